This is an optimization exercise on Yosys and OpenROAD, whose aim is small area, a short achievable clock period and few clock cycles, not a production implementation.
Function was checked by simulation only, so behaviour that the tests miss may differ from the original.
Order is by start time. A run may have started before the one above it ended, and the first run may already hold edits.
The series may have gaps, and a smaller design here may also do less where the tests do not look.

==> design/flow/design.v <==
module vm_core (
    input  wire         clk,
    input  wire         rst,
    input  wire [159:0] image,
    output reg  [1:0]   run_state,
    output reg  [1:0]   fault_kind,
    output reg  [15:0]  fault_addr,
    output reg  [7:0]   fault_opcode,
    output reg  [2:0]   fault_op,
    output wire [15:0]  ip,
    output wire [15:0]  r1,
    output wire [15:0]  r2,
    output wire [159:0] mem
);
    localparam [1:0] S_RUNNING   = 2'd0;
    localparam [1:0] S_HALTED    = 2'd1;
    localparam [1:0] S_EXHAUSTED = 2'd2;
    localparam [1:0] S_FAULTED   = 2'd3;
    localparam [1:0] K_NONE    = 2'd0;
    localparam [1:0] K_ILLEGAL = 2'd1;
    localparam [1:0] K_OOB     = 2'd2;
    localparam [2:0] OP_NONE    = 3'd0;
    localparam [2:0] OP_FETCH   = 3'd1;
    localparam [2:0] OP_OPERAND = 3'd2;
    localparam [2:0] OP_READ16  = 3'd3;
    localparam [2:0] OP_WRITE16 = 3'd4;
    localparam [2:0] OP_JUMP    = 3'd5;
    localparam [7:0] OPC_LOAD  = 8'h01;
    localparam [7:0] OPC_STORE = 8'h02;
    localparam [7:0] OPC_ADD   = 8'h03;
    localparam [7:0] OPC_SUB   = 8'h04;
    localparam [7:0] OPC_JMP   = 8'h05;
    localparam [7:0] OPC_JE    = 8'h06;
    localparam [7:0] OPC_ADDI  = 8'h07;
    localparam [7:0] OPC_HALT  = 8'hFF;
    reg [159:0] m;       
    reg [15:0]  x0;      
    reg [15:0]  x1;      
    reg [15:0]  x2;      
    assign ip  = x0;
    assign r1  = x1;
    assign r2  = x2;
    assign mem = m;
    wire [4:0] p = x0[4:0];              
    wire [159:0] sh0 = m >> {p, 3'b000};
    wire [159:0] sh1 = m >> {p + 5'd1, 3'b000};
    wire [159:0] sh2 = m >> {p + 5'd2, 3'b000};
    wire [159:0] sh3 = m >> {p + 5'd3, 3'b000};
    wire [7:0]   opc = sh0[7:0];
    wire [7:0]   b1  = sh1[7:0];
    wire [7:0]   b2  = sh2[7:0];
    wire [7:0]   b3  = sh3[7:0];
    wire ip_neg     = x0[15];
    wire ip_past    = !x0[15] && (x0 >= 16'd20);
    reg       legal;
    reg [2:0] len;
    reg       uses_b1_reg;
    reg       uses_b2_reg;
    always @* begin
        legal       = 1'b1;
        len         = 3'd1;
        uses_b1_reg = 1'b0;
        uses_b2_reg = 1'b0;
        case (opc)
            OPC_LOAD:  begin len = 3'd3; uses_b1_reg = 1'b1; end
            OPC_STORE: begin len = 3'd3; uses_b1_reg = 1'b1; end
            OPC_ADD:   begin len = 3'd3; uses_b1_reg = 1'b1; uses_b2_reg = 1'b1; end
            OPC_SUB:   begin len = 3'd3; uses_b1_reg = 1'b1; uses_b2_reg = 1'b1; end
            OPC_JMP:   len = 3'd2;
            OPC_JE:    len = 3'd2;
            OPC_ADDI:  begin len = 3'd4; uses_b1_reg = 1'b1; end
            default:   legal = 1'b0;
        endcase
    end
    wire [5:0] last_addr   = {1'b0, p} + {3'b000, len} - 6'd1;
    wire       operand_oob = last_addr > 6'd19;
    wire bad_reg = (uses_b1_reg && b1 > 8'd2) || (uses_b2_reg && b2 > 8'd2);
    reg [15:0] src_a;    
    reg [15:0] src_b;    
    always @* begin
        case (b1[1:0])
            2'd0:    src_a = x0;
            2'd1:    src_a = x1;
            default: src_a = x2;
        endcase
        case (b2[1:0])
            2'd0:    src_b = x0;
            2'd1:    src_b = x1;
            default: src_b = x2;
        endcase
    end
    wire [159:0] ld_sh   = m >> {b2[4:0], 3'b000};
    wire [15:0]  ld_word = ld_sh[15:0];
    wire [15:0] imm = {b3, b2};
    reg [1:0]  n_state;
    reg [1:0]  n_kind;
    reg [15:0] n_faddr;
    reg [7:0]  n_fopc;
    reg [2:0]  n_fop;
    reg        reg_we;        
    reg [1:0]  reg_wsel;
    reg [15:0] reg_wval;
    reg        jump;          
    reg [15:0] jump_tgt;
    reg        mem_we;        
    always @* begin
        n_state  = run_state;
        n_kind   = fault_kind;
        n_faddr  = fault_addr;
        n_fopc   = fault_opcode;
        n_fop    = fault_op;
        reg_we   = 1'b0;
        reg_wsel = 2'd0;
        reg_wval = 16'd0;
        jump     = 1'b0;
        jump_tgt = 16'd0;
        mem_we   = 1'b0;
        if (run_state == S_RUNNING) begin
            if (ip_past) begin
                n_state = S_EXHAUSTED;
            end else if (ip_neg) begin
                n_state = S_FAULTED;
                n_kind  = K_OOB;
                n_faddr = x0;
                n_fopc  = 8'h00;
                n_fop   = OP_FETCH;
            end else if (opc == OPC_HALT) begin
                n_state = S_HALTED;
            end else if (!legal) begin
                n_state = S_FAULTED;
                n_kind  = K_ILLEGAL;
                n_faddr = x0;
                n_fopc  = opc;
                n_fop   = OP_NONE;
            end else if (operand_oob) begin
                n_state = S_FAULTED;
                n_kind  = K_OOB;
                n_faddr = 16'd20;
                n_fopc  = opc;
                n_fop   = OP_OPERAND;
            end else if (bad_reg) begin
                n_state = S_FAULTED;
                n_kind  = K_ILLEGAL;
                n_faddr = x0;
                n_fopc  = opc;
                n_fop   = OP_NONE;
            end else begin
                case (opc)
                    OPC_LOAD: begin
                        if (b2 > 8'd18) begin
                            n_state = S_FAULTED;
                            n_kind  = K_OOB;
                            n_faddr = {8'h00, b2};
                            n_fopc  = opc;
                            n_fop   = OP_READ16;
                        end else begin
                            reg_we   = 1'b1;
                            reg_wsel = b1[1:0];
                            reg_wval = ld_word;
                        end
                    end
                    OPC_STORE: begin
                        if (b2 > 8'd18) begin
                            n_state = S_FAULTED;
                            n_kind  = K_OOB;
                            n_faddr = {8'h00, b2};
                            n_fopc  = opc;
                            n_fop   = OP_WRITE16;
                        end else begin
                            mem_we = 1'b1;
                        end
                    end
                    OPC_ADD: begin
                        reg_we   = 1'b1;
                        reg_wsel = 2'd1;
                        reg_wval = src_a + src_b;
                    end
                    OPC_SUB: begin
                        reg_we   = 1'b1;
                        reg_wsel = 2'd1;
                        reg_wval = src_a - src_b;
                    end
                    OPC_JMP, OPC_JE: begin
                        if (opc == OPC_JMP || x1 == x2) begin
                            if (b1 > 8'd19) begin
                                n_state = S_FAULTED;
                                n_kind  = K_OOB;
                                n_faddr = {8'h00, b1};
                                n_fopc  = opc;
                                n_fop   = OP_JUMP;
                            end else begin
                                jump     = 1'b1;
                                jump_tgt = {8'h00, b1};
                            end
                        end
                    end
                    OPC_ADDI: begin
                        reg_we   = 1'b1;
                        reg_wsel = b1[1:0];
                        reg_wval = src_a + imm;
                    end
                    default: ;
                endcase
            end
        end
    end
    wire commit = (run_state == S_RUNNING) && (n_state == S_RUNNING);
    wire [15:0] ip_eff  = (reg_we && reg_wsel == 2'd0) ? reg_wval : x0;
    wire [15:0] ip_next = jump ? jump_tgt : ip_eff + {13'd0, len};
    integer i;
    always @(posedge clk) begin
        if (rst) begin
            m            <= image;
            x0           <= 16'd0;
            x1           <= 16'd0;
            x2           <= 16'd0;
            run_state    <= S_RUNNING;
            fault_kind   <= K_NONE;
            fault_addr   <= 16'd0;
            fault_opcode <= 8'h00;
            fault_op     <= OP_NONE;
        end else begin
            run_state    <= n_state;
            fault_kind   <= n_kind;
            fault_addr   <= n_faddr;
            fault_opcode <= n_fopc;
            fault_op     <= n_fop;
            if (commit) begin
                x0 <= ip_next;
                if (reg_we && reg_wsel == 2'd1) x1 <= reg_wval;
                if (reg_we && reg_wsel == 2'd2) x2 <= reg_wval;
                if (mem_we) begin
                    for (i = 0; i < 20; i = i + 1) begin
                        if ({24'd0, b2} == i)     m[8*i +: 8] <= src_a[7:0];
                        if ({24'd0, b2} + 1 == i) m[8*i +: 8] <= src_a[15:8];
                    end
                end
            end
        end
    end
endmodule
==> design/flow/run.sh <==
#!/bin/bash
# synth_recipe.tcl (not shown) runs the flow's synth.tcl, then flattens the netlist and writes it again
# the make line also repeats each setting of config.mk as NAME=value (left out here)
make -C /OpenROAD-flow-scripts/flow DESIGN_CONFIG=/design/flow/config.mk WORK_HOME=/design/flow/orfs CLKGATE_MAP_FILE= SYNTH_SCRIPT=/design/flow/synth_recipe.tcl finish
==> design/flow/config.mk <==
export PLATFORM = sky130hd
export DESIGN_NAME = vm_core
export DESIGN_NICKNAME = vm_core
export VERILOG_FILES = /design/flow/design.v
export SDC_FILE = /design/flow/constraint.sdc
export NUM_CORES = 4
export LEC_CHECK = 0
export CAP_MARGIN = 20
export CORE_MARGIN = 2
export CORE_UTILIZATION = 30
export SLEW_MARGIN = 20
==> design/flow/constraint.sdc <==
create_clock -name core_clock -period 10.0 [get_ports {clk}]
set_input_delay 2.0000 -clock core_clock [delete_from_list [all_inputs] [get_ports {clk}]]
set_output_delay 2.0000 -clock core_clock [all_outputs]
set_load 0.01 [all_outputs]
==> results_dict.tcl, run 1 <==
set metrics [dict create \
    postSynthCellCount 2693 \
    syn_to_final_growth_pct 25.7 \
    core_um2 77700 \
    die_w_um 285 \
    ys_seq_elements 239 \
    die_height_um 285 \
    drive_gt1_share_pct 13.5 \
    startpoint_type "register" \
    grt_overflow 0 \
    grt_pass1_wl_mm 182 \
    drt-pass1-iter-count 6 \
    drt-initial-drc-count 3896 \
    wl_per_cell_um 32.2 \
    whs_ns 0.453 \
    cts_tree "done" \
    grt_pass1_vias 24200 \
    ff2ff_setup_slack_ns 0.80 \
    path_clk_slew_ns 0.10 \
    via_count 25800 \
    rsz0062_at_grt "no" \
    gp_congestion 1.05 \
    htree_levels 1 \
    yosysUniqueCellTypes 101 \
    multi_input_area_um2 16100 \
    synth_nets 2889 \
    numCtsBuffers 27 \
    cap_violations 0 \
    hold_viol_final 0 \
    antenna_found_initial 11 \
    setup_viol 0 \
    relSlewSlack_pct 23.0 \
    worst_pin_slew_ns 1.15 \
    end_kind "register" \
    fin_nets 3188 \
    drc 0 \
    place_hpwl_mm 97.0 \
    instances_no_fill 4053 \
    clockRootBuffer "clkbuf_16" \
    synth_area_um2 23600 \
    worstPathRequired_ns 10.42 \
    layout_commonest_cell "nand2_1" \
    cts_buffer_depth 3 \
    status "finished clean" \
    clk_latency_ns 0.62 \
    cts_hold_buf 0 \
    ant_nets 0 \
    rows 102 \
    mostFrequentLayoutCells "495 x nand2_1, 399 x clkdlybuf4s50_1, 306 x mux2i_1, 218 x o21ai_0, 160 x edfxtp_1" \
    synth-edff-count 160 \
    ioPinCount 401 \
    syn_avg_cell_area_um2 8.77 \
    path_max_fanout 40 \
    drt_wl_total_mm 131 \
    viasPerCell 6.35 \
    grt_use_total_pct 30.8 \
    grt_max_degree 222 \
    seq_area_um2 6390 \
    io_buffers 400 \
    finalClockSkew_ns 0.0685 \
    fmax_mhz 109 \
    crit_type "reg -> reg" \
    initial_core_util_pct 30.4 \
    synthFlopType "edfxtp_1" \
    clock_sinks 239 \
    arrival_ns 9.62 \
    synthArstFlopShare_pct 0 \
    cp_slowest_stage_delay_ns 0.70 \
    seq_area_frac_synth_pct 27.0 \
    dieArea_um2 81000 \
    hp-class "reg -> reg" \
    fin_crit_sh_pct 92.0 \
    setup_tns_ns 0 \
    ys_warn_count 1 \
    crit_slowest_cell "dfxtp_4" \
    fillers 7898 \
    dp.cells 4001 \
    cpMostUsedCell "inv_1" \
    slew_violations 0 \
    fin_crit_ns 9.20 \
]
## Yosys cell counts (21+ instances only)
library cell  instances  area share, %
a211oi_1             32            1.0
a21o_1               26           0.83
a21oi_1              77            1.6
a22oi_1              32            1.0
a31oi_1              38            1.0
and3_1               21           0.56
buf_1                30           0.48
buf_2                57            1.2
clkbuf_1            136            2.2
dfxtp_1              79            6.7
edfxtp_1            160             20
ha_1                 31            1.6
inv_1                36           0.57
mux2_2               45            2.1
mux2i_1             306             13
mux4_2              127             12
nand2_1             496            7.9
nand3_1              79            1.7
nand4_1              35           0.93
nor2_1              148            2.4
nor2b_1              27           0.71
nor3_1               45           0.95
o211ai_1             25           0.79
o21ai_0             235            5.0
o22ai_1              21           0.56
xnor2_1              49            1.8
## cells by family (layout without fill, tap and decap cells)
| logic type | Yosys count | count (layout) | share of synthesized area, % |
|---|---|---|---|
| AO/OA/AOI/OAI | 631 | 631 | 17.3 |
| XOR/XNOR | 65 | 65 | 2.47 |
| flip-flops | 239 | 239 | 27.0 |
| buffers and inverters | 288 | 604 | 5.53 |
| other | 0 | 4 | 0 |
| AND/OR/NAND/NOR | 957 | 957 | 18.5 |
| adder cells (fa/ha/maj) | 34 | 34 | 1.90 |
| multiplexers | 479 | 479 | 27.3 |
## critical path, delay by kind of cell (launching register included)
family / cells / cell delay [ns]
AO/OA/AOI/OAI: 11 / 2.83
AND/OR/NAND/NOR: 8 / 2.80
buffers and inverters: 7 / 1.11
adder cells (fa/ha/maj): 4 / 0.86
flip-flops: 1 / 0.70
multiplexers: 1 / 0.39
XOR/XNOR: 2 / 0.27
## per-stage QoR
step	utilization (%)	worst slack [ns]	area (um2)
final	38.2	0.798	29700
after global routing	38.2	0.188	29700
after CTS	38.1	0.704	29600
after detailed placement	37.1	0.761	28900
after global placement	37.1	0.864	28900
after floorplan	-	2.24	23600
## sequential cells by signal, indices dropped and copies added, names as in the netlist
register      cells
m               160
fault_addr       16
x0               16
x1               16
x2               16
fault_opcode      8
fault_op          3
fault_kind        2
run_state         2
## worst paths after layout
path                         from         endpoint  cells past startpoint
hold / removal    fault_opcode[0]  fault_opcode[0]                      2
setup / recovery            x0[1]           x0[15]                     33
hold reg to reg   fault_opcode[0]  fault_opcode[0]                      2
setup reg to reg            x0[1]           x0[15]                     33
## metal layers
metal	track usage, %	vias up	routed length, um
met2	45.4	2117	55200
met5	0	-	159
met1	40.2	12500	50100
met4	15.2	10	7370
li1	-	10700	-
met3	10.3	411	17700
## timing repair
action | 4_1_cts | 5_1_grt
setup buffers | 0 | 1
gates resized for setup | 0 | 1
endpoints found under the setup margin | 0 | 6
## final cells by class
cell class	instances	share of cell area (%)
Antenna cell	4	0.0337
Clock buffer	35	2.39
Clock inverter	11	0.287
Inverter	41	0.518
Multi-Input combinational cell	2166	54.3
Sequential cell	239	21.5
Tap cell	1040	4.38
Timing Repair Buffer	517	16.6
Testbench counts, summed over its fixed seeds: cycles 106,892.
Power of run 1 is not shown: the default activity estimate is doubtful for this run.
==> run 2: changes to the inputs <==
==> design/flow/design.v (replaced) <==
module vm_core (
    input  wire         clk,
    input  wire         rst,
    input  wire [159:0] image,
    output reg  [1:0]   run_state,
    output reg  [1:0]   fault_kind,
    output reg  [15:0]  fault_addr,
    output reg  [7:0]   fault_opcode,
    output reg  [2:0]   fault_op,
    output wire [15:0]  ip,
    output wire [15:0]  r1,
    output wire [15:0]  r2,
    output wire [159:0] mem
);
    localparam [1:0] S_RUNNING   = 2'd0;
    localparam [1:0] S_HALTED    = 2'd1;
    localparam [1:0] S_EXHAUSTED = 2'd2;
    localparam [1:0] S_FAULTED   = 2'd3;
    localparam [1:0] K_NONE    = 2'd0;
    localparam [1:0] K_ILLEGAL = 2'd1;
    localparam [1:0] K_OOB     = 2'd2;
    localparam [2:0] OP_NONE    = 3'd0;
    localparam [2:0] OP_FETCH   = 3'd1;
    localparam [2:0] OP_OPERAND = 3'd2;
    localparam [2:0] OP_READ16  = 3'd3;
    localparam [2:0] OP_WRITE16 = 3'd4;
    localparam [2:0] OP_JUMP    = 3'd5;
    localparam [7:0] OPC_LOAD  = 8'h01;
    localparam [7:0] OPC_STORE = 8'h02;
    localparam [7:0] OPC_ADD   = 8'h03;
    localparam [7:0] OPC_SUB   = 8'h04;
    localparam [7:0] OPC_JMP   = 8'h05;
    localparam [7:0] OPC_JE    = 8'h06;
    localparam [7:0] OPC_ADDI  = 8'h07;
    localparam [7:0] OPC_HALT  = 8'hFF;
    reg [159:0] m;       
    reg [15:0]  x0;      
    reg [15:0]  x1;      
    reg [15:0]  x2;      
    reg         pend3;   
    reg         pend4;   
    assign ip  = x0;
    assign r1  = x1;
    assign r2  = x2;
    assign mem = m;
    wire pend = pend3 | pend4;
    wire [7:0] mb [0:19];
    genvar gi;
    generate
        for (gi = 0; gi < 20; gi = gi + 1) begin : g_mb
            assign mb[gi] = m[8*gi +: 8];
        end
    endgenerate
    wire [4:0] p0 = x0[4:0];
    wire [7:0] s16 [0:22];
    wire [7:0] s8  [0:14];
    wire [7:0] s4  [0:10];
    wire [7:0] s2  [0:8];
    wire [7:0] w0  [0:7];
    generate
        for (gi = 0; gi < 23; gi = gi + 1) begin : g_s16
            if (gi + 16 < 20)  assign s16[gi] = p0[4] ? mb[gi + 16] : mb[gi];
            else if (gi < 20)  assign s16[gi] = mb[gi];
            else               assign s16[gi] = mb[gi - 20];
        end
        for (gi = 0; gi < 15; gi = gi + 1) begin : g_s8
            assign s8[gi] = p0[3] ? s16[gi + 8] : s16[gi];
        end
        for (gi = 0; gi < 11; gi = gi + 1) begin : g_s4
            assign s4[gi] = p0[2] ? s8[gi + 4] : s8[gi];
        end
        for (gi = 0; gi < 9; gi = gi + 1) begin : g_s2
            assign s2[gi] = p0[1] ? s4[gi + 2] : s4[gi];
        end
        for (gi = 0; gi < 8; gi = gi + 1) begin : g_s1
            assign w0[gi] = p0[0] ? s2[gi + 1] : s2[gi];
        end
    endgenerate
    wire in0  = (x0[15:5] == 11'd0) && (p0 <= 5'd19);
    wire eq   = (x1 == x2);
    wire lead = !pend && in0 && (w0[0] == OPC_JE) && !eq && (p0 <= 5'd17);
    wire [7:0] opc = lead ? w0[2] : w0[0];
    wire [7:0] b1  = lead ? w0[3] : w0[1];
    wire [7:0] b2  = lead ? w0[4] : w0[2];
    wire [7:0] b3  = lead ? w0[5] : w0[3];
    wire [4:0] px  = lead ? p0 + 5'd2 : p0;
    wire       inx = lead | in0;
    wire is_load  = (opc == OPC_LOAD);
    wire is_store = (opc == OPC_STORE);
    wire is_add   = (opc == OPC_ADD);
    wire is_sub   = (opc == OPC_SUB);
    wire is_jmp   = (opc == OPC_JMP);
    wire is_je    = (opc == OPC_JE);
    wire is_addi  = (opc == OPC_ADDI);
    wire is_halt  = (opc == OPC_HALT);
    wire legal    = is_load | is_store | is_add | is_sub | is_jmp | is_je | is_addi;
    wire len3        = is_load | is_store | is_add | is_sub;
    wire operand_oob = (is_addi && px > 5'd16) || (len3 && px > 5'd17) ||
                       ((is_jmp || is_je) && px > 5'd18);
    wire b1_bad  = (b1 > 8'd2);
    wire b2_bad  = (b2 > 8'd2);
    wire bad_reg = ((is_load | is_store | is_addi) && b1_bad) ||
                   ((is_add | is_sub) && (b1_bad || b2_bad));
    wire addr_bad = (b2 > 8'd18);
    wire tgt_bad  = (b1 > 8'd19);
    wire taken    = is_jmp | (is_je & eq);
    reg [1:0]  st;
    reg [1:0]  f_kind;
    reg [15:0] f_addr;
    reg [7:0]  f_opc;
    reg [2:0]  f_op;
    always @* begin
        st     = S_RUNNING;
        f_kind = K_NONE;
        f_addr = 16'd0;
        f_opc  = 8'h00;
        f_op   = OP_NONE;
        if (!inx) begin
            if (!x0[15]) begin
                st = S_EXHAUSTED;
            end else begin
                st     = S_FAULTED;
                f_kind = K_OOB;
                f_addr = x0;
                f_op   = OP_FETCH;
            end
        end else if (is_halt) begin
            st = S_HALTED;
        end else if (!legal) begin
            st     = S_FAULTED;
            f_kind = K_ILLEGAL;
            f_addr = {11'd0, px};
            f_opc  = opc;
        end else if (operand_oob) begin
            st     = S_FAULTED;
            f_kind = K_OOB;
            f_addr = 16'd20;
            f_opc  = opc;
            f_op   = OP_OPERAND;
        end else if (bad_reg) begin
            st     = S_FAULTED;
            f_kind = K_ILLEGAL;
            f_addr = {11'd0, px};
            f_opc  = opc;
        end else if ((is_load | is_store) && addr_bad) begin
            st     = S_FAULTED;
            f_kind = K_OOB;
            f_addr = {8'h00, b2};
            f_opc  = opc;
            f_op   = is_load ? OP_READ16 : OP_WRITE16;
        end else if (taken && tgt_bad) begin
            st     = S_FAULTED;
            f_kind = K_OOB;
            f_addr = {8'h00, b1};
            f_opc  = opc;
            f_op   = OP_JUMP;
        end
    end
    always @* begin
        if (pend || lead) begin
            run_state    = S_RUNNING;
            fault_kind   = K_NONE;
            fault_addr   = 16'd0;
            fault_opcode = 8'h00;
            fault_op     = OP_NONE;
        end else begin
            run_state    = st;
            fault_kind   = f_kind;
            fault_addr   = f_addr;
            fault_opcode = f_opc;
            fault_op     = f_op;
        end
    end
    wire exec = !pend && (st == S_RUNNING);
    reg [15:0] src_a;    
    reg [15:0] src_b;    
    always @* begin
        case (b1[1:0])
            2'd0:    src_a = {11'd0, px};
            2'd1:    src_a = x1;
            default: src_a = x2;
        endcase
        case (b2[1:0])
            2'd0:    src_b = {11'd0, px};
            2'd1:    src_b = x1;
            default: src_b = x2;
        endcase
    end
    wire [4:0] pl = b2[4:0];
    wire [7:0] l16 [0:20];
    wire [7:0] l8  [0:8];
    wire [7:0] l4  [0:4];
    wire [7:0] l2  [0:2];
    wire [7:0] lw  [0:1];
    generate
        for (gi = 0; gi < 17; gi = gi + 1) begin : g_l16
            if (gi + 16 < 20) assign l16[gi] = pl[4] ? mb[gi + 16] : mb[gi];
            else              assign l16[gi] = mb[gi];
        end
        for (gi = 0; gi < 9; gi = gi + 1) begin : g_l8
            assign l8[gi] = pl[3] ? l16[gi + 8] : l16[gi];
        end
        for (gi = 0; gi < 5; gi = gi + 1) begin : g_l4
            assign l4[gi] = pl[2] ? l8[gi + 4] : l8[gi];
        end
        for (gi = 0; gi < 3; gi = gi + 1) begin : g_l2
            assign l2[gi] = pl[1] ? l4[gi + 2] : l4[gi];
        end
        for (gi = 0; gi < 2; gi = gi + 1) begin : g_l1
            assign lw[gi] = pl[0] ? l2[gi + 1] : l2[gi];
        end
    endgenerate
    wire [15:0] ld_word = {lw[1], lw[0]};
    wire [15:0] imm   = {b3, b2};
    wire [15:0] opb   = is_addi ? imm : (is_sub ? ~src_b : src_b);
    wire [15:0] alu   = src_a + opb + {15'd0, is_sub};
    wire wr_ip  = (is_load | is_addi) && (b1[1:0] == 2'd0);
    wire [15:0] wval = is_load ? ld_word : alu;
    wire [4:0] pn     = px + (is_addi ? 5'd4 : 5'd3);
    wire       t_ok   = (is_load | is_add | is_sub | is_addi) && !wr_ip;
    wire [7:0] t_opc  = lead ? (is_addi ? w0[6] : w0[5]) : (is_addi ? w0[4] : w0[3]);
    wire [7:0] t_b1   = lead ? (is_addi ? w0[7] : w0[6]) : (is_addi ? w0[5] : w0[4]);
    wire       trail  = t_ok && (pn <= 5'd18) && (t_opc == OPC_JMP) && (t_b1 <= 8'd19);
    reg [4:0] ip_next;
    always @* begin
        if (taken)             ip_next = b1[4:0];
        else if (is_je)        ip_next = px + 5'd2;
        else if (trail)        ip_next = t_b1[4:0];
        else                   ip_next = pn;
    end
    integer i;
    always @(posedge clk) begin
        if (rst) begin
            m     <= image;
            x0    <= 16'd0;
            x1    <= 16'd0;
            x2    <= 16'd0;
            pend3 <= 1'b0;
            pend4 <= 1'b0;
        end else if (pend) begin
            x0    <= x0 + (pend3 ? 16'd3 : 16'd4);
            pend3 <= 1'b0;
            pend4 <= 1'b0;
        end else if (exec) begin
            if (wr_ip) begin
                x0    <= wval;
                pend3 <= is_load;
                pend4 <= is_addi;
            end else begin
                x0    <= {11'd0, ip_next};
            end
            if (((is_load | is_addi) && b1[1:0] == 2'd1) || is_add || is_sub) x1 <= wval;
            if ((is_load | is_addi) && b1[1:0] == 2'd2) x2 <= wval;
            if (is_store) begin
                for (i = 0; i < 20; i = i + 1) begin
                    if (b2[4:0] == i)        m[8*i +: 8] <= (b2[0] == i[0]) ? src_a[7:0] : src_a[15:8];
                    if (b2[4:0] + 5'd1 == i) m[8*i +: 8] <= (b2[0] == i[0]) ? src_a[7:0] : src_a[15:8];
                end
            end
        end else if (lead) begin
            x0 <= {11'd0, px};
        end
    end
endmodule
--- a/design/flow/config.mk
+++ b/design/flow/config.mk
@@ -7,2 +7,3 @@
 export LEC_CHECK = 0
+export ABC_AREA = 1
 export CAP_MARGIN = 20
==> results_dict.tcl, run 2 <==
set metrics [dict create \
    min-delay-start "x2[2]" \
    seq_area_um2 5820 \
    postSynthCellCount 2875 \
    clock_sinks 210 \
    fillers 6596 \
    grt_pass1_wl_mm 148 \
    ys_seq_elements 210 \
    arrival_ns 6.84 \
    rows 91 \
    dp.cells 3999 \
    via_count 22600 \
    ys_warn_count 1 \
    largest_register_ffs 160 \
    worst_path_dominant_cell_family "simple AND/OR/NAND/NOR gates" \
    cts_hold_buf 0 \
    startpoint_type "register" \
    status "finished clean" \
    cts_resized 0 \
    cts_setup_buffers 0 \
    antenna_found_initial 2 \
    layout_commonest_cell "nand2_1" \
    ff2ff_setup_slack_ns 1.64 \
    yosysUniqueCellTypes 68 \
    path_max_fanout 41 \
    clk_latency_ns 0.56 \
    crit_slowest_cell "dfxtp_2" \
    mostFrequentLayoutCells "978 x nand2_1, 399 x clkdlybuf4s50_1, 278 x o21ai_0, 249 x inv_1, 182 x nand3_1" \
    slew_violations 0 \
    r2r_cells 44 \
    worstPathRequired_ns 8.00 \
    drive_gt1_share_pct 6.51 \
    htree_levels 1 \
    seq_area_frac_synth_pct 31.1 \
    ys_top_cells_by_count "979 x nand2_1, 278 x o21ai_0, 249 x inv_1" \
    largest-register "m" \
    drt_wl_total_mm 104 \
    drt-pass1-iter-count 6 \
    critPathBufInv 6 \
    hp-class "reg -> reg" \
    io_buffers 400 \
    reg2reg_to "x0[15]" \
    synthArstFlopShare_pct 0 \
    setup_tns_ns 0 \
    core_um2 61600 \
    instances_no_fill 4046 \
    grt_max_degree 78 \
    place_hpwl_mm 82.8 \
    path_clk_slew_ns 0.06 \
    cts_buffer_depth 3 \
    worst_pin_slew_ns 1.17 \
    synth_top_area_share_pct 25.8 \
    crit_type "reg -> out" \
    grt_overflow 0 \
    cp_slowest_stage_delay_ns 0.89 \
    hold_viol_final 0 \
    drc 0 \
    end_kind "primary output" \
    ioPinCount 401 \
    cp_num_cells 27 \
    viasPerCell 5.57 \
    synth-edff-count 160 \
    grt_use_total_pct 31.6 \
    initial_core_util_pct 30.3 \
    gp_congestion 1.02 \
    dieArea_um2 64200 \
    die_w_um 253 \
    numCtsBuffers 25 \
    setup_viol 0 \
    wl_per_cell_um 25.7 \
    fin_crit_ns 8.84 \
    die_height_um 253 \
    drt-initial-drc-count 3101 \
    grt_pass1_vias 21000 \
    synth_nets 3066 \
    synth_area_um2 18700 \
    ant_nets 0 \
    hold_end "x2[2]" \
    cpMostUsedCell "nand2_1" \
    relSlewSlack_pct 21.7 \
    r2r-start "x0[2]" \
    synthFlopType "edfxtp_1" \
    worst_slack_ns 1.16 \
    cts_tree "done" \
    rsz0062_at_grt "no" \
    pre_cts_slack_ns 1.86 \
    syn_avg_cell_area_um2 6.49 \
    synth.largest_area_cell "edfxtp_1" \
    fin_crit_sh_pct 88.4 \
    clockRootBuffer "clkbuf_16" \
    syn_to_final_growth_pct 29.4 \
    yosys-top-cells-area "edfxtp_1 26%, nand2_1 20%, o21ai_0 7.5%" \
    yosysMostFrequentCell "nand2_1" \
    cap_violations 0 \
    finalClockSkew_ns 0.00969 \
    whs_path_depth 2 \
    fmax_mhz 113 \
    fin_nets 3381 \
    multi_input_area_um2 11000 \
]
==> run 2: cell count changes after synthesis, sizes merged, moves of 61 or more <==
cell,before,now
mux4,127,0
clkbuf,136,75
inv,38,275
o21ai,240,310
nand3,79,188
nand2,497,993
a21oi,81,178
mux2i,307,17
==> run 2: final cells by class <==
class	instances	area share, %
clock inverter	16	0.601
sequential	210	24.1
timing repair buffer	453	18.2
clock buffer	29	2.65
tap	837	4.34
multi-input combinational	2220	45.7
antenna	1	0.0104
inverter	280	4.41
==> run 2: routing by layer <==
metal	part of all wire [%]	GRT usage [%]
met1	41	43.0
met4	5.0	14.4
met5	0.016	0
met3	11	6.70
met2	43	48.0
==> run 2: worst min-delay path: stages, from the launching register on <==
cell	delay (ns)
dfxtp_1	0.33
nor2_1	0.10
a211oi_1	0.05
==> run 2: how the worst max path moves through the flow <==
stage           from              end
6_report       x0[2]  fault_opcode[7]
5_1_grt        x0[2]  fault_opcode[2]
4_1_cts        x0[2]  fault_opcode[0]
3_5_place_dp   x0[2]  fault_opcode[0]
3_3_place_gp   x0[2]  fault_opcode[1]
2_1_floorplan  x0[2]           x1[14]
==> run 2: kinds of logic after synthesis <==
kind of cell / after synthesis / synth area share, %
DFF: 210 / 31.1
adders and majority gates: 29 / 2.07
and+or+nand+nor: 1450 / 32.7
buffers and inverters: 445 / 10.0
xor gates and xnor gates: 31 / 1.46
AOI/OAI and AO/OA: 693 / 21.7
muxes: 17 / 0.912
==> run 2: metrics by stage <==
step,util [%],cell area (um2),hold WS (ns)
2_1_floorplan,-,18700,0.531
3_3_place_gp,37.9,23300,0.519
3_5_place_dp,37.9,23300,0.517
4_1_cts,39.1,24100,0.526
5_1_grt,39.2,24100,0.563
6_report,39.2,24100,0.523
Testbench counts for the RTL of run 2, summed over its fixed seeds: cycles 42,873.
Power of run 2 is not shown: the default activity estimate is doubtful for this run.
==> run 3: changes to the inputs <==
--- a/design/flow/config.mk
+++ b/design/flow/config.mk
@@ -7,6 +7,7 @@
 export LEC_CHECK = 0
-export ABC_AREA = 1
+export ABC_AREA = 0
 export CAP_MARGIN = 20
 export CORE_MARGIN = 2
-export CORE_UTILIZATION = 30
+export CORE_UTILIZATION = 50
+export SETUP_SLACK_MARGIN = 2
 export SLEW_MARGIN = 20
==> results_dict.tcl, run 3 <==
set metrics [dict create \
    status "finished clean" \
    clk_latency_ns 0.57 \
    drt_wl_total_mm 93.1 \
    viasPerCell 6.93 \
    io_buffers 400 \
    arrival_ns 5.93 \
    rsz0062_at_grt "yes" \
    n_antenna_cell 0 \
    drt-initial-drc-count 3048 \
    slew_violations 0 \
    syn_to_final_growth_pct 30.0 \
    postSynthCellCount 2189 \
    post-route-cell-area_um2 24900 \
    yosysUniqueCellTypes 101 \
    mostFrequentLayoutCells "398 x clkdlybuf4s50_1, 373 x nand2_1, 201 x mux2i_1, 160 x edfxtp_1, 143 x nor2_1" \
    grt_pass1_wl_mm 134 \
    largest-register "m" \
    hp-class "reg -> reg" \
    worst_pin_slew_ns 1.15 \
    antenna_found_initial 4 \
    relSlewSlack_pct 22.4 \
    grt_overflow 0 \
    crit_type "reg -> out" \
    drt-pass1-iter-count 12 \
    place_hpwl_mm 69.6 \
    via_count 21200 \
    die_height_um 200 \
    hold_viol_final 0 \
    numCtsBuffers 23 \
    grt_max_degree 100 \
    synth.largest_area_cell "edfxtp_1" \
    die_w_um 200 \
    seq_area_um2 5820 \
    clock_sinks 210 \
    ioPinCount 401 \
    fillers 3180 \
    fmax_mhz 126 \
    wl_met2_mm 39.4 \
    synth_top_area_share_pct 25.1 \
    path_max_fanout 15 \
    top_layer "met5" \
    initial_core_util_pct 50.7 \
    cts_tree "done" \
    rows 71 \
    ys_seq_elements 210 \
    routedLengthMet1_mm 34.0 \
    whs_ns 0.551 \
    cts_buffer_depth 3 \
    ant_nets 0 \
    gp_congestion 1.06 \
    fin_nets 2727 \
    fin_crit_ns 7.93 \
    drive_gt1_share_pct 12.1 \
    core_um2 37700 \
    worstPathRequired_ns 8.00 \
    wl_per_cell_um 30.4 \
    layout_commonest_cell "clkdlybuf4s50_1" \
    ys_warn_count 1 \
    yosys-top-cells-area "edfxtp_1 25%, mux2i_1 11%, nand2_1 7.4%" \
    dieArea_um2 39800 \
    ys_top_cells_by_count "375 x nand2_1, 211 x mux2i_1, 160 x edfxtp_1" \
    syn_avg_cell_area_um2 8.73 \
    cap_violations 0 \
    startpoint_type "register" \
    fin_crit_sh_pct 79.3 \
    finalClockSkew_ns 0.0237 \
    multi_input_area_um2 12700 \
    synthFlopType "edfxtp_1" \
    setup_tns_ns 0 \
    synth-edff-count 160 \
    largest_register_ffs 160 \
    synth_nets 2380 \
    yosysMostFrequentCell "nand2_1" \
    met3_length_mm 13.5 \
    synth_area_um2 19100 \
    clockRootBuffer "clkbuf_16" \
    htree_levels 1 \
    path_clk_slew_ns 0.07 \
    end_kind "primary output" \
    seq_area_frac_synth_pct 30.4 \
    placed_cell_area_um2 23500 \
    setup_viol 0 \
    grt_use_total_pct 45.9 \
    synthArstFlopShare_pct 0 \
    grt_pass1_vias 19900 \
    drc 0 \
]
run 3: changes by cell type after synthesis, sizes merged, moves of 29 or more:
cell and change:
a21o +109, a21oi -36, a22oi +34, inv -232, mux2 +55, mux2i +194
mux4 +51, nand2 -617, nand3 -152, nor2 -38, o21ai -207, xnor2 +29
run 3: logic make-up (layout without fill, tap and decap cells):
family | count (synthesis) | count (layout) | synth area share (%)
muxes | 317 | 317 | 20.3
adders and majority gates | 30 | 30 | 2.07
and+or+nand+nor | 734 | 734 | 17.3
DFF | 210 | 210 | 30.4
buffers and inverters | 209 | 571 | 4.67
AOI/OAI and AO/OA | 634 | 634 | 22.8
xor gates and xnor gates | 55 | 55 | 2.52
run 3: path summary, 6_finish.rpt:
path / start / end / slack [ns] / cells past startpoint
setup / recovery: x0[2] / fault_addr[7] / 2.07 / 17
hold / removal: x2[15] / x2[15] / 0.55 / 2
setup reg to reg: x0[2] / x2[14] / 2.39 / 29
hold reg to reg: x2[15] / x2[15] / 0.55 / 2
run 3: cell type report:
| class | count | area share [%] |
|---|---|---|
| flip-flops and latches | 210 | 23.4 |
| well taps | 511 | 2.57 |
| repair buffers | 485 | 19.3 |
| clock inverters | 14 | 0.378 |
| multi-input cells | 1770 | 51.2 |
| inverters | 46 | 0.760 |
| clock buffers | 26 | 2.36 |
run 3: timing repair:
action | in CTS | in global routing
hold buffers | 0 | 0
endpoints found under the hold margin | 0 | 0
setup endpoints to repair | 43 | 33
gates cloned | 2 | 0
pin swaps | 5 | 4
resized for setup | 37 | 29
setup buffers | 19 | 16
run 3: routing by layer:
layer	global-route usage, %	vias to the layer above
met1	59.7	10100
li1	-	8895
met3	13.6	394
met4	23.9	4
met5	0	-
met2	69.1	1863
run 3: worst max-delay path, stage by stage, from the launching register on:
cell	delay, ns
dfxtp_4	0.58
inv_1	0.12
ha_1	0.19
and3b_1	0.17
o21ai_1	0.41
and4_2	0.47
and4_1	0.34
nor3b_1	0.55
nand4_1	0.23
a21oi_1	0.24
o311a_1	0.46
nand2_1	0.22
nand2b_1	0.24
nand3_2	0.15
nor2_4	0.15
o21ai_0	0.12
a21oi_1	0.16
clkdlybuf4s50_1	0.56
run 3: through the flow:
step                worst slack [ns]  cells  utilization (%)
floorplan                       2.09   2189                -
global placement                1.40   2984             62.4
detailed placement              1.21   2984             62.4
CTS                             1.99   3045             65.3
global route                    1.96   3062             66.0
finish                          2.07   3062             66.0
Power of run 3 is not shown: the default activity estimate is doubtful for this run.
==> run 4: changes to the inputs <==
--- a/design/flow/config.mk
+++ b/design/flow/config.mk
@@ -7,3 +7,3 @@
 export LEC_CHECK = 0
-export ABC_AREA = 0
+export ABC_AREA = 1
 export CAP_MARGIN = 20
==> results_dict.tcl, run 4 <==
set metrics [dict create \
    wl_per_cell_um 28.2 \
    cts_hold_buf 0 \
    hp-class "reg -> reg" \
    gp_congestion 1.13 \
    startpoint_type "register" \
    syn_to_final_growth_pct 28.2 \
    drt_wl_total_mm 104 \
    dieArea_um2 38900 \
    die_height_um 197 \
    cts_tree "done" \
    setup_tns_ns 0 \
    ys_warn_count 1 \
    r2r-start "x0[3]" \
    grt_overflow 0 \
    htree_levels 1 \
    whs_path_depth 2 \
    worst_pin_slew_ns 1.17 \
    ant_nets 0 \
    cap_violations 0 \
    final_util_pct 65.2 \
    clock_sinks 210 \
    clockRootBuffer "clkbuf_16" \
    path_clk_slew_ns 0.07 \
    min-delay-start "x2[2]" \
    grt_pass1_vias 22000 \
    numCtsBuffers 24 \
    synth-edff-count 160 \
    whs_ns 0.554 \
    fmax_mhz 127 \
    relSlewSlack_pct 21.1 \
    r2r_cells 22 \
    setup_viol 0 \
    ys_top_cells_by_count "979 x nand2_1, 278 x o21ai_0, 249 x inv_1" \
    synth_area_um2 18700 \
    die_w_um 197 \
    fin_nets 3386 \
    initial_core_util_pct 50.8 \
    synthXorXnorAreaFrac_pct 1.46 \
    crit_type "reg -> out" \
    synth_compound_area_share_pct 21.7 \
    synth_comb_area_leader "simple AND/OR/NAND/NOR gates" \
    largest-register "m" \
    antenna_found_initial 3 \
    mostFrequentLayoutCells "976 x nand2_1, 399 x clkdlybuf4s50_1, 278 x o21ai_0, 247 x inv_1, 182 x nand3_1" \
    synth_nets 3066 \
    place_hpwl_mm 79.1 \
    postSynthCellCount 2875 \
    synth_top_area_share_pct 25.8 \
    drive_gt1_share_pct 6.91 \
    fin_crit_sh_pct 78.6 \
    ff2ff_setup_slack_ns 2.56 \
    slew_violations 0 \
    drt-initial-drc-count 4196 \
    fin_crit_ns 7.86 \
    synthMuxAreaShare_pct 0.912 \
    dp.cells 3616 \
    status "finished clean" \
    yosys-top-cells-area "edfxtp_1 26%, nand2_1 20%, o21ai_0 7.5%" \
    synthAdderAreaFrac_pct 2.07 \
    grt_pass1_wl_mm 146 \
    drt-pass1-iter-count 14 \
    rsz0062_at_grt "no" \
    worstPathRequired_ns 8.00 \
    syn_avg_cell_area_um2 6.49 \
    synthArstFlopShare_pct 0 \
    hold_viol_final 0 \
    finalClockSkew_ns 0.0199 \
    ys_seq_elements 210 \
    rows 70 \
    seq_area_frac_synth_pct 31.1 \
    arrival_ns 5.86 \
    via_count 24200 \
    crit_slowest_cell "clkdlybuf4s50_1" \
    viasPerCell 6.57 \
    hold_end "x2[2]" \
    yosysUniqueCellTypes 68 \
    reg2reg_to "m[31]" \
    cpMostUsedCell "nand2_1" \
    io_buffers 400 \
    largest_register_ffs 160 \
    end_kind "primary output" \
    ioPinCount 401 \
    layout_commonest_cell "nand2_1" \
    cp_slowest_stage_delay_ns 0.56 \
    instances_no_fill 3682 \
    core_um2 36700 \
    synth.largest_area_cell "edfxtp_1" \
    grt_max_degree 117 \
    drc 0 \
    grt_use_total_pct 51.3 \
    synthFlopType "edfxtp_1" \
    synthSimpleGateAreaFrac_pct 32.7 \
    cts_buffer_depth 3 \
    yosysMostFrequentCell "nand2_1" \
    path_max_fanout 18 \
    clk_latency_ns 0.56 \
]
run 4: changes by cell type after synthesis, sizes merged, moves of 109 or more:
cell	change
nand2	+617
o21ai	+207
a21o	-109
inv	+232
nand3	+152
mux2i	-194
run 4: kinds of logic after synthesis:
family / count (synthesis)
DFF: 210
AOI/OAI and AO/OA: 693
xor gates and xnor gates: 31
and+or+nand+nor: 1450
buffers and inverters: 445
muxes: 17
adders and majority gates: 29
run 4: what timing repair did:
action                                  CTS  global route
cloned                                    1             4
endpoints found under the setup margin   23            34
setup buffers                             3            13
hold endpoints to repair                  0             0
pin swaps                                 1             5
resized for setup                        14            26
run 4: worst max path at each step:
stage,slack (ns),end,cells after the start,from
after floorplan,3.10,x1[14],46,x0[2]
after CTS,2.00,fault_opcode[3],29,x0[2]
after detailed placement,2.13,fault_opcode[3],30,x0[2]
after global placement,2.20,fault_opcode[3],30,x0[2]
final,2.14,fault_addr[7],25,x0[3]
after global routing,1.96,fault_op[0],26,x0[3]
run 4: layer usage:
metal  up-vias  GRT usage, %  wire length, um
li1      10300             -                -
met1     11100          65.5            36300
met2      2354          74.0            41500
met3       487          18.8            17800
met4         8          30.2             7950
met5         -          1.28              109
run 4: worst max-delay path: cells and delay by family, from the launching register on:
kind	cells	cell delay (ns)
AND/OR/NAND/NOR	18	3.51
AO/OA/AOI/OAI	2	0.33
flip-flops	1	0.42
buffers and inverters	5	1.00
run 4: stage by stage:
stage               setup slack (ns)  area (um2)
floorplan                       3.10       18700
global placement                2.20       22700
detailed placement              2.13       22700
CTS                             2.00       23600
global route                    1.96       23900
finish                          2.14       23900
run 4: area by class of cell:
cell class,count,area [um2]
timing repair buffer,454,4490
sequential,210,5820
clock inverter,16,164
fill,3170,12800
multi-input combinational,2224,11100
timing repair inverter,1,7.51
clock buffer,28,637
antenna,1,2.50
inverter,280,1090
tap,468,586
Power of run 4 is not shown: the default activity estimate is doubtful for this run.
==> run 5: changes to the inputs <==
--- a/design/flow/design.v
+++ b/design/flow/design.v
@@ -37,7 +37,12 @@
     reg [15:0]  x0;      
-    reg [15:0]  x1;      
-    reg [15:0]  x2;      
-    reg         pend3;   
-    reg         pend4;   
+    reg [15:0]  u1, v1;  
+    reg         c1;
+    reg [15:0]  u2, v2;  
+    reg         c2;
+    reg         pend;    
+    reg [4:0]   padd;
+    reg [19:0]  je;      
     assign ip  = x0;
+    wire [15:0] x1 = u1 + v1 + {15'd0, c1};
+    wire [15:0] x2 = u2 + v2 + {15'd0, c2};
     assign r1  = x1;
@@ -45,3 +50,2 @@
     assign mem = m;
-    wire pend = pend3 | pend4;
     wire [7:0] mb [0:19];
@@ -80,3 +84,10 @@
     wire eq   = (x1 == x2);
-    wire lead = !pend && in0 && (w0[0] == OPC_JE) && !eq && (p0 <= 5'd17);
+    reg  je_at;
+    integer k;
+    always @* begin
+        je_at = 1'b0;
+        for (k = 0; k < 18; k = k + 1)
+            if (p0 == k) je_at = je[k];
+    end
+    wire lead = !pend && (x0[15:5] == 11'd0) && je_at && !eq;
     wire [7:0] opc = lead ? w0[2] : w0[0];
@@ -94,81 +105,50 @@
     wire is_addi  = (opc == OPC_ADDI);
-    wire is_halt  = (opc == OPC_HALT);
-    wire legal    = is_load | is_store | is_add | is_sub | is_jmp | is_je | is_addi;
-    wire len3        = is_load | is_store | is_add | is_sub;
-    wire operand_oob = (is_addi && px > 5'd16) || (len3 && px > 5'd17) ||
-                       ((is_jmp || is_je) && px > 5'd18);
-    wire b1_bad  = (b1 > 8'd2);
-    wire b2_bad  = (b2 > 8'd2);
-    wire bad_reg = ((is_load | is_store | is_addi) && b1_bad) ||
-                   ((is_add | is_sub) && (b1_bad || b2_bad));
-    wire addr_bad = (b2 > 8'd18);
-    wire tgt_bad  = (b1 > 8'd19);
     wire taken    = is_jmp | (is_je & eq);
-    reg [1:0]  st;
-    reg [1:0]  f_kind;
-    reg [15:0] f_addr;
-    reg [7:0]  f_opc;
-    reg [2:0]  f_op;
-    always @* begin
-        st     = S_RUNNING;
-        f_kind = K_NONE;
-        f_addr = 16'd0;
-        f_opc  = 8'h00;
-        f_op   = OP_NONE;
-        if (!inx) begin
-            if (!x0[15]) begin
-                st = S_EXHAUSTED;
-            end else begin
-                st     = S_FAULTED;
-                f_kind = K_OOB;
-                f_addr = x0;
-                f_op   = OP_FETCH;
-            end
-        end else if (is_halt) begin
-            st = S_HALTED;
-        end else if (!legal) begin
-            st     = S_FAULTED;
-            f_kind = K_ILLEGAL;
-            f_addr = {11'd0, px};
-            f_opc  = opc;
-        end else if (operand_oob) begin
-            st     = S_FAULTED;
-            f_kind = K_OOB;
-            f_addr = 16'd20;
-            f_opc  = opc;
-            f_op   = OP_OPERAND;
-        end else if (bad_reg) begin
-            st     = S_FAULTED;
-            f_kind = K_ILLEGAL;
-            f_addr = {11'd0, px};
-            f_opc  = opc;
-        end else if ((is_load | is_store) && addr_bad) begin
-            st     = S_FAULTED;
-            f_kind = K_OOB;
-            f_addr = {8'h00, b2};
-            f_opc  = opc;
-            f_op   = is_load ? OP_READ16 : OP_WRITE16;
-        end else if (taken && tgt_bad) begin
-            st     = S_FAULTED;
-            f_kind = K_OOB;
-            f_addr = {8'h00, b1};
-            f_opc  = opc;
-            f_op   = OP_JUMP;
-        end
-    end
-    always @* begin
-        if (pend || lead) begin
-            run_state    = S_RUNNING;
-            fault_kind   = K_NONE;
-            fault_addr   = 16'd0;
-            fault_opcode = 8'h00;
-            fault_op     = OP_NONE;
-        end else begin
-            run_state    = st;
-            fault_kind   = f_kind;
-            fault_addr   = f_addr;
-            fault_opcode = f_opc;
-            fault_op     = f_op;
-        end
-    end
+    function [30:0] step_check;
+        input        inr;
+        input [15:0] ipv;
+        input [7:0]  o;
+        input [7:0]  c1;
+        input [7:0]  c2;
+        input        e;
+        reg l3, l4, l2, lg, oob, badr;
+        begin
+            l3   = (o == OPC_LOAD) || (o == OPC_STORE) || (o == OPC_ADD) || (o == OPC_SUB);
+            l2   = (o == OPC_JMP) || (o == OPC_JE);
+            l4   = (o == OPC_ADDI);
+            lg   = l3 | l2 | l4;
+            oob  = (l4 && ipv[4:0] > 5'd16) || (l3 && ipv[4:0] > 5'd17) ||
+                   (l2 && ipv[4:0] > 5'd18);
+            badr = ((o == OPC_LOAD || o == OPC_STORE || o == OPC_ADDI) && c1 > 8'd2) ||
+                   ((o == OPC_ADD || o == OPC_SUB) && (c1 > 8'd2 || c2 > 8'd2));
+            if (!inr)
+                step_check = ipv[15] ? {S_FAULTED, K_OOB, ipv, 8'h00, OP_FETCH}
+                                     : {S_EXHAUSTED, K_NONE, 16'd0, 8'h00, OP_NONE};
+            else if (o == OPC_HALT)
+                step_check = {S_HALTED, K_NONE, 16'd0, 8'h00, OP_NONE};
+            else if (!lg)
+                step_check = {S_FAULTED, K_ILLEGAL, ipv, o, OP_NONE};
+            else if (oob)
+                step_check = {S_FAULTED, K_OOB, 16'd20, o, OP_OPERAND};
+            else if (badr)
+                step_check = {S_FAULTED, K_ILLEGAL, ipv, o, OP_NONE};
+            else if (o == OPC_LOAD && c2 > 8'd18)
+                step_check = {S_FAULTED, K_OOB, 8'h00, c2, o, OP_READ16};
+            else if (o == OPC_STORE && c2 > 8'd18)
+                step_check = {S_FAULTED, K_OOB, 8'h00, c2, o, OP_WRITE16};
+            else if ((o == OPC_JMP || (o == OPC_JE && e)) && c1 > 8'd19)
+                step_check = {S_FAULTED, K_OOB, 8'h00, c1, o, OP_JUMP};
+            else
+                step_check = {S_RUNNING, K_NONE, 16'd0, 8'h00, OP_NONE};
+        end
+    endfunction
+    wire [30:0] chk0 = step_check(in0, x0, w0[0], w0[1], w0[2], eq);
+    always @* begin
+        if (pend)
+            {run_state, fault_kind, fault_addr, fault_opcode, fault_op} = 31'd0;
+        else
+            {run_state, fault_kind, fault_addr, fault_opcode, fault_op} = chk0;
+    end
+    wire [30:0] chkx = step_check(inx, inx ? {11'd0, px} : x0, opc, b1, b2, eq);
+    wire [1:0]  st   = chkx[30:29];
     wire exec = !pend && (st == S_RUNNING);
@@ -215,5 +195,6 @@
     wire [15:0] opb   = is_addi ? imm : (is_sub ? ~src_b : src_b);
-    wire [15:0] alu   = src_a + opb + {15'd0, is_sub};
+    wire [15:0] nu    = is_load ? ld_word : src_a;
+    wire [15:0] nv    = is_load ? 16'd0 : opb;
+    wire        nc    = is_sub;
     wire wr_ip  = (is_load | is_addi) && (b1[1:0] == 2'd0);
-    wire [15:0] wval = is_load ? ld_word : alu;
     wire [4:0] pn     = px + (is_addi ? 5'd4 : 5'd3);
@@ -223,2 +204,4 @@
     wire       trail  = t_ok && (pn <= 5'd18) && (t_opc == OPC_JMP) && (t_b1 <= 8'd19);
+    wire lo_je = (src_a[7:0] == OPC_JE);
+    wire hi_je = (src_a[15:8] == OPC_JE);
     reg [4:0] ip_next;
@@ -235,15 +218,20 @@
             x0    <= 16'd0;
-            x1    <= 16'd0;
-            x2    <= 16'd0;
-            pend3 <= 1'b0;
-            pend4 <= 1'b0;
+            u1    <= 16'd0;
+            v1    <= 16'd0;
+            c1    <= 1'b0;
+            u2    <= 16'd0;
+            v2    <= 16'd0;
+            c2    <= 1'b0;
+            pend  <= 1'b0;
+            padd  <= 5'd0;
+            for (i = 0; i < 20; i = i + 1)
+                je[i] <= (image[8*i +: 8] == OPC_JE);
         end else if (pend) begin
-            x0    <= x0 + (pend3 ? 16'd3 : 16'd4);
-            pend3 <= 1'b0;
-            pend4 <= 1'b0;
+            x0    <= x0 + {11'd0, padd};
+            pend  <= 1'b0;
         end else if (exec) begin
             if (wr_ip) begin
-                x0    <= wval;
-                pend3 <= is_load;
-                pend4 <= is_addi;
+                x0    <= is_load ? ld_word : imm;
+                pend  <= 1'b1;
+                padd  <= is_load ? 5'd3 : px + 5'd4;
             end else begin
@@ -251,8 +239,18 @@
             end
-            if (((is_load | is_addi) && b1[1:0] == 2'd1) || is_add || is_sub) x1 <= wval;
-            if ((is_load | is_addi) && b1[1:0] == 2'd2) x2 <= wval;
+            if (((is_load | is_addi) && b1[1:0] == 2'd1) || is_add || is_sub) begin
+                u1 <= nu;
+                v1 <= nv;
+                c1 <= nc;
+            end
+            if ((is_load | is_addi) && b1[1:0] == 2'd2) begin
+                u2 <= nu;
+                v2 <= nv;
+                c2 <= nc;
+            end
             if (is_store) begin
                 for (i = 0; i < 20; i = i + 1) begin
-                    if (b2[4:0] == i)        m[8*i +: 8] <= (b2[0] == i[0]) ? src_a[7:0] : src_a[15:8];
-                    if (b2[4:0] + 5'd1 == i) m[8*i +: 8] <= (b2[0] == i[0]) ? src_a[7:0] : src_a[15:8];
+                    if (b2[4:0] == i || b2[4:0] + 5'd1 == i) begin
+                        m[8*i +: 8] <= (b2[0] == i[0]) ? src_a[7:0] : src_a[15:8];
+                        je[i]       <= (b2[0] == i[0]) ? lo_je : hi_je;
+                    end
                 end
--- a/design/flow/config.mk
+++ b/design/flow/config.mk
@@ -10,4 +10,4 @@
 export CORE_MARGIN = 2
-export CORE_UTILIZATION = 50
-export SETUP_SLACK_MARGIN = 2
+export CORE_UTILIZATION = 45
+export SETUP_SLACK_MARGIN = 4
 export SLEW_MARGIN = 20
==> results_dict.tcl, run 5 <==
set metrics [dict create \
    synth_area_um2 22400 \
    cts_buffer_depth 3 \
    synth_top_area_share_pct 23.9 \
    wl_per_cell_um 28.1 \
    yosysUniqueCellTypes 67 \
    dp.cells 4353 \
    synth-edff-count 178 \
    status "finished clean" \
    fin_crit_sh_pct 64.2 \
    finalClockSkew_ns 0.0211 \
    place_hpwl_mm 94.0 \
    grt_overflow 0 \
    path_clk_slew_ns 0.07 \
    fmax_mhz 156 \
    ant_nets 0 \
    drt-pass1-iter-count 6 \
    final_util_pct 63.2 \
    initial_core_util_pct 45.6 \
    antenna_found_initial 3 \
    dieArea_um2 51600 \
    hold_end "v1[14]" \
    gp_congestion 1.07 \
    synthFlopType "edfxtp_1" \
    worst_pin_slew_ns 1.09 \
    core_um2 49100 \
    min-delay-start "v1[14]" \
    htree_levels 1 \
    startpoint_type "register" \
    synth.largest_area_cell "edfxtp_1" \
    fin_nets 4084 \
    ioPinCount 401 \
    setup_tns_ns 0 \
    path_max_fanout 16 \
    slew_violations 0 \
    rsz0062_at_grt "yes" \
    drt_wl_total_mm 128 \
    mostFrequentLayoutCells "891 x nand2_1, 381 x clkdlybuf4s50_1, 348 x o21ai_0, 343 x inv_1, 258 x nor2_1" \
    largest-register "m" \
    synthSimpleGateAreaFrac_pct 28.1 \
    syn_to_final_growth_pct 38.5 \
    numCtsBuffers 29 \
    hp-class "reg -> reg" \
    synthArstFlopShare_pct 0 \
    via_count 29500 \
    end_kind "primary output" \
    ys_seq_elements 266 \
    yosysMostFrequentCell "nand2_1" \
    r2r-start "u1[6]" \
    seq_area_frac_synth_pct 31.7 \
    ff2ff_setup_slack_ns 3.97 \
    cap_violations 0 \
    drive_gt1_share_pct 14.6 \
    drc 0 \
    grt_use_total_pct 47.8 \
    r2r_cells 28 \
    layout_commonest_cell "nand2_1" \
    arrival_ns 4.42 \
    postSynthCellCount 3416 \
    ys_warn_count 1 \
    instances_no_fill 4563 \
    clk_latency_ns 0.61 \
    synthMuxAreaShare_pct 0.805 \
    synthXorXnorAreaFrac_pct 1.61 \
    synth_nets 3626 \
    fin_crit_ns 6.42 \
    yosys-top-cells-area "edfxtp_1 24%, nand2_1 16%, o21ai_0 9.2%" \
    hold_viol_final 0 \
    clock_sinks 266 \
    setup_viol 0 \
    die_height_um 227 \
    crit_type "reg -> out" \
    drt-initial-drc-count 5160 \
    syn_avg_cell_area_um2 6.55 \
    whs_path_depth 2 \
    synth_compound_area_share_pct 24.6 \
    largest_register_ffs 160 \
    clockRootBuffer "clkbuf_16" \
    grt_pass1_vias 27000 \
    whs_ns 0.454 \
    viasPerCell 6.47 \
    grt_pass1_wl_mm 180 \
    die_w_um 227 \
    io_buffers 400 \
    relSlewSlack_pct 27.2 \
    worstPathRequired_ns 8.00 \
    ys_top_cells_by_count "932 x nand2_1, 412 x o21ai_0, 370 x inv_1" \
    cts_tree "done" \
    largest_registers "m: 160 flops, je: 18 flops" \
    reg2reg_to "u1[13]" \
    rows 81 \
    synth_comb_area_leader "simple AND/OR/NAND/NOR gates" \
    synthAdderAreaFrac_pct 2.88 \
    grt_max_degree 94 \
]
-- run 5: changes by cell type in the layout (fill, tap and decap cells not counted), moves of 21 or more --
cell | previous run | this run
buf_4 | 42 | 162
o21ai_1 | 26 | 88
a21oi_1 | 175 | 204
o211ai_1 | 34 | 56
dfxtp_1 | 45 | 79
o21ai_0 | 278 | 348
o21ai_2 | 4 | 25
nand3_1 | 182 | 144
nand2_2 | 14 | 39
nand2_1 | 976 | 891
buf_12 | 4 | 28
nor2_1 | 167 | 258
inv_1 | 247 | 343
-- run 5: timing repair --
item,4_1_cts,5_1_grt
hold buffers,0,0
endpoints found under the setup margin,467,295
endpoints found under the hold margin,0,0
pin swaps,58,38
setup buffers,101,43
gates cloned,8,2
gates resized for setup,390,93
-- run 5: per-layer routing --
metal | vias to the layer above | part of all wire [%] | track usage, %
li1 | 12500 | - | -
met3 | 622 | 15 | 13.0
met4 | 2 | 7.8 | 28.6
met1 | 13600 | 36 | 61.8
met5 | - | 0.0078 | 0
met2 | 2725 | 42 | 71.3
-- run 5: kinds of logic (layout without fill, tap and decap cells) --
group	count (synthesis)	after routing
and+or+nand+nor	1513	1516
buffers and inverters	582	1059
xor gates and xnor gates	36	36
DFF	266	266
other	0	3
adders and majority gates	48	48
AOI/OAI and AO/OA	953	953
muxes	18	18
-- run 5: how the worst max path moves through the flow --
stage	startpoint	endpoint	slack, ns	depth (start not counted)
after floorplan	x0[2]	fault_op[1]	4.46	14
after global placement	x0[4]	je[17]	2.15	30
after detailed placement	x0[4]	m[143]	2.11	27
after CTS	x0[3]	fault_addr[4]	3.65	25
after global routing	x0[3]	fault_addr[1]	3.41	26
final	x0[4]	fault_addr[4]	3.58	22
-- run 5: cell type report --
type | instances | area (um2)
clock buffer | 34 | 774
fill | 4566 | 18000
tap | 664 | 831
timing repair buffer | 612 | 6090
antenna | 3 | 7.51
inverter | 393 | 1570
multi-input combinational | 2571 | 14300
clock inverter | 19 | 299
sequential | 266 | 7130
timing repair inverter | 1 | 8.76
-- run 5: critical path, stage by stage, from the launching register on --
cell      delay, ns
dfxtp_4        0.35
buf_12         0.14
buf_12         0.16
o211ai_1       0.50
o221ai_4       0.28
a22o_4         0.33
inv_2          0.08
nand2_2        0.07
nand4_1        0.15
buf_6          0.15
nor2_4         0.04
nand2_2        0.06
nand2_2        0.05
buf_4          0.14
o21ai_2        0.15
nand2_2        0.12
buf_4          0.18
a21oi_4        0.13
a21oi_2        0.07
a21oi_1        0.15
a21oi_1        0.10
a211oi_2       0.22
buf_2          0.17
-- run 5: stage by stage --
stage	setup slack, ns	instance area, um2
global route	3.41	31000
finish	3.58	31000
detailed placement	2.11	26900
global placement	2.15	26900
floorplan	4.46	22400
CTS	3.65	30200
Testbench counts for the RTL of run 5, summed over its fixed seeds: cycles 42,873.
Power of run 5 is not shown: the default activity estimate is doubtful for this run.
==> run 6: changes to the inputs <==
--- a/design/flow/design.v
+++ b/design/flow/design.v
@@ -37,12 +37,8 @@
     reg [15:0]  x0;      
-    reg [15:0]  u1, v1;  
-    reg         c1;
-    reg [15:0]  u2, v2;  
-    reg         c2;
-    reg         pend;    
-    reg [4:0]   padd;
+    reg [15:0]  x1;      
+    reg [15:0]  x2;      
+    reg         pend3;   
+    reg         pend4;   
     reg [19:0]  je;      
     assign ip  = x0;
-    wire [15:0] x1 = u1 + v1 + {15'd0, c1};
-    wire [15:0] x2 = u2 + v2 + {15'd0, c2};
     assign r1  = x1;
@@ -50,2 +46,3 @@
     assign mem = m;
+    wire pend = pend3 | pend4;
     wire [7:0] mb [0:19];
@@ -195,6 +192,5 @@
     wire [15:0] opb   = is_addi ? imm : (is_sub ? ~src_b : src_b);
-    wire [15:0] nu    = is_load ? ld_word : src_a;
-    wire [15:0] nv    = is_load ? 16'd0 : opb;
-    wire        nc    = is_sub;
+    wire [15:0] alu   = src_a + opb + {15'd0, is_sub};
     wire wr_ip  = (is_load | is_addi) && (b1[1:0] == 2'd0);
+    wire [15:0] wval = is_load ? ld_word : alu;
     wire [4:0] pn     = px + (is_addi ? 5'd4 : 5'd3);
@@ -218,10 +214,6 @@
             x0    <= 16'd0;
-            u1    <= 16'd0;
-            v1    <= 16'd0;
-            c1    <= 1'b0;
-            u2    <= 16'd0;
-            v2    <= 16'd0;
-            c2    <= 1'b0;
-            pend  <= 1'b0;
-            padd  <= 5'd0;
+            x1    <= 16'd0;
+            x2    <= 16'd0;
+            pend3 <= 1'b0;
+            pend4 <= 1'b0;
             for (i = 0; i < 20; i = i + 1)
@@ -229,9 +221,10 @@
         end else if (pend) begin
-            x0    <= x0 + {11'd0, padd};
-            pend  <= 1'b0;
+            x0    <= x0 + (pend3 ? 16'd3 : 16'd4);
+            pend3 <= 1'b0;
+            pend4 <= 1'b0;
         end else if (exec) begin
             if (wr_ip) begin
-                x0    <= is_load ? ld_word : imm;
-                pend  <= 1'b1;
-                padd  <= is_load ? 5'd3 : px + 5'd4;
+                x0    <= wval;
+                pend3 <= is_load;
+                pend4 <= is_addi;
             end else begin
@@ -239,12 +232,4 @@
             end
-            if (((is_load | is_addi) && b1[1:0] == 2'd1) || is_add || is_sub) begin
-                u1 <= nu;
-                v1 <= nv;
-                c1 <= nc;
-            end
-            if ((is_load | is_addi) && b1[1:0] == 2'd2) begin
-                u2 <= nu;
-                v2 <= nv;
-                c2 <= nc;
-            end
+            if (((is_load | is_addi) && b1[1:0] == 2'd1) || is_add || is_sub) x1 <= wval;
+            if ((is_load | is_addi) && b1[1:0] == 2'd2) x2 <= wval;
             if (is_store) begin
==> results_dict.tcl, run 6 <==
set metrics [dict create \
    status "finished clean" \
    path_max_fanout 23 \
    synth_nets 3104 \
    syn_avg_cell_area_um2 6.75 \
    wl_per_cell_um 28.1 \
    grt_max_degree 94 \
    ys_top_cells_by_count "810 x nand2_1, 335 x o21ai_0, 311 x inv_1" \
    gp_congestion 1.12 \
    clockRootBuffer "clkbuf_16" \
    setup_viol 0 \
    synthArstFlopShare_pct 0 \
    ioPinCount 401 \
    crit_type "reg -> out" \
    synth.largest_area_cell "edfxtp_1" \
    clock_sinks 228 \
    die_w_um 213 \
    grt_overflow 0 \
    postSynthCellCount 2913 \
    ys_seq_elements 228 \
    mostFrequentLayoutCells "776 x nand2_1, 380 x clkdlybuf4s50_1, 290 x inv_1, 276 x o21ai_0, 178 x edfxtp_1" \
    numCtsBuffers 24 \
    drt_wl_total_mm 113 \
    seq_area_frac_synth_pct 32.3 \
    fin_crit_ns 6.56 \
    rows 76 \
    final_util_pct 64.8 \
    arrival_ns 4.56 \
    fin_crit_sh_pct 65.6 \
    largest-register "m" \
    drt-initial-drc-count 4549 \
    worst_pin_slew_ns 1.08 \
    hp-class "reg -> reg" \
    grt_use_total_pct 47.4 \
    place_hpwl_mm 83.7 \
    synthFlopType "edfxtp_1" \
    slew_violations 0 \
    cts_buffer_depth 3 \
    io_buffers 400 \
    htree_levels 1 \
    drt-pass1-iter-count 7 \
    ys_warn_count 1 \
    dp.cells 3805 \
    instances_no_fill 4011 \
    finalClockSkew_ns 0.0325 \
    core_um2 43100 \
    via_count 26000 \
    setup_tns_ns 0 \
    viasPerCell 6.48 \
    clk_latency_ns 0.58 \
    largest_register_ffs 160 \
    yosys-top-cells-area "edfxtp_1 27%, nand2_1 15%, o21ai_0 8.5%" \
    fmax_mhz 153 \
    dieArea_um2 45400 \
    syn_to_final_growth_pct 41.9 \
    synth-edff-count 178 \
    drive_gt1_share_pct 17.1 \
    hold_viol_final 0 \
    ant_nets 0 \
    cts_tree "done" \
    whs_ns 0.542 \
    drc 0 \
    path_clk_slew_ns 0.08 \
    die_height_um 213 \
    grt_pass1_vias 23900 \
    largest_registers "m: 160 flops, je: 18 flops" \
    synth_area_um2 19700 \
    end_kind "primary output" \
    rsz0062_at_grt "yes" \
    yosysMostFrequentCell "nand2_1" \
    cap_violations 0 \
    startpoint_type "register" \
    synth_top_area_share_pct 27.2 \
    initial_core_util_pct 45.6 \
    antenna_found_initial 3 \
    yosysUniqueCellTypes 68 \
    worstPathRequired_ns 8.00 \
    layout_commonest_cell "nand2_1" \
    grt_pass1_wl_mm 158 \
    fin_nets 3597 \
    relSlewSlack_pct 28.3 \
]
[run 6: changes by cell type in the layout (fill, tap and decap cells not counted), sizes merged, moves of 11 or more]
cell / previous run / this run
nand2: 942 / 824
o21ai: 470 / 377
inv: 381 / 340
a21oi: 216 / 159
nor4: 16 / 27
nor2: 285 / 172
buf: 223 / 240
dfxtp: 88 / 50
ha: 42 / 25
nor3: 39 / 27
[run 6: logic make-up (layout without fill, tap and decap cells)]
group           count (synthesis)  count (layout)  share of synthesized area, %
compound gates                817             817                          24.8
mux                            27              27                          1.37
xor+xnor                       33              33                          1.47
fa+ha+maj                      29              29                          2.00
simple gates                 1267            1268                          27.6
flops                         228             228                          32.3
other cells                     0               2                             0
buf+inv                       512            1022                          10.5
[run 6: path summary, 6_finish.rpt]
kind | from | end | slack [ns] | cells after the start
worst max-delay path | x0[3] | fault_addr[0] | 3.44 | 22
worst min-delay path | x1[13] | x1[13] | 0.54 | 2
worst max register to register | x0[3] | x2[14] | 3.61 | 40
worst min register to register | x1[13] | x1[13] | 0.54 | 2
[run 6: what timing repair did]
action,CTS,global route
cloned,9,4
gates resized for setup,356,152
setup buffers,93,54
hold buffers,0,0
pin swaps,62,61
endpoints found under the setup margin,265,228
[run 6: stage by stage]
step | setup slack, ns | instance area (um2)
global route | 3.34 | 27900
finish | 3.44 | 27900
detailed placement | 1.73 | 24200
CTS | 3.68 | 26900
global placement | 1.74 | 24200
floorplan | 4.03 | 19700
[run 6: area by class of cell]
class	instances	area, um2
Fill cell	3747	15200
Clock buffer	35	718
Timing Repair inverter	5	58.8
Multi-Input combinational cell	2174	12400
Inverter	348	1420
Timing Repair Buffer	625	6070
Clock inverter	9	130
Antenna cell	2	5.00
Sequential cell	228	6360
Tap cell	585	732
[run 6: worst max-delay path: stages (launching register included)]
cell,delay [ns]
dfxtp_4,0.42
buf_4,0.17
buf_16,0.16
o21ai_0,0.37
o221ai_2,0.19
a22o_1,0.26
inv_2,0.09
nand2_4,0.08
buf_4,0.15
inv_4,0.05
nor2_2,0.04
o21ai_4,0.20
nor2_2,0.06
buf_6,0.13
o2111a_2,0.15
a31oi_4,0.23
nand2_4,0.14
nor2_4,0.16
buf_6,0.13
buf_6,0.08
o211ai_1,0.12
a221oi_2,0.34
buf_2,0.22
[run 6: metal layers]
layer | track usage, % | part of all wire [%] | routed length, um
met1 | 60.4 | 35 | 39600
met2 | 71.6 | 42 | 47700
met3 | 11.6 | 14 | 15900
met4 | 31.2 | 8.5 | 9540
met5 | 0 | 0.012 | 13
Testbench counts for the RTL of run 6, summed over its fixed seeds: cycles 42,873.
Power of run 6 is not shown: the default activity estimate is doubtful for this run.
==> run 7: changes to the inputs <==
--- a/design/flow/design.v
+++ b/design/flow/design.v
@@ -141,8 +141,50 @@
     endfunction
-    wire [30:0] chk0 = step_check(in0, x0, w0[0], w0[1], w0[2], eq);
+    wire [7:0] o0    = w0[0];
+    wire [7:0] c10   = w0[1];
+    wire [7:0] c20   = w0[2];
+    wire       halt0 = (o0 == OPC_HALT);
+    wire       ls0   = (o0 == OPC_LOAD) || (o0 == OPC_STORE);
+    wire       l30   = ls0 || (o0 == OPC_ADD) || (o0 == OPC_SUB);
+    wire       l20   = (o0 == OPC_JMP) || (o0 == OPC_JE);
+    wire       l40   = (o0 == OPC_ADDI);
+    wire       lg0   = l30 | l20 | l40;
+    wire       oob0  = (l40 && p0 > 5'd16) || (l30 && p0 > 5'd17) || (l20 && p0 > 5'd18);
+    wire       badr0 = ((ls0 || l40) && c10 > 8'd2) ||
+                       (((o0 == OPC_ADD) || (o0 == OPC_SUB)) && (c10 > 8'd2 || c20 > 8'd2));
+    wire       ill0  = !lg0 || (!oob0 && badr0);
+    wire       flt0  = !lg0 || oob0 || badr0 || (ls0 && c20 > 8'd18) ||
+                       (((o0 == OPC_JMP) || ((o0 == OPC_JE) && eq)) && c10 > 8'd19);
     always @* begin
         if (pend)
-            {run_state, fault_kind, fault_addr, fault_opcode, fault_op} = 31'd0;
+            run_state = S_RUNNING;
+        else if (!in0)
+            run_state = x0[15] ? S_FAULTED : S_EXHAUSTED;
+        else if (halt0)
+            run_state = S_HALTED;
+        else if (flt0)
+            run_state = S_FAULTED;
         else
-            {run_state, fault_kind, fault_addr, fault_opcode, fault_op} = chk0;
+            run_state = S_RUNNING;
+        fault_opcode = (in0 && !halt0) ? o0 : 8'h00;
+        if (!in0) begin
+            fault_kind = x0[15] ? K_OOB : K_NONE;
+            fault_op   = x0[15] ? OP_FETCH : OP_NONE;
+            fault_addr = x0[15] ? x0 : 16'd0;
+        end else if (halt0) begin
+            fault_kind = K_NONE;
+            fault_op   = OP_NONE;
+            fault_addr = 16'd0;
+        end else if (ill0) begin
+            fault_kind = K_ILLEGAL;
+            fault_op   = OP_NONE;
+            fault_addr = x0;
+        end else if (oob0) begin
+            fault_kind = K_OOB;
+            fault_op   = OP_OPERAND;
+            fault_addr = 16'd20;
+        end else begin
+            fault_kind = K_OOB;
+            fault_op   = (o0 == OPC_LOAD) ? OP_READ16 : (o0 == OPC_STORE) ? OP_WRITE16 : OP_JUMP;
+            fault_addr = {8'h00, ls0 ? c20 : c10};
+        end
     end
==> design/flow/flow/run.sh (new file) <==
#!/bin/bash
# The standard layout (standard.sh) with two changes to config.mk:
#  - the ports get plain buffers (buf_2) instead of delay cells;
#  - Yosys maps adders as plain logic for ABC instead of full-adder cells.
# Each tool's output goes to the ORFS logs under orfs/logs/; the make
# output goes to standard.log here.
set -euo pipefail
cp config.mk config_my.log
cat >> config.mk <<'CFG'
export BUFFER_PORTS_ARGS = -buffer_cell sky130_fd_sc_hd__buf_2
export ADDER_MAP_FILE =
CFG
bash standard.sh > standard.log 2>&1
==> design/flow/standard.sh (new file) <==
#!/bin/bash
# synth_recipe.tcl (not shown) runs the flow's synth.tcl, then flattens the netlist and writes it again
# the make line also repeats each setting of config.mk as NAME=value (left out here)
make -C /OpenROAD-flow-scripts/flow DESIGN_CONFIG=/design/flow/config.mk WORK_HOME=/design/flow/orfs CLKGATE_MAP_FILE= SYNTH_SCRIPT=/design/flow/synth_recipe.tcl "${@:-finish}"
--- a/design/flow/config.mk
+++ b/design/flow/config.mk
@@ -13 +13,3 @@
 export SLEW_MARGIN = 20
+export BUFFER_PORTS_ARGS = -buffer_cell sky130_fd_sc_hd__buf_2
+export ADDER_MAP_FILE =
removed: design/flow/run.sh
==> results_dict.tcl, run 7 <==
set metrics [dict create \
    status "finished clean" \
    fillers 4471 \
    rows 77 \
    grt_max_degree 77 \
    path_clk_slew_ns 0.06 \
    drt-pass1-iter-count 9 \
    fin_crit_sh_pct 60.4 \
    grt_overflow 0 \
    grt_pass1_vias 23400 \
    place_hpwl_mm 82.2 \
    initial_core_util_pct 45.6 \
    clockRootBuffer "clkbuf_16" \
    drt-initial-drc-count 4073 \
    cap_violations 0 \
    grt_use_total_pct 44.5 \
    drc 0 \
    grt_pass1_wl_mm 155 \
    startpoint "x0[3]" \
    reg2reg_to "m[74]" \
    drt_wl_total_mm 110 \
    numCtsBuffers 24 \
    viasPerCell 6.34 \
    hold_end "x1[0]" \
    via_count 26200 \
    synth_nets 3307 \
    cts_tree "done" \
    r2r-start "x2[0]" \
    largest_registers "m: 160 flops, je: 18 flops" \
    end_kind "primary output" \
    clock_sinks 228 \
    crit_slowest_cell "dfxtp_4" \
    setup_tns_ns 0 \
    instances_no_fill 4127 \
    layout_commonest_cell "nand2_1" \
    crit_type "reg -> out" \
    mostFrequentLayoutCells "931 x nand2_1, 399 x buf_2, 362 x inv_1, 325 x o21ai_0, 181 x nand3_1" \
    synth-edff-count 178 \
    seq_area_frac_synth_pct 31.4 \
    ys_warn_count 1 \
    rsz0062_at_grt "yes" \
    relSlewSlack_pct 33.9 \
    ff2ff_setup_slack_ns 4.09 \
    largest_register_ffs 160 \
    dp.cells 4023 \
    worst_pin_slew_ns 0.981 \
    die_w_um 216 \
    drive_gt1_share_pct 22.3 \
    synth_area_um2 20200 \
    largest-register "m" \
    wl_per_cell_um 26.6 \
    io_buffers 400 \
    htree_levels 1 \
    arrival_ns 4.04 \
    clk_latency_ns 0.57 \
    cts_buffer_depth 3 \
    synthFlopType "edfxtp_1" \
    syn_avg_cell_area_um2 6.42 \
    finalClockSkew_ns 0.0152 \
    whs_ns 0.542 \
    ant_nets 0 \
    cts_hold_buf 0 \
    die_height_um 216 \
    cp_slowest_stage_delay_ns 0.36 \
    ioPinCount 401 \
    ys_seq_elements 228 \
    setup_viol 0 \
    path_max_fanout 12 \
    antenna_found_initial 3 \
    startpoint_type "register" \
    min-delay-start "x1[0]" \
    fin_crit_ns 6.04 \
    worstPathRequired_ns 8.00 \
    yosys-top-cells-area "edfxtp_1 26%, nand2_1 18%, o21ai_0 9.0%" \
    yosysUniqueCellTypes 67 \
    yosysMostFrequentCell "nand2_1" \
    synth_top_area_share_pct 26.5 \
    synth.largest_area_cell "edfxtp_1" \
    core_um2 44300 \
    fin_nets 3678 \
    hold_viol_final 0 \
    synthArstFlopShare_pct 0 \
    gp_congestion 1.08 \
    crit_chain "buf_12 -> nor2_4 -> buf_6 -> clkbuf_16 -> o211ai_1 -> o221ai_2 -> buf_4 -> nand2_1 -> nand3_1 -> o21ai_0 -> inv_1 -> nand2_1 -> nor3_2 -> o22ai_4 -> nor2_4 -> inv_1 -> o221ai_1 -> o21ai_1 -> buf_2" \
    slew_violations 0 \
    r2r_cells 25 \
    ys_top_cells_by_count "953 x nand2_1, 380 x inv_1, 365 x o21ai_0" \
    hp-class "reg -> reg" \
    whs_path_depth 2 \
    fmax_mhz 166 \
    syn_to_final_growth_pct 23.8 \
    postSynthCellCount 3145 \
    dieArea_um2 46600 \
]
run 7: cell types whose count changed after synthesis, sizes merged, moves of 15 or more:
cell	before	now
mux2i	27	11
o21ai	377	407
inv	339	414
xor2	27	10
nand3	151	196
ha	25	0
o31ai	6	21
a31oi	33	11
nand2	824	977
run 7: metal layers:
layer | wire, um | global-route usage, %
met5 | 12 | 0
met3 | 14600 | 10.3
met2 | 46800 | 67.4
met1 | 40500 | 58.2
met4 | 7880 | 25.5
run 7: cells by family after synthesis:
kind of cell / after synthesis / share of synthesized area [%]
DFF: 228 / 31.4
buffers and inverters: 590 / 11.7
xor gates and xnor gates: 15 / 0.650
and+or+nand+nor: 1464 / 30.9
AOI/OAI and AO/OA: 837 / 24.7
muxes: 11 / 0.545
run 7: worst max-delay path by stage:
| stage | cells past startpoint | endpoint |
|---|---|---|
| finish | 19 | fault_addr[2] |
| floorplan | 23 | fault_addr[0] |
| CTS | 34 | m[58] |
| global route | 26 | fault_op[1] |
| global placement | 19 | run_state[0] |
| detailed placement | 19 | run_state[1] |
run 7: through the flow:
stage / utilization (%) / setup WS, ns / cell area [um2]
4_1_cts: 54.4 / 3.99 / 24100
3_5_place_dp: 51.0 / 3.32 / 22600
3_3_place_gp: 51.0 / 3.42 / 22600
2_1_floorplan: - / 4.69 / 20200
5_1_grt: 56.4 / 3.87 / 25000
6_report: 56.4 / 3.96 / 25000
run 7: final cells by class:
type	instances	area [um2]	share of cell area, %
inverter	417	1640	6.54
timing repair inverter	1	5.00	0.0200
multi-input combinational	2327	12200	48.7
antenna	3	7.51	0.0300
timing repair buffer	517	3260	13.0
sequential	228	6360	25.4
tap	592	741	2.96
clock inverter	16	203	0.810
clock buffer	26	608	2.43
run 7: what timing repair did:
item                       in CTS  in global routing
setup buffers                  16                 34
pin swaps                      13                 29
resized for setup             130                131
setup endpoints to repair     267                259
gates cloned                    3                  5
run 7: critical path, delay by kind of cell (launching register included):
family / cells / cell delay (ns)
buf+inv: 7 / 1.17
simple gates: 6 / 1.03
compound gates: 6 / 0.90
flops: 1 / 0.36
Testbench counts for the RTL of run 7, summed over its fixed seeds: cycles 42,873.
Power of run 7 is not shown: the default activity estimate is doubtful for this run.
==> run 8: changes to the inputs <==
--- a/design/flow/design.v
+++ b/design/flow/design.v
@@ -232,3 +232,2 @@
     wire [15:0] ld_word = {lw[1], lw[0]};
-    wire [15:0] imm   = {b3, b2};
     wire [15:0] opb   = is_addi ? imm : (is_sub ? ~src_b : src_b);
@@ -236,3 +235,33 @@
     wire wr_ip  = (is_load | is_addi) && (b1[1:0] == 2'd0);
-    wire [15:0] wval = is_load ? ld_word : alu;
+    function sum_eq;             
+        input [15:0] a;
+        input [15:0] b;
+        input [15:0] c;
+        reg   [15:0] r;
+        reg   [15:0] g;
+        begin
+            r = a ^ b ^ c;       
+            g = (a & b) | (a & r) | (b & r);
+            sum_eq = !r[0] && (r[15:1] == g[14:0]);
+        end
+    endfunction
+    wire [15:0] lp_c   = (b1[1:0] == 2'd1) ? x2 : x1;      
+    wire [15:0] imm2   = {imm[14:0], 1'b0};
+    wire [15:0] imm4   = {imm[13:0], 2'b00};
+    wire [15:0] cs_s   = src_a ^ imm ^ imm2;                
+    wire [15:0] cs_c   = {(src_a[14:0] & imm[14:0]) | (src_a[14:0] & imm2[14:0]) |
+                          (imm[14:0] & imm2[14:0]), 1'b0};
+    wire        lp_eq1 = sum_eq(src_a, imm, lp_c);
+    wire        lp_eq2 = sum_eq(src_a, imm2, lp_c);
+    wire        lp_eq3 = sum_eq(cs_s, cs_c, lp_c);
+    wire [15:0] lp_v2  = src_a + imm2;
+    wire [15:0] lp_v3  = cs_s + cs_c;
+    wire [15:0] lp_v4  = src_a + imm4;
+    wire        lp_out = lp_eq1 | lp_eq2 | lp_eq3;              
+    wire        lp_tok = (w0[1] <= 8'd19);                      
+    wire        loop   = lead && is_addi && (b1[1:0] != 2'd0) && trail &&
+                         (t_b1[4:0] == p0);
+    wire [15:0] lp_val = lp_eq1 ? alu : lp_eq2 ? lp_v2 : lp_eq3 ? lp_v3 : lp_v4;
+    wire [15:0] wval = is_load ? ld_word : loop ? lp_val : alu;
+    wire [15:0] imm   = {b3, b2};
     wire [4:0] pn     = px + (is_addi ? 5'd4 : 5'd3);
@@ -248,2 +277,3 @@
         else if (is_je)        ip_next = px + 5'd2;
+        else if (loop && lp_out && lp_tok) ip_next = w0[1][4:0];
         else if (trail)        ip_next = t_b1[4:0];
==> results_dict.tcl, run 8 <==
set metrics [dict create \
    core_um2 57500 \
    synth_nets 4454 \
    grt_overflow 0 \
    syn_avg_cell_area_um2 6.07 \
    rows 88 \
    setup_tns_ns 0 \
    initial_core_util_pct 45.3 \
    grt_pass1_wl_mm 219 \
    synth-edff-count 178 \
    arrival_ns 4.09 \
    synth.largest_area_cell "nand2_1" \
    final_util_pct 58.4 \
    mostFrequentLayoutCells "1361 x nand2_1, 451 x inv_1, 399 x buf_2, 294 x nand3_1, 292 x o21ai_0" \
    relSlewSlack_pct 20.9 \
    ioPinCount 401 \
    seq_area_frac_synth_pct 24.4 \
    hold_viol_final 0 \
    fin_crit_sh_pct 60.9 \
    drc 0 \
    drt_wl_total_mm 161 \
    synthFlopType "edfxtp_1" \
    layout_commonest_cell "nand2_1" \
    postSynthCellCount 4292 \
    drt-initial-drc-count 6928 \
    fillers 5871 \
    grt_max_degree 70 \
    ys_top_cells_by_count "1425 x nand2_1, 479 x inv_1, 355 x o21ai_0" \
    path_max_fanout 7 \
    cpMostUsedCell "a21oi_2" \
    rsz0062_at_grt "yes" \
    antenna_found_initial 5 \
    largest_registers "m: 160 flops, je: 18 flops" \
    grt_pass1_vias 30500 \
    largest_register_ffs 160 \
    crit_chain "buf_6 -> buf_16 -> buf_12 -> buf_4 -> o21ai_4 -> nand2_1 -> o211ai_1 -> mux2i_2 -> mux2i_2 -> inv_1 -> nor2_1 -> nand2_1 -> inv_2 -> o2111ai_2 -> a21oi_2 -> a21oi_2 -> a21oi_2 -> nand2_2 -> inv_4 -> nand2_8 -> o32ai_4 -> buf_2" \
    cts_tree "done" \
    syn_to_final_growth_pct 28.8 \
    worst_pin_slew_ns 1.19 \
    drive_gt1_share_pct 25.1 \
    cts_buffer_depth 3 \
    crit_slowest_cell "dfxtp_4" \
    fin_nets 4963 \
    wl_per_cell_um 28.8 \
    numCtsBuffers 28 \
    gp_congestion 1.12 \
    clockRootBuffer "clkbuf_16" \
    ys_warn_count 1 \
    finalClockSkew_ns 0.0377 \
    path_clk_slew_ns 0.06 \
    hp-class "reg -> reg" \
    clock_sinks 228 \
    largest-register "m" \
    cp_slowest_stage_delay_ns 0.40 \
    htree_levels 1 \
    yosysUniqueCellTypes 70 \
    end_kind "primary output" \
    yosys-top-cells-area "nand2_1 21%, edfxtp_1 21%, inv_1 6.9%" \
    io_buffers 400 \
    slew_violations 0 \
    placed_cell_area_um2 28600 \
    startpoint_type "register" \
    fin_crit_ns 6.09 \
    crit_type "reg -> out" \
    seq_area_um2 6360 \
    ant_nets 0 \
    cap_violations 0 \
    viasPerCell 6.43 \
    via_count 36000 \
    synth_top_area_share_pct 20.5 \
    yosysMostFrequentCell "nand2_1" \
    die_w_um 245 \
    drt-pass1-iter-count 8 \
    multi_input_area_um2 18500 \
    clk_latency_ns 0.60 \
    fmax_mhz 164 \
    synth_area_um2 26100 \
    place_hpwl_mm 124 \
    grt_use_total_pct 50.3 \
    post-route-cell-area_um2 33600 \
    die_height_um 245 \
    setup_viol 0 \
    worstPathRequired_ns 8.00 \
    status "finished clean" \
    ys_seq_elements 228 \
    dieArea_um2 59800 \
    synthArstFlopShare_pct 0 \
]
[run 8: what timing repair did]
action / CTS / global route
setup buffers: 70 / 109
cloned: 10 / 9
endpoints found under the setup margin: 254 / 243
resized for setup: 234 / 314
hold buffers: 0 / 0
pin swaps: 36 / 81
[run 8: final cells by class]
| type | count | area share [%] |
|---|---|---|
| inverters | 544 | 6.42 |
| diodes | 2 | 0.0149 |
| repair buffers | 654 | 13.8 |
| clock inverters | 14 | 0.336 |
| repair inverters | 4 | 0.168 |
| multi-input cells | 3341 | 55.1 |
| clock buffers | 37 | 2.32 |
| well taps | 765 | 2.85 |
| flip-flops and latches | 228 | 19.0 |
[run 8: logic make-up after synthesis]
family / share of synthesized area, %
multiplexers: 0.692
AO/OA/AOI/OAI: 22.4
flip-flops: 24.4
buffers and inverters: 11.6
XOR/XNOR: 2.99
AND/OR/NAND/NOR: 38.0
[run 8: routing by layer]
| layer | up-vias | global-route usage, % | part of all wire [%] | routed length (um) |
|---|---|---|---|---|
| li1 | 15400 | - | - | - |
| met1 | 16500 | 70.3 | 37 | 60200 |
| met2 | 3412 | 66.8 | 37 | 60200 |
| met3 | 607 | 21.9 | 19 | 30700 |
| met4 | 4 | 20.0 | 6.1 | 9770 |
| met5 | - | 0 | 0.11 | 175 |
[run 8: final timing paths]
check | start | end | slack [ns] | cells past startpoint
max | x0[3] | fault_addr[0] | 3.91 | 22
min | x0[12] | x0[12] | 0.63 | 2
max reg2reg | x0[3] | x0[9] | 3.98 | 42
min reg2reg | x0[12] | x0[12] | 0.63 | 2
[run 8: critical path, delay by kind of cell (launching register included)]
kind | cells | cell delay, ns
buffers and inverters | 8 | 0.98
multiplexers | 2 | 0.51
AO/OA/AOI/OAI | 7 | 1.10
flip-flops | 1 | 0.40
AND/OR/NAND/NOR | 5 | 0.53
[run 8: stage by stage]
| step | worst slack, ns | instances | hold WS (ns) |
|---|---|---|---|
| floorplan | 4.50 | 4292 | 0.581 |
| detailed placement | 2.26 | 5338 | 0.616 |
| global route | 3.85 | 5588 | 0.654 |
| CTS | 3.94 | 5469 | 0.628 |
| global placement | 2.08 | 5337 | 0.593 |
| finish | 3.91 | 5589 | 0.634 |
Testbench counts for the RTL of run 8, summed over its fixed seeds: cycles 19,625.
Power of run 8 is not shown: the default activity estimate is doubtful for this run.
==> run 9: changes to the inputs <==
--- a/design/flow/design.v
+++ b/design/flow/design.v
@@ -235,14 +235,2 @@
     wire wr_ip  = (is_load | is_addi) && (b1[1:0] == 2'd0);
-    function sum_eq;             
-        input [15:0] a;
-        input [15:0] b;
-        input [15:0] c;
-        reg   [15:0] r;
-        reg   [15:0] g;
-        begin
-            r = a ^ b ^ c;       
-            g = (a & b) | (a & r) | (b & r);
-            sum_eq = !r[0] && (r[15:1] == g[14:0]);
-        end
-    endfunction
     wire [15:0] lp_c   = (b1[1:0] == 2'd1) ? x2 : x1;      
@@ -253,5 +241,2 @@
                           (imm[14:0] & imm2[14:0]), 1'b0};
-    wire        lp_eq1 = sum_eq(src_a, imm, lp_c);
-    wire        lp_eq2 = sum_eq(src_a, imm2, lp_c);
-    wire        lp_eq3 = sum_eq(cs_s, cs_c, lp_c);
     wire [15:0] lp_v2  = src_a + imm2;
@@ -259,2 +244,5 @@
     wire [15:0] lp_v4  = src_a + imm4;
+    wire        lp_eq1 = (alu == lp_c);
+    wire        lp_eq2 = (lp_v2 == lp_c);
+    wire        lp_eq3 = (lp_v3 == lp_c);
     wire        lp_out = lp_eq1 | lp_eq2 | lp_eq3;              
==> results_dict.tcl, run 9 <==
set metrics [dict create \
    status "complete, but fails checks" \
    check-failures "max-capacitance violations, max-slew violations" \
    yosysMostFrequentCell "nand2_1" \
    seq_area_um2 6360 \
    instances_no_fill 5541 \
    clock_sinks 228 \
    layout_commonest_cell "nand2_1" \
    drt-pass1-iter-count 11 \
    pre_cts_slack_ns 2.05 \
    cp_slowest_stage_delay_ns 1.56 \
    cts_tree "done" \
    synth_area_um2 25000 \
    drive_gt1_share_pct 32.1 \
    clockRootBuffer "clkbuf_16" \
    synth.largest_area_cell "edfxtp_1" \
    fin_crit_ns 7.02 \
    end_kind "register" \
    worst_slack_ns 2.98 \
    synthArstFlopShare_pct 0 \
    slew_violations 4 \
    htree_levels 1 \
    fillers 5303 \
    via_count 36200 \
    fin_crit_sh_pct 70.2 \
    largest-register "m" \
    clk_latency_ns 0.60 \
    grt_pass1_wl_mm 213 \
    arrival_ns 7.54 \
    antenna_found_initial 9 \
    min-delay-start "x1[15]" \
    grt_max_degree 77 \
    wl_per_cell_um 29.3 \
    grt_use_total_pct 51.5 \
    yosys-top-cells-area "edfxtp_1 21%, nand2_1 21%, o21ai_0 7.0%" \
    cap_violations 1 \
    path_clk_slew_ns 0.06 \
    rows 86 \
    finalClockSkew_ns 0.0132 \
    setup_viol 0 \
    cpMostUsedCell "nand2_1" \
    largest_register_ffs 160 \
    numCtsBuffers 26 \
    synth_nets 4290 \
    relSlewSlack_pct -36.0 \
    ys_warn_count 1 \
    multi_input_area_um2 18900 \
    fin_nets 4933 \
    syn_avg_cell_area_um2 6.04 \
    placed_cell_area_um2 27700 \
    drt-initial-drc-count 6361 \
    synth-edff-count 178 \
    io_buffers 400 \
    ys_seq_elements 228 \
    cts_hold_buf 0 \
    startpoint "x0[3]" \
    ioPinCount 401 \
    startpoint_type "register" \
    seq_area_frac_synth_pct 25.4 \
    crit_type "reg -> reg" \
    dp.cells 5185 \
    hp-class "reg -> reg" \
    viasPerCell 6.54 \
    setup_tns_ns 0 \
    post-route-cell-area_um2 35000 \
    die_height_um 239 \
    largest_registers "m: 160 flops, je: 18 flops" \
    hold_viol_final 0 \
    ys_top_cells_by_count "1382 x nand2_1, 443 x inv_1, 351 x o21ai_0" \
    initial_core_util_pct 45.4 \
    postSynthCellCount 4128 \
    cts_buffer_depth 3 \
    gp_congestion 1.13 \
    worst_pin_slew_ns 2.03 \
    drc 0 \
    ant_nets 0 \
    crit_slowest_cell "o21ai_1" \
    worstPathRequired_ns 10.53 \
    synth_top_area_share_pct 21.4 \
    rsz0062_at_grt "yes" \
    drt_wl_total_mm 162 \
    syn_to_final_growth_pct 40.3 \
    dieArea_um2 57400 \
    core_um2 55000 \
    place_hpwl_mm 116 \
    path_max_fanout 34 \
    mostFrequentLayoutCells "1200 x nand2_1, 416 x inv_1, 400 x buf_2, 299 x o21ai_0, 287 x buf_4" \
    grt_overflow 0 \
    yosysUniqueCellTypes 78 \
    die_w_um 239 \
    grt_pass1_vias 30900 \
    fmax_mhz 143 \
    synthFlopType "edfxtp_1" \
    r2r-start "x0[3]" \
]
==> run 9: changes by cell type in the layout (fill, tap and decap cells not counted), sizes merged, moves of 8 or more <==
| cell | previous run | this run |
|---|---|---|
| a21oi | 218 | 201 |
| a31oi | 19 | 27 |
| buf | 648 | 773 |
| inv | 541 | 504 |
| mux2i | 18 | 7 |
| nand2 | 1492 | 1444 |
| nand4 | 53 | 63 |
| nor3 | 51 | 35 |
| o211ai | 57 | 46 |
| o21ai | 459 | 437 |
| xor2 | 77 | 45 |
==> run 9: final timing paths <==
path         endpoint  slack, ns  cells past startpoint
max reg2reg     x0[3]       2.98                     36
min reg2reg    x1[15]       0.61                      2
max             x0[3]       2.98                     36
min            x1[15]       0.61                      2
==> run 9: per-stage QoR <==
step           hold slack (ns)  utilization (%)
4_1_cts                  0.601             55.4
6_report                 0.614             63.7
3_5_place_dp             0.581             50.3
3_3_place_gp             0.602             50.3
2_1_floorplan            0.568                -
5_1_grt                  0.648             63.6
==> run 9: area by class of cell <==
| class | count | area share, % |
|---|---|---|
| timing repair buffer | 782 | 16.4 |
| sequential | 228 | 18.2 |
| clock inverter | 13 | 0.647 |
| clock buffer | 32 | 1.92 |
| timing repair inverter | 4 | 0.114 |
| inverter | 515 | 5.99 |
| antenna | 5 | 0.0357 |
| multi-input combinational | 3214 | 54.1 |
| tap | 748 | 2.67 |
==> run 9: what timing repair did <==
| action | 4_1_cts | 5_1_grt |
|---|---|---|
| endpoints found under the setup margin | 261 | 251 |
| setup buffers | 90 | 186 |
| pin swaps | 46 | 155 |
| hold endpoints to repair | 0 | 0 |
| resized for setup | 242 | 684 |
| gates cloned | 10 | 19 |
==> run 9: cells by family after synthesis <==
| group | after synthesis | synth area share, % |
|---|---|---|
| AO/OA/AOI/OAI | 915 | 21.8 |
| AND/OR/NAND/NOR | 2215 | 38.4 |
| buffers and inverters | 700 | 11.6 |
| XOR/XNOR | 62 | 2.45 |
| flip-flops | 228 | 25.4 |
| multiplexers | 8 | 0.326 |
==> run 9: critical path: cells and delay by family, from the launching register on <==
family	cells	cell delay (ns)
flops	1	0.45
xor+xnor	1	0.30
buf+inv	8	1.68
simple gates	26	2.91
compound gates	1	1.56
==> run 9: layer usage <==
metal	vias to the layer above	GRT usage, %	wire (um)	share of wire [%]
met5	-	0	149	0.092
met4	6	42.9	18800	12
met3	1107	16.1	24900	15
met2	3482	76.1	65300	40
met1	16400	61.1	53100	33
li1	15200	-	-	-
Testbench counts for the RTL of run 9, summed over its fixed seeds: cycles 19,625.
Power of run 9 is not shown: default switching activity piles up to over one toggle a cycle in this logic, so the estimate is an artifact.
==> run 10: changes to the inputs <==
==> design/flow/flow/run.sh (replaced) <==
#!/bin/bash
# The standard layout (standard.sh) with two changes to config.mk:
#  - the ports get plain buffers (buf_1) instead of delay cells;
#  - Yosys maps adders as plain logic for ABC instead of full-adder cells.
# Each tool's output goes to the ORFS logs under orfs/logs/; the make
# output goes to standard.log here.
set -euo pipefail
cp config.mk config_my.log
cat >> config.mk <<'CFG'
export BUFFER_PORTS_ARGS = -buffer_cell sky130_fd_sc_hd__buf_1
export ADDER_MAP_FILE =
CFG
bash standard.sh > standard.log 2>&1
--- a/design/flow/config.mk
+++ b/design/flow/config.mk
@@ -13,3 +13,3 @@
 export SLEW_MARGIN = 20
-export BUFFER_PORTS_ARGS = -buffer_cell sky130_fd_sc_hd__buf_2
+export BUFFER_PORTS_ARGS = -buffer_cell sky130_fd_sc_hd__buf_1
 export ADDER_MAP_FILE =
==> results_dict.tcl, run 10 <==
set metrics [dict create \
    fmax_mhz 159 \
    slew_violations 0 \
    worstPathRequired_ns 8.00 \
    finalClockSkew_ns 0.0237 \
    grt_overflow 0 \
    initial_core_util_pct 45.4 \
    largest-register "m" \
    yosys-top-cells-area "edfxtp_1 21%, nand2_1 21%, o21ai_0 7.0%" \
    fin_nets 4780 \
    viasPerCell 6.46 \
    hold_viol_final 0 \
    startpoint_type "register" \
    synth_nets 4290 \
    die_w_um 239 \
    largest_register_ffs 160 \
    syn_to_final_growth_pct 24.9 \
    ioPinCount 401 \
    postSynthCellCount 4128 \
    rows 86 \
    min-delay-start "x1[0]" \
    antenna_found_initial 5 \
    whs_path_depth 2 \
    setup_viol 0 \
    fillers 5631 \
    synth_top_area_share_pct 21.4 \
    numCtsBuffers 26 \
    synth_area_um2 25000 \
    gp_congestion 1.19 \
    grt_pass1_wl_mm 219 \
    crit_type "reg -> out" \
    drt-pass1-iter-count 9 \
    synth-edff-count 178 \
    instances_no_fill 5384 \
    hp-class "reg -> reg" \
    seq_area_frac_synth_pct 25.4 \
    drc 0 \
    path_clk_slew_ns 0.06 \
    clock_sinks 228 \
    cts_buffer_depth 3 \
    ys_warn_count 1 \
    io_buffers 400 \
    ant_nets 0 \
    mostFrequentLayoutCells "1336 x nand2_1, 428 x inv_1, 384 x buf_1, 309 x nand3_1, 302 x o21ai_0" \
    ys_top_cells_by_count "1382 x nand2_1, 443 x inv_1, 351 x o21ai_0" \
    synthFlopType "edfxtp_1" \
    fin_crit_sh_pct 63.0 \
    synthArstFlopShare_pct 0 \
    place_hpwl_mm 116 \
    grt_max_degree 67 \
    fin_crit_ns 6.30 \
    drt-initial-drc-count 5237 \
    setup_tns_ns 0 \
    ys_seq_elements 228 \
    r2r-start "x2[8]" \
    drt_wl_total_mm 157 \
    largest_registers "m: 160 flops, je: 18 flops" \
    status "finished clean" \
    syn_avg_cell_area_um2 6.04 \
    htree_levels 1 \
    dieArea_um2 57400 \
    die_height_um 239 \
    clk_latency_ns 0.60 \
    grt_use_total_pct 52.9 \
    yosysMostFrequentCell "nand2_1" \
    post-route-cell-area_um2 31200 \
    startpoint "x0[3]" \
    placed_cell_area_um2 27200 \
    wl_per_cell_um 29.2 \
    end_kind "primary output" \
    drive_gt1_share_pct 15.8 \
    cts_tree "done" \
    clockRootBuffer "clkbuf_16" \
    via_count 34800 \
    layout_commonest_cell "nand2_1" \
    cap_violations 0 \
    rsz0062_at_grt "yes" \
    core_um2 55000 \
    synth.largest_area_cell "edfxtp_1" \
    dp.cells 5188 \
    grt_pass1_vias 31500 \
    relSlewSlack_pct 14.8 \
    yosysUniqueCellTypes 78 \
    arrival_ns 4.30 \
    path_max_fanout 7 \
    worst_pin_slew_ns 1.27 \
    r2r_cells 37 \
]
==> run 10: worst max-delay path, stage by stage (launching register included) <==
cell and delay [ns]:
dfxtp_4 0.35, buf_4 0.14, buf_12 0.15, clkbuf_16 0.18, nand2_1 0.08, o21ai_2 0.08
mux2i_2 0.25, inv_1 0.12, nand2_2 0.10, o21ai_4 0.08, o21ai_2 0.21, and2_4 0.20
nand2_2 0.07, nor3_4 0.22, o211ai_1 0.20, buf_4 0.19, o21ai_1 0.08, o21ai_2 0.09
buf_4 0.14, a21oi_4 0.18, buf_6 0.13, nor2_4 0.04, nor2_4 0.15, o22ai_2 0.08
buf_2 0.18
==> run 10: cells by family after synthesis <==
| logic type | Yosys count | synth area share (%) |
|---|---|---|
| AOI/OAI and AO/OA | 915 | 21.8 |
| xor gates and xnor gates | 62 | 2.45 |
| DFF | 228 | 25.4 |
| buffers and inverters | 700 | 11.6 |
| and+or+nand+nor | 2215 | 38.4 |
| muxes | 8 | 0.326 |
==> run 10: per-stage QoR <==
step / setup WS (ns) / util (%) / hold WS [ns]
global route: 3.65 / 56.7 / 0.640
global placement: 2.36 / 49.4 / 0.616
detailed placement: 2.31 / 49.4 / 0.611
finish: 3.70 / 56.7 / 0.623
CTS: 3.91 / 54.4 / 0.622
floorplan: 4.62 / - / 0.568
==> run 10: worst paths after layout <==
| check | to | slack [ns] |
|---|---|---|
| max | fault_addr[0] | 3.70 |
| min | x1[0] | 0.62 |
| max reg2reg | x2[7] | 3.79 |
| min reg2reg | x1[0] | 0.62 |
==> run 10: timing repair <==
action                     CTS  global route
cloned                      13             6
gates resized for setup    261           205
pin swaps                   40            49
hold buffers                 0             0
setup endpoints to repair  252           198
setup buffers               84            47
==> run 10: final cells by class <==
class / instances / area, um2 / share of cell area (%)
sequential: 228 / 6380 / 20.5
clock buffer: 31 / 691 / 2.22
timing repair buffer: 635 / 3780 / 12.1
timing repair inverter: 2 / 17.5 / 0.0562
antenna: 1 / 2.50 / 0.00803
tap: 748 / 936 / 3.00
inverter: 515 / 2030 / 6.52
clock inverter: 14 / 130 / 0.418
multi-input combinational: 3210 / 17200 / 55.2
==> run 10: routing by layer <==
layer  wire length [um]  vias up  track usage [%]
li1                   -    14900                -
met1              51400    15600             60.4
met2              63600     3261             77.3
met3              24300     1000             19.8
met4              18200        4             46.6
met5                 33        -            0.260
Power of run 10 is not shown: the default activity estimate is doubtful for this run.
==> run 11: changes to the inputs <==
--- a/design/flow/config.mk
+++ b/design/flow/config.mk
@@ -8,7 +8,7 @@
 export ABC_AREA = 1
-export CAP_MARGIN = 20
+export CAP_MARGIN = 30
 export CORE_MARGIN = 2
 export CORE_UTILIZATION = 45
-export SETUP_SLACK_MARGIN = 4
-export SLEW_MARGIN = 20
+export SETUP_SLACK_MARGIN = 3.5
+export SLEW_MARGIN = 30
 export BUFFER_PORTS_ARGS = -buffer_cell sky130_fd_sc_hd__buf_1
==> results_dict.tcl, run 11 <==
set metrics [dict create \
    synthFlopType "edfxtp_1" \
    rows 86 \
    die_height_um 239 \
    yosysMostFrequentCell "nand2_1" \
    grt_pass1_wl_mm 210 \
    worstPathRequired_ns 8.00 \
    r2r_cells 40 \
    arrival_ns 4.50 \
    synth-edff-count 178 \
    ioPinCount 401 \
    yosys-top-cells-area "edfxtp_1 21%, nand2_1 21%, o21ai_0 7.0%" \
    synth.largest_area_cell "edfxtp_1" \
    cts_hold_buf 0 \
    hp-class "reg -> reg" \
    core_um2 55000 \
    crit_type "reg -> out" \
    largest-register "m" \
    htree_levels 1 \
    hold_viol_final 0 \
    ff2ff_setup_slack_ns 3.53 \
    syn_avg_cell_area_um2 6.04 \
    io_buffers 400 \
    drt_wl_total_mm 153 \
    wl_per_cell_um 28.6 \
    whs_path_depth 2 \
    relSlewSlack_pct 11.4 \
    via_count 34100 \
    hold_end "x2[15]" \
    clockRootBuffer "clkbuf_16" \
    ys_warn_count 1 \
    syn_to_final_growth_pct 20.0 \
    synth_top_area_share_pct 21.4 \
    pre_cts_slack_ns 2.31 \
    place_hpwl_mm 116 \
    setup_viol 0 \
    fin_crit_ns 6.50 \
    cts_buffer_depth 3 \
    r2r-start "x0[3]" \
    finalClockSkew_ns 0.0226 \
    rsz0062_at_grt "yes" \
    fin_crit_sh_pct 65.0 \
    dp.cells 5189 \
    postSynthCellCount 4128 \
    die_w_um 239 \
    cap_violations 0 \
    largest_registers "m: 160 flops, je: 18 flops" \
    initial_core_util_pct 45.4 \
    ys_seq_elements 228 \
    synth_nets 4290 \
    drt-pass1-iter-count 14 \
    synthArstFlopShare_pct 0 \
    drive_gt1_share_pct 12.4 \
    largest_register_ffs 160 \
    clk_latency_ns 0.60 \
    wl_met2_mm 62.0 \
    grt_pass1_vias 30400 \
    final_util_pct 54.5 \
    fillers 5751 \
    cts_tree "done" \
    grt_overflow 0 \
    slew_violations 0 \
    mostFrequentLayoutCells "1352 x nand2_1, 438 x inv_1, 394 x buf_1, 328 x o21ai_0, 313 x nand3_1" \
    startpoint_type "register" \
    routedLengthMet1_mm 51.5 \
    grt_max_degree 67 \
    drt-initial-drc-count 5128 \
    setup_tns_ns 0 \
    gp_congestion 1.19 \
    met3_length_mm 21.8 \
    path_clk_slew_ns 0.07 \
    reg2reg_to "x0[0]" \
    fmax_mhz 154 \
    status "finished clean" \
    min-delay-start "x2[15]" \
    end_kind "primary output" \
    instances_no_fill 5336 \
    viasPerCell 6.39 \
    dieArea_um2 57400 \
    yosysUniqueCellTypes 78 \
    antenna_found_initial 5 \
    worst_slack_ns 3.50 \
    layout_commonest_cell "nand2_1" \
    path_max_fanout 37 \
    drc 0 \
    numCtsBuffers 26 \
    fin_nets 4728 \
    worst_pin_slew_ns 1.32 \
    top_layer "met5" \
    ys_top_cells_by_count "1382 x nand2_1, 443 x inv_1, 351 x o21ai_0" \
    grt_use_total_pct 50.6 \
    ant_nets 0 \
    synth_area_um2 25000 \
    clock_sinks 228 \
    seq_area_frac_synth_pct 25.4 \
]
-- run 11: cell counts after synthesis --
Identical to the previous run, type by type.
-- run 11: worst max path at each step --
stage	slack [ns]	endpoint	from	cells past startpoint
after CTS	3.51	run_state[1]	x0[3]	20
after global placement	2.36	x2[14]	x0[3]	43
after floorplan	4.62	fault_addr[1]	x0[0]	16
final	3.50	fault_addr[7]	x0[2]	20
after detailed placement	2.31	x2[14]	x0[3]	37
after global routing	3.37	run_state[1]	x0[3]	23
-- run 11: cell type report --
cell class / count / area (um2) / share of cell area, %
diodes: 3 / 7.51 / 0.0251
clock buffers: 31 / 691 / 2.31
inverters: 515 / 2030 / 6.78
clock inverters: 16 / 149 / 0.497
flip-flops and latches: 228 / 6370 / 21.3
multi-input cells: 3209 / 16600 / 55.4
repair buffers: 585 / 3140 / 10.5
well taps: 748 / 936 / 3.13
repair inverters: 1 / 8.76 / 0.0293
-- run 11: cell families (layout without fill, tap and decap cells) --
logic type,Yosys count,in the layout,synth area share (%)
flip-flops,228,228,25.4
AND/OR/NAND/NOR,2215,2224,38.4
multiplexers,8,8,0.326
XOR/XNOR,62,62,2.45
buffers and inverters,700,1148,11.6
other,0,3,0
AO/OA/AOI/OAI,915,915,21.8
-- run 11: stage by stage --
stage          cell area (um2)  hold slack [ns]
2_1_floorplan            25000            0.568
3_3_place_gp             27200            0.616
3_5_place_dp             27200            0.605
4_1_cts                  28500            0.623
5_1_grt                  29900            0.641
6_report                 29900            0.628
-- run 11: worst max-delay path: stages (launching register included) --
cell	delay [ns]
dfxtp_4	0.48
clkinv_16	0.17
nand2_8	0.26
a21oi_1	0.06
o21ai_0	0.08
o221ai_1	0.24
a22o_1	0.26
inv_1	0.15
nand2_1	0.23
inv_1	0.18
nor3_1	0.06
o21ai_0	0.23
inv_1	0.06
nor2_1	0.15
nor2_1	0.09
a221oi_4	0.35
nand2_2	0.17
inv_4	0.12
nand2_4	0.09
o22ai_2	0.22
buf_1	0.19
-- run 11: metal layers --
layer | vias up | global-route usage [%]
li1 | 14800 | -
met1 | 15300 | 58.4
met2 | 3079 | 75.3
met3 | 923 | 16.8
met4 | 4 | 43.5
met5 | - | 0
-- run 11: timing repair --
action | in CTS | in global routing
setup buffers | 21 | 64
setup endpoints to repair | 251 | 102
pin swaps | 8 | 29
cloned | 1 | 11
endpoints found under the hold margin | 0 | 0
resized for setup | 64 | 195
Power of run 11 is not shown: the default activity estimate is doubtful for this run.
==> run 12: changes to the inputs <==
--- a/design/flow/config.mk
+++ b/design/flow/config.mk
@@ -8,7 +8,7 @@
 export ABC_AREA = 1
-export CAP_MARGIN = 30
+export CAP_MARGIN = 20
 export CORE_MARGIN = 2
 export CORE_UTILIZATION = 45
-export SETUP_SLACK_MARGIN = 3.5
-export SLEW_MARGIN = 30
+export SETUP_SLACK_MARGIN = 3.75
+export SLEW_MARGIN = 20
 export BUFFER_PORTS_ARGS = -buffer_cell sky130_fd_sc_hd__buf_1
==> results_dict.tcl, run 12 <==
set metrics [dict create \
    fmax_mhz 158 \
    antenna_found_initial 7 \
    worstPathRequired_ns 10.46 \
    cts_hold_buf 0 \
    setup_tns_ns 0 \
    wl_met2_mm 63.5 \
    hp-class "reg -> reg" \
    synthArstFlopShare_pct 0 \
    rsz0062_at_grt "yes" \
    synthAdderAreaFrac_pct 0 \
    cap_violations 1 \
    crit_type "reg -> reg" \
    synth_comb_area_leader "simple AND/OR/NAND/NOR gates" \
    ant_nets 0 \
    syn_to_final_growth_pct 23.7 \
    seq_area_frac_synth_pct 25.4 \
    grt_pass1_wl_mm 214 \
    startpoint_type "register" \
    synth-edff-count 178 \
    yosysMostFrequentCell "nand2_1" \
    routedLengthMet1_mm 51.6 \
    synthMuxAreaShare_pct 0.326 \
    initial_core_util_pct 45.4 \
    path_clk_slew_ns 0.07 \
    clockRootBuffer "clkbuf_16" \
    core_um2 55000 \
    fin_crit_sh_pct 63.4 \
    grt_pass1_vias 31000 \
    met3_length_mm 23.6 \
    syn_avg_cell_area_um2 6.04 \
    place_hpwl_mm 116 \
    synthFlopType "edfxtp_1" \
    rows 86 \
    drt-pass1-iter-count 9 \
    crit_slowest_cell "dfxtp_4" \
    cpMostUsedCell "nand2_1" \
    fin_crit_ns 6.34 \
    gp_congestion 1.19 \
    drc 0 \
    end_kind "register" \
    grt_max_degree 67 \
    largest_register_ffs 160 \
    check-failures "max-capacitance violations, max-slew violations" \
    ys_warn_count 1 \
    largest-register "m" \
    via_count 35100 \
    largest_registers "m: 160 flops, je: 18 flops" \
    slew_violations 3 \
    path_max_fanout 25 \
    wl_per_cell_um 29.3 \
    arrival_ns 6.80 \
    ys_seq_elements 228 \
    status "complete, but fails checks" \
    ioPinCount 401 \
    clock_sinks 228 \
    synth_nets 4290 \
    synth.largest_area_cell "edfxtp_1" \
    worst_pin_slew_ns 1.56 \
    clk_latency_ns 0.60 \
    io_buffers 400 \
    setup_viol 0 \
    viasPerCell 6.53 \
    drt-initial-drc-count 5452 \
    relSlewSlack_pct -4.09 \
    synth_top_area_share_pct 21.4 \
    mostFrequentLayoutCells "1337 x nand2_1, 434 x inv_1, 396 x buf_1, 308 x nand3_1, 305 x o21ai_0" \
    synth_compound_area_share_pct 21.8 \
    postSynthCellCount 4128 \
    drt_wl_total_mm 157 \
    hold_viol_final 0 \
    grt_overflow 0 \
    numCtsBuffers 26 \
    cts_tree "done" \
    synthXorXnorAreaFrac_pct 2.45 \
    htree_levels 1 \
    cp_slowest_stage_delay_ns 0.54 \
    cts_buffer_depth 3 \
    layout_commonest_cell "nand2_1" \
    grt_use_total_pct 51.4 \
    synthSimpleGateAreaFrac_pct 38.4 \
    whs_ns 0.619 \
    top_layer "met5" \
    die_height_um 239 \
    die_w_um 239 \
    dieArea_um2 57400 \
    ys_top_cells_by_count "1382 x nand2_1, 443 x inv_1, 351 x o21ai_0" \
    drive_gt1_share_pct 15.1 \
    finalClockSkew_ns 0.0334 \
    synth_area_um2 25000 \
    yosys-top-cells-area "edfxtp_1 21%, nand2_1 21%, o21ai_0 7.0%" \
    yosysUniqueCellTypes 78 \
    fin_nets 4768 \
]
## run 12: routing by layer
metal  vias to the layer above  GRT usage [%]
li1                      14900              -
met1                     15800           59.5
met2                      3441           75.7
met3                      1027           17.2
met4                         2           45.6
met5                         -              0
## run 12: worst paths after layout
kind         endpoint  start  slack, ns  cells after the start
max reg2reg     x2[7]  x0[3]       3.66                     37
max             x2[7]  x0[3]       3.66                     37
min reg2reg     x1[0]  x1[0]       0.62                      2
min             x1[0]  x1[0]       0.62                      2
## run 12: kinds of logic (layout without fill, tap and decap cells)
family,after synthesis,after routing
compound gates,915,915
other cells,0,6
simple gates,2215,2227
mux,8,8
flops,228,228
buf+inv,700,1183
xor+xnor,62,62
## run 12: timing repair
action | in CTS | in global routing
cloned | 6 | 15
pin swaps | 22 | 70
setup buffers | 45 | 70
gates resized for setup | 138 | 274
setup endpoints to repair | 251 | 108
## run 12: through the flow
step / area [um2] / setup WS (ns) / util [%] / instances
4_1_cts: 29000 / 3.73 / 52.8 / 5284
6_report: 30900 / 3.66 / 56.2 / 5377
3_5_place_dp: 27200 / 2.31 / 49.4 / 5188
5_1_grt: 30900 / 3.59 / 56.1 / 5371
2_1_floorplan: 25000 / 4.62 / - / 4128
3_3_place_gp: 27200 / 2.36 / 49.4 / 5187
## run 12: area by class of cell
class / count / area [um2]
fillers: 5706 / 24100
multi-input cells: 3212 / 17100
flip-flops and latches: 228 / 6380
repair buffers: 620 / 3550
inverters: 515 / 2030
well taps: 748 / 936
clock buffers: 31 / 691
clock inverters: 14 / 130
repair inverters: 3 / 31.3
diodes: 6 / 15.0
## run 12: worst max-delay path: cells and delay by family (launching register included)
kind            cells  cell delay (ns)
simple gates       26             3.46
compound gates      7             1.51
buf+inv             4             0.69
flops               1             0.54
Power of run 12 is not shown: the default activity estimate is doubtful for this run.

separate check: timing with driven ports:
How much do the figures lean on ideal ports? The routed layouts below were timed once more, with nothing changed but the port constraints.
Step 1 assumes that a clkbuf_16 drives the clock port and a buf_2 every other input.
Step 2, shift: input delay + t, output delay - t, t = (earliest + latest rising clock arrival at the registers) / 2. This alone moves slack from input paths to output paths.
Three values: ideal ports, drivers, drivers and shift; two values: the first two.
| run | t, ns | slack for setup (ns) | worst setup path at the end |
|---|---|---|---|
| run 1 | 0.662 | 0.798 / 0.798 / 0.798 | register to register |
| run 2 | 0.619 | 1.158 / 1.095 / 1.644 | register to register |
| run 3 | 0.617 | 2.074 / 2.014 / 2.391 | register to register |
| run 4 | 0.601 | 2.139 / 2.086 / 2.559 | register to register |
| run 5 | 0.667 | 3.582 / 3.512 / 3.973 | register to register |
| run 6 | 0.625 | 3.444 / 3.385 / 3.606 | register to register |
| run 7 | 0.625 | 3.960 / 3.898 / 4.092 | register to register |
| run 8 | 0.641 | 3.911 / 3.848 / 3.978 | register to register |
| run 9 | 0.663 | 2.984 / 2.984 / 2.984 | register to register |
| run 10 | 0.652 | 3.703 / 3.637 / 3.792 | register to register |
| run 11 | 0.653 | 3.500 / 3.430 / 3.531 | register to register |
| run 12 | 0.654 | 3.661 / 3.627 / 3.661 | register to register |
